Context: an optimization exercise on an open-source flow, tuned for small area, a short achievable clock period and few clock cycles. The choices shown serve that exercise and are no tape-out recipe.
Where RTL was checked, it was by simulation tests only, not by an equivalence proof against the original.
Runs are listed by start time; runs that overlapped did not see each other's results, and the first one shown may already differ from the original design.
The series may have gaps, and a smaller design here may also do less where the tests do not look.
The RTL of runs 3, 4 and 8 was laid out without a check of its function.
Power figures rest on the tool's default switching activity, not on a simulated workload.

### design.v
module ndef_dec (
    input  wire        clk,
    input  wire        rst,           
    input  wire        req,
    input  wire [7:0]  op,
    input  wire [7:0]  arg,
    output reg         busy,
    output reg         done,
    output reg  [2:0]  res,
    output reg  [3:0]  cause,
    output reg         badtxt,
    output reg  [15:0] tb_len,
    output reg  [15:0] txt_off,
    output reg  [15:0] txt_len,
    output reg  [15:0] idx,
    input  wire [15:0] rd_addr,
    output reg  [7:0]  rd_data
);
    localparam CAP = 128;
    localparam [7:0] OP_DEC   = 8'h30;
    localparam [7:0] OP_TBCLR = 8'h40;
    localparam [7:0] OP_TBAPP = 8'h41;
    localparam [2:0] R_OK        = 3'd1;
    localparam [2:0] R_FOUND     = 3'd4;
    localparam [2:0] R_NOT_FOUND = 3'd5;
    localparam [2:0] R_REFUSED   = 3'd6;
    localparam [3:0] C_NONE       = 4'd0;
    localparam [3:0] C_CAP        = 4'd5;
    localparam [3:0] C_END        = 4'd7;
    localparam [3:0] C_TERMINATOR = 4'd8;
    localparam [3:0] C_TRUNCATED  = 4'd9;
    localparam [3:0] C_ILLEGAL_OP = 4'd10;
    localparam [3:0] D_IDLE  = 4'd0,
                     D_TYPE  = 4'd1,    
                     D_LEN   = 4'd2,    
                     D_LEXT  = 4'd3,    
                     D_DISP  = 4'd4,    
                     D_RHDR  = 4'd5,    
                     D_RTL   = 4'd6,    
                     D_RPL1  = 4'd7,    
                     D_RPL4  = 4'd8,    
                     D_RID   = 4'd9,    
                     D_BODY  = 4'd10,   
                     D_TXT   = 4'd11,   
                     D_LANG  = 4'd12,   
                     D_FIT   = 4'd13,   
                     D_SKIP  = 4'd14;   
    reg [7:0]  tb [0:CAP-1];
    reg [3:0]  dst;
    reg [15:0] ce;
    reg [7:0]  tlv_t;
    reg [15:0] tlv_l;
    reg [16:0] msgend;
    reg [7:0]  hdr;
    reg [7:0]  typelen;
    reg [31:0] paylen;
    reg [7:0]  ridlen;
    reg [7:0]  langlen;
    reg [15:0] body;
    reg [1:0]  cnt;
    always @(posedge clk)
        rd_data <= tb[rd_addr[6:0]];
    wire [7:0] cur = tb[idx[6:0]];
    wire [15:0] left = ce - idx;
    wire hdr_me  = hdr[6];
    wire hdr_sr  = hdr[4];
    wire hdr_il  = hdr[3];
    wire [2:0] hdr_tnf = hdr[2:0];
    wire [33:0] rec_end = {18'd0, body} + {26'd0, typelen} + {26'd0, ridlen} + {2'd0, paylen};
    wire [15:0] rec_end_c = (rec_end > {18'd0, ce}) ? ce : rec_end[15:0];
    wire [16:0] tlv_end = {1'b0, idx} + {1'b0, tlv_l};
    wire [15:0] tlv_end_c = (tlv_end > {1'b0, ce}) ? ce : tlv_end[15:0];
    wire [16:0] id_end = {1'b0, idx} + {9'd0, ridlen};
    wire [15:0] id_end_c = (id_end > {1'b0, ce}) ? ce : id_end[15:0];
    wire [32:0] lang_need  = {25'd0, langlen} + 33'd1;
    wire [31:0] text_len   = paylen - 32'd1 - {24'd0, langlen};
    wire [16:0] text_start = {1'b0, idx} + {9'd0, langlen};
    wire [32:0] text_end   = {16'd0, text_start} + {1'b0, text_len};
    wire app_we = (dst == D_IDLE) && req && (op == OP_TBAPP) && (tb_len < CAP);
    always @(posedge clk) begin
        if (!rst && app_we)
            tb[tb_len[6:0]] <= arg;
    end
    always @(posedge clk) begin
        if (rst) begin
            busy    <= 1'b0;
            done    <= 1'b0;
            res     <= 3'd0;
            cause   <= 4'd0;
            badtxt  <= 1'b0;
            tb_len  <= 16'd0;
            txt_off <= 16'd0;
            txt_len <= 16'd0;
            idx     <= 16'd0;
            dst     <= D_IDLE;
            ce      <= 16'd0;
            tlv_t   <= 8'd0;
            tlv_l   <= 16'd0;
            msgend  <= 17'd0;
            hdr     <= 8'd0;
            typelen <= 8'd0;
            paylen  <= 32'd0;
            ridlen  <= 8'd0;
            langlen <= 8'd0;
            body    <= 16'd0;
            cnt     <= 2'd0;
        end else begin
            case (dst)
            D_IDLE: begin
                if (req) begin
                    done <= 1'b1;
                    case (op)
                    OP_TBCLR: begin
                        tb_len <= 16'd0;
                        res    <= R_OK;
                        cause  <= C_NONE;
                    end
                    OP_TBAPP: begin
                        if (tb_len >= CAP) begin
                            res   <= R_REFUSED;
                            cause <= C_CAP;
                        end else begin
                            tb_len <= tb_len + 16'd1;
                            res    <= R_OK;
                            cause  <= C_NONE;
                        end
                    end
                    OP_DEC: begin
                        busy    <= 1'b1;
                        done    <= 1'b0;
                        ce      <= tb_len;
                        idx     <= 16'd0;
                        txt_off <= 16'd0;
                        txt_len <= 16'd0;
                        badtxt  <= 1'b0;
                        dst     <= D_TYPE;
                    end
                    default: begin
                        res   <= R_REFUSED;
                        cause <= C_ILLEGAL_OP;
                    end
                    endcase
                end
            end
            D_TYPE: begin
                if (idx >= ce) begin
                    res   <= R_NOT_FOUND;
                    cause <= C_END;
                    busy  <= 1'b0;
                    done  <= 1'b1;
                    dst   <= D_IDLE;
                end else begin
                    tlv_t <= cur;
                    idx   <= idx + 16'd1;
                    if (cur != 8'h00)
                        dst <= D_LEN;
                end
            end
            D_LEN: begin
                if (left < 16'd1) begin
                    idx <= ce;
                    res   <= R_NOT_FOUND;
                    cause <= (tlv_t == 8'hFE) ? C_TERMINATOR : C_TRUNCATED;
                    busy  <= 1'b0;
                    done  <= 1'b1;
                    dst   <= D_IDLE;
                end else begin
                    idx <= idx + 16'd1;
                    if (cur == 8'hFF) begin
                        cnt <= 2'd0;
                        dst <= D_LEXT;
                    end else begin
                        tlv_l <= {8'd0, cur};
                        dst   <= D_DISP;
                    end
                end
            end
            D_LEXT: begin
                if (cnt == 2'd0 && left < 16'd2) begin
                    idx <= ce;
                    res   <= R_NOT_FOUND;
                    cause <= (tlv_t == 8'hFE) ? C_TERMINATOR : C_TRUNCATED;
                    busy  <= 1'b0;
                    done  <= 1'b1;
                    dst   <= D_IDLE;
                end else begin
                    tlv_l <= {tlv_l[7:0], cur};
                    idx   <= idx + 16'd1;
                    cnt   <= cnt + 2'd1;
                    if (cnt == 2'd1)
                        dst <= D_DISP;
                end
            end
            D_DISP: begin
                msgend <= tlv_end;
                if (tlv_t == 8'hFE) begin
                    res   <= R_NOT_FOUND;
                    cause <= C_TERMINATOR;
                    busy  <= 1'b0;
                    done  <= 1'b1;
                    dst   <= D_IDLE;
                end else if (tlv_t == 8'h03) begin
                    dst <= D_RHDR;
                end else begin
                    idx <= tlv_end_c;
                    dst <= D_TYPE;
                end
            end
            D_RHDR: begin
                if ({1'b0, idx} < msgend && idx < ce) begin
                    hdr <= cur;
                    idx <= idx + 16'd1;
                    dst <= D_RTL;
                end else begin
                    dst <= D_TYPE;
                end
            end
            D_RTL: begin
                if (left < 16'd1) begin
                    idx   <= ce;
                    res   <= R_NOT_FOUND;
                    cause <= C_TRUNCATED;
                    busy  <= 1'b0;
                    done  <= 1'b1;
                    dst   <= D_IDLE;
                end else begin
                    typelen <= cur;
                    idx     <= idx + 16'd1;
                    dst     <= hdr_sr ? D_RPL1 : D_RPL4;
                    cnt     <= 2'd0;
                end
            end
            D_RPL1: begin
                if (left < 16'd1) begin
                    idx   <= ce;
                    res   <= R_NOT_FOUND;
                    cause <= C_TRUNCATED;
                    busy  <= 1'b0;
                    done  <= 1'b1;
                    dst   <= D_IDLE;
                end else begin
                    paylen <= {24'd0, cur};
                    idx    <= idx + 16'd1;
                    ridlen <= 8'd0;
                    dst    <= hdr_il ? D_RID : D_BODY;
                end
            end
            D_RPL4: begin
                if (cnt == 2'd0 && left < 16'd4) begin
                    idx   <= ce;
                    res   <= R_NOT_FOUND;
                    cause <= C_TRUNCATED;
                    busy  <= 1'b0;
                    done  <= 1'b1;
                    dst   <= D_IDLE;
                end else begin
                    paylen <= {paylen[23:0], cur};
                    idx    <= idx + 16'd1;
                    cnt    <= cnt + 2'd1;
                    ridlen <= 8'd0;
                    if (cnt == 2'd3)
                        dst <= hdr_il ? D_RID : D_BODY;
                end
            end
            D_RID: begin
                if (left < 16'd1) begin
                    idx   <= ce;
                    res   <= R_NOT_FOUND;
                    cause <= C_TRUNCATED;
                    busy  <= 1'b0;
                    done  <= 1'b1;
                    dst   <= D_IDLE;
                end else begin
                    ridlen <= cur;
                    idx    <= idx + 16'd1;
                    dst    <= D_BODY;
                end
            end
            D_BODY: begin
                body <= idx;
                if (hdr_tnf == 3'd1 && typelen == 8'd1) begin
                    if (left < 16'd1) begin
                        idx   <= ce;
                        res   <= R_NOT_FOUND;
                        cause <= C_TRUNCATED;
                        busy  <= 1'b0;
                        done  <= 1'b1;
                        dst   <= D_IDLE;
                    end else if (cur == 8'h54) begin
                        idx <= idx + 16'd1;
                        dst <= D_TXT;
                    end else begin
                        dst <= D_SKIP;
                    end
                end else begin
                    dst <= D_SKIP;
                end
            end
            D_TXT: begin
                idx <= id_end_c;
                if (paylen == 32'd0) begin
                    badtxt <= 1'b1;
                    dst    <= D_SKIP;
                end else begin
                    dst <= D_LANG;
                end
            end
            D_LANG: begin
                if (left < 16'd1) begin
                    idx   <= ce;
                    res   <= R_NOT_FOUND;
                    cause <= C_TRUNCATED;
                    busy  <= 1'b0;
                    done  <= 1'b1;
                    dst   <= D_IDLE;
                end else begin
                    langlen <= cur;
                    idx     <= idx + 16'd1;
                    dst     <= D_FIT;
                end
            end
            D_FIT: begin
                if (lang_need > {1'b0, paylen}) begin
                    badtxt <= 1'b1;
                    idx    <= rec_end_c;
                    dst    <= hdr_me ? D_TYPE : D_RHDR;
                end else if (text_end > {17'd0, ce}) begin
                    idx   <= ce;
                    res   <= R_NOT_FOUND;
                    cause <= C_TRUNCATED;
                    busy  <= 1'b0;
                    done  <= 1'b1;
                    dst   <= D_IDLE;
                end else begin
                    txt_off <= text_start[15:0];
                    txt_len <= text_len[15:0];
                    idx     <= text_end[15:0];
                    res   <= R_FOUND;
                    cause <= C_NONE;
                    busy  <= 1'b0;
                    done  <= 1'b1;
                    dst   <= D_IDLE;
                end
            end
            D_SKIP: begin
                idx <= rec_end_c;
                dst <= hdr_me ? D_TYPE : D_RHDR;
            end
            default: dst <= D_IDLE;
            endcase
        end
    end
endmodule
### run.sh
#!/bin/bash
# synth_recipe.tcl (not shown) runs the flow's synth.tcl, then flattens the netlist and writes it again
# the make line also repeats each setting of config.mk as NAME=value (left out here)
make -C /OpenROAD-flow-scripts/flow DESIGN_CONFIG=/design/flow/config.mk WORK_HOME=/design/flow/orfs CLKGATE_MAP_FILE= SYNTH_SCRIPT=/design/flow/synth_recipe.tcl finish
### config.mk
export PLATFORM = sky130hd
export DESIGN_NAME = ndef_dec
export DESIGN_NICKNAME = ndef_dec
export VERILOG_FILES = /design/flow/design.v
export SDC_FILE = /design/flow/constraint.sdc
export NUM_CORES = 4
export LEC_CHECK = 0
export CAP_MARGIN = 20
export CORE_MARGIN = 2
export CORE_UTILIZATION = 40
export SLEW_MARGIN = 20
### constraint.sdc
create_clock -name core_clock -period 10.0 [get_ports {clk}]
set_input_delay 2.0000 -clock core_clock [delete_from_list [all_inputs] [get_ports {clk}]]
set_output_delay 2.0000 -clock core_clock [all_outputs]
set_load 0.01 [all_outputs]
==> results.toml, run 1 <==
[clock_network]
clock_path_buffers = 3
cts_setup_buffers = 0
cts_hold_buf = 0
clk_pin_slew_ns = 0.06
clock_latency_ns = 0.81
cts_buffers = 135
post_cts_resized = 0
root_buffer = "clkbuf_16"
cts_tree = "built"
numClockSinks = 1254
h-tree-depth = 4

[die]
fp.coreArea_mm2 = 0.165
die_width_um = 411
die_area_mm2 = 0.169
die_y_um = 411
initial_core_util = 0.402
fp-row-count = 149
boundaryPins = 117

[run]
maxCapViolations = 0

[layout]
seqCellArea_mm2 = 0.0354
fin_cells = 6973
multiInputGateArea_mm2 = 0.0294
nFillCells = 14500
area_growth_pct = 12.6
drive_above_1_share = 0.214
final_nets = 4934

[setup_path]
critPathLaunch = "paylen[1]"
crit_required_ns = 10.59
worstReg2RegStart = "paylen[1]"
path_class = "reg -> reg"
crit_path_end_kind = "flip-flop"
ff2ff_path_depth = 29
arrival_ns = 8.85
cp_slowest_cell = "nand4b_1"
slowest_delay_ns = 0.56
start_kind = "flip-flop"
crit_fanout = 7
r2r_setup_slack_ns = 1.74

[route]
drc = 0
routedWlPerCell_um = 30.2
avgViaCountPerCell = 6.34
vias = 44200
drtAntennaViolNets = 0
drt_iter0_drc = 5461
drt-pass1-iter-count = 6
finalWirelength_um = 211000

[synth]
synth-edff-count = 1024
syn_area_mm2 = 0.0663
syn_avg_cell_area_um2 = 14.4
netlist_instances = 4603
async_flop_share = 0
synth_ff_type = "edfxtp_1"
synth-seq-area-share = 0.534
synth.distinct_cells = 89
synth_seq_cells = 1254
yosysWarningCount = 1

[global_route]
antenna_found_initial = 8
grt_pass1_wl_um = 304000
track_usage = 0.247
first_global_vias = 42900
grt_max_degree = 109
grt_overflow = 0

[sta]
period_share = 0.826
rsz0062_at_grt = "no"
tns_ns = 0
relSlewSlack = 0.179
worst_pin_slew_ns = 1.22
timing_hold_violations_final = 0
skew_ns = 0.0656
setup_viol = 0
max_freq_mhz = 121
drv_slew = 0
fin_crit_ns = 8.26
holdWs_ns = 0.455

[power_and_ir_drop]
cellPowerDensity_mw_per_mm2 = 152
ir_drop_v = 0.000127
leakage_nw = 24.3

[place]
placedCellCount = 6722
place_hpwl_um = 140000
place_congestion = 0.959
portBuffers = 107

[worst_hold_path]
hold_class = "reg -> reg"

[run_status]
status = "finished clean"
routing by layer:
metal	share of wire	track usage
met4	0.031	0.0782
met5	0.00020	0
met2	0.46	0.378
met3	0.10	0.0610
met1	0.41	0.345
registers in the layout (all words and copies together) (netlist names), 6 cells and up, named ones only:
register / flops
txt_len: 16
idx: 16
ridlen: 8
typelen: 8
tlv_t: 8
paylen: 32
rd_data: 8
langlen: 8
body: 16
msgend: 17
hdr: 6
tb: 1024
tlv_l: 16
ce: 16
txt_off: 16
tb_len: 16
placed cells by master, fill, tap and decap left out, types with 28 or more instances in the layout:
master           count
edfxtp_1          1024
mux4_2             604
nor2_1             349
nand2_1            256
dfxtp_1            226
ha_1               203
a21oi_1            198
inv_1              150
clkbuf_16          135
buf_4              109
a22oi_1            101
o21ai_0            100
clkdlybuf4s50_1     94
xnor2_1             82
nand3_1             78
mux2i_1             59
a211oi_1            56
nor3_1              54
a22o_1              54
a21o_1              50
nor2b_1             42
xor2_1              40
a31oi_1             37
o21a_1              36
nand4_1             36
a221oi_1            28
power by group:
part           internal (mW)  total, mW  switching, mW
Sequential              5.64       5.65        0.00292
Clock                   3.02       5.22           2.21
Combinational          0.179      0.435          0.256
worst max-delay path, delay by kind of cell (launching register included):
family / cells / cell delay, ns
adders and majority gates: 5 / 1.67
DFF: 1 / 0.43
AOI/OAI and AO/OA: 14 / 3.73
buffers and inverters: 3 / 0.32
and+or+nand+nor: 6 / 1.71
xor gates and xnor gates: 1 / 0.18
synthesized netlist by cell type (all sizes together), types with 50 or more instances:
master | count | area share
ha | 203 | 0.038
buf | 89 | 0.0063
nor2 | 375 | 0.021
mux4 | 604 | 0.21
dfxtp | 230 | 0.069
o21ai | 105 | 0.0079
a22o | 54 | 0.0071
inv | 150 | 0.0085
a21o | 50 | 0.0057
nor3 | 57 | 0.0044
a22oi | 101 | 0.011
a21oi | 199 | 0.015
nand2 | 257 | 0.015
nand3 | 78 | 0.0059
a211oi | 56 | 0.0063
xnor2 | 82 | 0.011
edfxtp | 1024 | 0.46
mux2i | 59 | 0.0089
clkbuf | 194 | 0.011
final cells by class:
| type | count | share of cell area |
|---|---|---|
| Tap cell | 2189 | 0.0367 |
| Clock inverter | 77 | 0.0139 |
| Sequential cell | 1254 | 0.474 |
| Inverter | 152 | 0.00765 |
| Antenna cell | 2 | 0.0000671 |
| Multi-Input combinational cell | 2914 | 0.393 |
| Clock buffer | 168 | 0.0479 |
| Timing Repair Buffer | 217 | 0.0264 |
through the flow:
| step | util | total power [mW] | instance area [µm²] | worst slack [ns] |
|---|---|---|---|---|
| CTS | 0.452 | 11.4 | 74500 | 1.74 |
| floorplan | - | 6.00 | 66300 | 3.75 |
| detailed placement | 0.424 | 6.19 | 69900 | 1.84 |
| global placement | 0.424 | 6.19 | 69900 | 1.90 |
| global route | 0.453 | 11.6 | 74600 | 1.16 |
| finish | 0.453 | 11.3 | 74600 | 1.74 |
cells by family (layout without fill, tap and decap cells):
| kind of cell | after synthesis | count (layout) | share of synthesized area |
|---|---|---|---|
| fa+ha+maj | 225 | 225 | 0.0450 |
| simple gates | 1044 | 1044 | 0.0748 |
| xor+xnor | 123 | 123 | 0.0165 |
| mux | 678 | 678 | 0.217 |
| compound gates | 844 | 844 | 0.0876 |
| flops | 1254 | 1254 | 0.534 |
| buf+inv | 435 | 614 | 0.0259 |
| other cells | 0 | 2 | 0 |
worst min-delay path by stage:
stage	start	slack [ns]	end	depth (start not counted)
after global placement	msgend[1]	0.44	msgend[1]	2
after global routing	msgend[8]	0.47	msgend[8]	2
final	msgend[9]	0.46	msgend[9]	2
after floorplan	body[1]	0.44	body[1]	2
after CTS	msgend[4]	0.45	msgend[4]	2
after detailed placement	msgend[4]	0.45	msgend[4]	2
Testbench counts, summed over its fixed seeds: cycles 21,140.
==> run 2: changes to the inputs <==
==> design.v (replaced) <==
module ndef_dec (
    input  wire        clk,
    input  wire        rst,           
    input  wire        req,
    input  wire [7:0]  op,
    input  wire [7:0]  arg,
    output wire        busy,
    output reg         done,
    output reg  [2:0]  res,
    output reg  [3:0]  cause,
    output reg         badtxt,
    output wire [15:0] tb_len,
    output wire [15:0] txt_off,
    output wire [15:0] txt_len,
    output wire [15:0] idx,
    input  wire [15:0] rd_addr,
    output wire [7:0]  rd_data
);
    localparam CAP = 128;
    localparam [7:0] OP_DEC   = 8'h30;
    localparam [7:0] OP_TBCLR = 8'h40;
    localparam [7:0] OP_TBAPP = 8'h41;
    localparam [2:0] R_OK        = 3'd1;
    localparam [2:0] R_FOUND     = 3'd4;
    localparam [2:0] R_NOT_FOUND = 3'd5;
    localparam [2:0] R_REFUSED   = 3'd6;
    localparam [3:0] C_NONE       = 4'd0;
    localparam [3:0] C_CAP        = 4'd5;
    localparam [3:0] C_END        = 4'd7;
    localparam [3:0] C_TERMINATOR = 4'd8;
    localparam [3:0] C_TRUNCATED  = 4'd9;
    localparam [3:0] C_ILLEGAL_OP = 4'd10;
    localparam [3:0] M_T    = 4'd0,     
                     M_HDR  = 4'd1,     
                     M_RS   = 4'd2,     
                     M_L    = 4'd3,     
                     M_LX1  = 4'd4,     
                     M_LX2  = 4'd5,     
                     M_TL   = 4'd6,     
                     M_PL1  = 4'd7,     
                     M_PL4A = 4'd8,     
                     M_PL4B = 4'd9,
                     M_PL4C = 4'd10,
                     M_PL4D = 4'd11,    
                     M_ID   = 4'd12,    
                     M_TCHK = 4'd13,    
                     M_LANG = 4'd14,    
                     M_TXT  = 4'd15;    
    reg [CAP*8-1:0] ring;
    reg [6:0] rot;
    reg [7:0] len;                   
    reg       wbusy;                 
    wire      full = len[7];
    assign tb_len = {8'd0, len};
    assign busy   = wbusy;
    wire acc    = req && !wbusy;
    wire is_clr = acc && (op == OP_TBCLR);
    wire is_app = acc && (op == OP_TBAPP);
    wire is_dec = acc && (op == OP_DEC);
    reg        pend;                 
    reg [7:0]  pb;                   
    reg [6:0]  pp;                   
    wire [6:0] wa      = wbusy ? pp : len[6:0];
    wire       aligned = ((wa + rot) == 7'd0);
    wire       inj     = wbusy ? aligned : (is_app && !full && aligned);
    wire [7:0] wdata   = wbusy ? pb : arg;
    always @(posedge clk)
        ring <= {(inj ? wdata : ring[7:0]), ring[CAP*8-1:8]};
    wire [6:0] ra = rd_addr[6:0] + rot;
    reg  [7:0] rd_lo, rd_hi;
    reg        rd_sel;
    always @(posedge clk) begin
        rd_lo  <= ring[ra[5:0]*8 +: 8];
        rd_hi  <= ring[512 + ra[5:0]*8 +: 8];
        rd_sel <= ra[6];
    end
    assign rd_data = rd_sel ? rd_hi : rd_lo;
    reg [3:0]  mode;
    reg        fin;                  
    reg        found;
    reg [7:0]  np;                   
    reg        t_fe, t_03;           
    reg        lhi_nz;               
    reg [7:0]  msgend;               
    reg        h_me, h_sr, h_il, h_tnf1;
    reg        tl1;                  
    reg [8:0]  rend;                 
    reg [7:0]  pl;                   
    reg        pl_big;               
    reg [7:0]  p2;                   
    reg        s_badtxt;
    wire [7:0] b   = pb;
    wire [7:0] p1  = {1'b0, pp} + 8'd1;       
    wire       hit = pend && !fin && (np == {1'b0, pp});
    wire       rs_hdr = !h_me && (np < msgend);
    wire       as_t   = (mode == M_T) || (mode == M_RS && !rs_hdr);
    wire       as_hdr = (mode == M_HDR) || (mode == M_RS && rs_hdr);
    wire [8:0] rend_inc  = rend + 9'd1 + ((mode == M_PL4A || mode == M_PL4B || mode == M_PL4C) ? 9'd0 : {1'b0, b});
    wire [8:0] rend_next = {rend_inc[8] | rend[8], rend_inc[7:0]};
    wire [8:0] tlv_end   = {1'b0, p1} + {1'b0, b};                
    wire [7:0] tlv_end_s = {tlv_end[8] | tlv_end[7], tlv_end[6:0]};
    wire [8:0] tl_sum    = {1'b0, p1} + {1'b0, b};                
    wire [8:0] id_p2     = {1'b0, p1} + 9'd1 + {1'b0, b};         
    wire [7:0] id_p2_s   = {id_p2[8] | id_p2[7], id_p2[6:0]};
    reg [3:0]  n_mode;
    reg        n_fin, n_found;
    reg [7:0]  n_np;
    reg        n_t_fe, n_t_03, n_lhi_nz;
    reg [7:0]  n_msgend;
    reg        n_me, n_sr, n_il, n_tnf1, n_tl1;
    reg [8:0]  n_rend;
    reg [7:0]  n_pl, n_p2;
    reg        n_pl_big, n_badtxt;
    reg        go_body;
    always @* begin
        n_mode = mode;  n_fin = fin;  n_found = found;  n_np = np;
        n_t_fe = t_fe;  n_t_03 = t_03;  n_lhi_nz = lhi_nz;
        n_msgend = msgend;
        n_me = h_me;  n_sr = h_sr;  n_il = h_il;  n_tnf1 = h_tnf1;  n_tl1 = tl1;
        n_rend = rend;  n_pl = pl;  n_p2 = p2;
        n_pl_big = pl_big;  n_badtxt = s_badtxt;
        go_body = 1'b0;
        if (hit) begin
            n_np = p1;
            if (as_t) begin
                n_t_fe = (b == 8'hFE);
                n_t_03 = (b == 8'h03);
                n_mode = (b != 8'h00) ? M_L : M_T;
            end else if (as_hdr) begin
                n_me   = b[6];
                n_sr   = b[4];
                n_il   = b[3];
                n_tnf1 = (b[2:0] == 3'd1);
                n_mode = M_TL;
            end else begin
                case (mode)
                M_L, M_LX2: begin
                    if (mode == M_L && b == 8'hFF) begin
                        n_mode = M_LX1;
                    end else begin
                        if (mode == M_LX2 && lhi_nz)
                            n_msgend = 8'hFF;
                        else
                            n_msgend = tlv_end_s;
                        if (t_fe) begin
                            n_fin   = 1'b1;
                            n_found = 1'b0;
                        end else if (t_03) begin
                            n_mode = ((mode == M_LX2 && lhi_nz) || b != 8'h00) ? M_HDR : M_T;
                        end else begin
                            n_mode = M_T;
                            n_np   = (mode == M_LX2 && lhi_nz) ? 8'hFF : tlv_end_s;
                        end
                    end
                end
                M_LX1: begin
                    n_lhi_nz = (b != 8'h00);
                    n_mode   = M_LX2;
                end
                M_TL: begin
                    n_rend   = tl_sum;
                    n_tl1    = (b == 8'd1);
                    n_pl     = 8'd0;
                    n_pl_big = 1'b0;
                    n_mode   = h_sr ? M_PL1 : M_PL4A;
                end
                M_PL1, M_PL4D: begin
                    n_pl     = b;
                    n_pl_big = pl_big | (mode == M_PL4D && pl != 8'd0);
                    n_rend   = {rend_next[8] | (mode == M_PL4D && (pl_big || pl != 8'd0)), rend_next[7:0]};
                    n_p2     = p1 + 8'd1;
                    if (h_il) n_mode = M_ID;
                    else      go_body = 1'b1;
                end
                M_PL4A, M_PL4B, M_PL4C: begin
                    n_pl     = b;
                    n_pl_big = pl_big | (pl != 8'd0);
                    n_rend   = rend_next;
                    n_mode   = mode + 4'd1;
                end
                M_ID: begin
                    n_rend  = rend_next;
                    n_p2    = id_p2_s;
                    go_body = 1'b1;
                end
                M_TCHK: begin
                    if (b == 8'h54) begin
                        n_np = p2;
                        if (pl == 8'd0 && !pl_big) begin
                            n_badtxt = 1'b1;
                            n_mode   = M_RS;
                        end else begin
                            n_mode = M_LANG;
                        end
                    end else begin
                        n_np   = {rend[8] | rend[7], rend[6:0]};
                        n_mode = M_RS;
                    end
                end
                M_LANG: begin
                    if (!pl_big && b >= pl) begin
                        n_badtxt = 1'b1;
                        n_np     = {rend[8] | rend[7], rend[6:0]};
                        n_mode   = M_RS;
                    end else begin
                        n_p2 = p1 + b;                   
                        n_pl = pl - 8'd1 - b;            
                        if (!pl_big && pl == 8'd1) begin
                            n_fin   = 1'b1;
                            n_found = 1'b1;
                        end else begin
                            n_mode = M_TXT;
                            n_np   = rend[8] ? 8'hFF : (rend[7:0] - 8'd1);
                        end
                    end
                end
                M_TXT: begin
                    n_fin   = 1'b1;
                    n_found = 1'b1;
                end
                default: ;
                endcase
            end
            if (go_body) begin
                if (h_tnf1 && tl1) begin
                    n_mode = M_TCHK;
                end else begin
                    n_np   = {n_rend[8] | n_rend[7], n_rend[6:0]};
                    n_mode = M_RS;
                end
            end
        end
    end
    wire txt_now  = hit && (mode == M_TXT);
    wire lang_now = hit && (mode == M_LANG) && !pl_big && (pl == 8'd1) && (b == 8'd0);
    reg [2:0] d_res;
    reg [3:0] d_cause;
    reg [7:0] d_idx, d_off, d_len;
    always @* begin
        d_idx = fin ? np : len;
        d_off = 8'd0;
        d_len = 8'd0;
        if (fin ? found : txt_now) begin
            d_off = p2;
            d_len = pl;
        end else if (lang_now) begin
            d_off = len;
        end
        if (n_fin) begin
            if (n_found) begin
                d_res   = R_FOUND;
                d_cause = C_NONE;
            end else begin
                d_res   = R_NOT_FOUND;
                d_cause = C_TERMINATOR;
            end
        end else begin
            d_res = R_NOT_FOUND;
            case (n_mode)
            M_T, M_HDR, M_RS:   d_cause = C_END;
            M_L, M_LX1, M_LX2:  d_cause = n_t_fe ? C_TERMINATOR : C_TRUNCATED;
            default:            d_cause = C_TRUNCATED;
            endcase
        end
    end
    reg [7:0] o_off, o_len, o_idx;
    assign txt_off = {8'd0, o_off};
    assign txt_len = {8'd0, o_len};
    assign idx     = {8'd0, o_idx};
    always @(posedge clk) begin
        if (rst) begin
            done   <= 1'b0;
            res    <= 3'd0;
            cause  <= 4'd0;
            badtxt <= 1'b0;
            len    <= 8'd0;
            o_off  <= 8'd0;
            o_len  <= 8'd0;
            o_idx  <= 8'd0;
            pend   <= 1'b0;
            wbusy  <= 1'b0;
        end else begin
            pend <= is_app && !full;
            if (wbusy) begin
                if (aligned) begin
                    wbusy <= 1'b0;
                    done  <= 1'b1;
                end
            end else if (is_app && !full && !aligned) begin
                wbusy <= 1'b1;
                done  <= 1'b0;
            end else if (acc)
                done <= 1'b1;
            if (is_clr) begin
                len   <= 8'd0;
                res   <= R_OK;
                cause <= C_NONE;
            end else if (is_app) begin
                if (full) begin
                    res   <= R_REFUSED;
                    cause <= C_CAP;
                end else begin
                    len   <= len + 8'd1;
                    res   <= R_OK;
                    cause <= C_NONE;
                end
            end else if (is_dec) begin
                res    <= d_res;
                cause  <= d_cause;
                badtxt <= n_badtxt;
                o_off  <= d_off;
                o_len  <= d_len;
                o_idx  <= d_idx;
            end else if (acc) begin
                res   <= R_REFUSED;
                cause <= C_ILLEGAL_OP;
            end
        end
    end
    always @(posedge clk) begin
        if (!wbusy) begin
            pb <= arg;
            pp <= len[6:0];
        end
    end
    always @(posedge clk) begin
        if (rst || is_clr)
            rot <= 7'd0;
        else
            rot <= rot - 7'd1;
    end
    always @(posedge clk) begin
        if (rst || is_clr) begin
            mode     <= M_T;
            fin      <= 1'b0;
            np       <= 8'd0;
            s_badtxt <= 1'b0;
        end else begin
            mode     <= n_mode;
            fin      <= n_fin;
            np       <= n_np;
            s_badtxt <= n_badtxt;
        end
    end
    always @(posedge clk) begin
        found   <= n_found;
        t_fe    <= n_t_fe;
        t_03    <= n_t_03;
        lhi_nz  <= n_lhi_nz;
        msgend  <= n_msgend;
        h_me    <= n_me;
        h_sr    <= n_sr;
        h_il    <= n_il;
        h_tnf1  <= n_tnf1;
        tl1     <= n_tl1;
        rend    <= n_rend;
        pl      <= n_pl;
        pl_big  <= n_pl_big;
        p2      <= n_p2;
    end
endmodule
--- a/config.mk
+++ b/config.mk
@@ -9,3 +9,4 @@
 export CORE_MARGIN = 2
-export CORE_UTILIZATION = 40
+export CORE_UTILIZATION = 60
+export SETUP_SLACK_MARGIN = 5
 export SLEW_MARGIN = 20
==> run 2 against run 1 <==
Critical path depth fell by 21. Register-to-register slack improved by 4.0 ns. Worst setup slack gained 3.3 ns. Count of clock-buffer cells in the layout shrank 4. Power shrank 14%. Sequential cell count fell by 91. Clock power is 21% lower. Combinational power rose by 96%. Synthesized cell count shrank 45%. Maximum frequency rose by 67%. Hold slack got worse by 0.13 ns.
==> results.toml, run 2 <==
[run_status]
status = "finished clean"

[clock_network]
clk_pin_slew_ns = 0.06
root_buffer = "clkbuf_16"
h-tree-depth = 3
cts_buffers = 108
numClockSinks = 1163
clock_latency_ns = 0.67
cts_tree = "built"
cts_hold_buf = 0
clock_path_buffers = 3

[sta]
worst_pin_slew_ns = 1.09
max_freq_mhz = 202
setup_slack_ns = 5.04
fin_crit_ns = 4.96
timing_hold_violations_final = 0
relSlewSlack = 0.276
period_share = 0.496
skew_ns = 0.0259
setup_viol = 0
rsz0062_at_grt = "no"
tns_ns = 0
drv_slew = 0

[layout]
drive_above_1_share = 0.212
final_nets = 2734
multiInputGateArea_mm2 = 0.0134
largest_reg_flops = 1024
area_growth_pct = 14.1
final_cell_mix = "dfxtp_1 (1122), mux4_2 (336), clkbuf_16 (115)"
seqCellArea_mm2 = 0.0237
fin_cells = 3550
utilization = 0.689
final_common_cell = "dfxtp_1"
nFillCells = 4288

[power_and_ir_drop]
leakage_nw = 16.5
ir_drop_v = 0.000178
cellPowerDensity_mw_per_mm2 = 224

[synth]
netlist_instances = 2529
synth_seq_cells = 1163
synth.distinct_cells = 83
ys_top_cells_by_count = "dfxtp_1 (1122), mux4_2 (336), nor2_1 (112), nand2_1 (82), a21oi_1 (67)"
yosysMostFrequentCell = "dfxtp_1"
async_flop_share = 0
synth-seq-area-share = 0.625
syn_avg_cell_area_um2 = 15.0
yosys.area.top_type = "dfxtp_1"
synth_ff_type = "dfxtp_1"
synth-edff-count = 41
syn_area_mm2 = 0.0379
yosys.area.top_type_share = 0.593
yosysWarningCount = 1
synth_area_leaders = "dfxtp_1 (59%), mux4_2 (20%), edfxtp_1 (3.3%)"

[global_route]
track_usage = 0.247
antenna_found_initial = 2
first_global_vias = 21500
grt_pass1_wl_um = 123000
grt_overflow = 0
grt_max_degree = 88

[setup_path]
crit_path_end_kind = "flip-flop"
slowest_delay_ns = 0.93
crit_chain = "clkdlybuf4s50_1, ha_4, fa_4, buf_12, buf_12, mux4_2, mux4_2, mux4_2"
cp.buffers_inverters = 3
cp_slowest_cell = "fa_4"
start_kind = "primary input"
critical-path-top-delay-family = "multiplexers"
crit_required_ns = 10.54
crit_fanout = 67
path_class = "in -> reg"
arrival_ns = 5.50
crit_top_cell = "mux4_2"

[route]
drtAntennaViolNets = 0
drc = 0
finalWirelength_um = 79500
routedWlPerCell_um = 22.4
drt-pass1-iter-count = 5
drt_iter0_drc = 1526
vias = 20700
avgViaCountPerCell = 5.84

[die]
initial_core_util = 0.604
die_width_um = 255
boundaryPins = 117
die_y_um = 255
die_area_mm2 = 0.0652
fp-row-count = 92
fp.coreArea_mm2 = 0.0627

[place]
place_congestion = 0.956
post-place-ws_ns = 3.54
place_hpwl_um = 50400
placedCellCount = 3353
portBuffers = 75

[worst_hold_path]
hold_class = "reg -> reg"

[run]
maxCapViolations = 0
## run 2: logic make-up (layout without fill, tap and decap cells)
logic type               after synthesis  in the layout  synth area share
AND/OR/NAND/NOR                      355            355            0.0456
adder cells (fa/ha/maj)               73             73            0.0255
AO/OA/AOI/OAI                        284            284            0.0503
multiplexers                         380            380             0.212
XOR/XNOR                              63             63            0.0146
buffers and inverters                210            353            0.0261
flip-flops                          1163           1163             0.625
other                                  1             33         0.0000990
## run 2: worst paths after layout
kind	cells after the start	to	slack, ns	from
worst max-delay path	8	rd_hi[0]	5.04	rd_addr[0]
worst min-delay path	0	ring[849]	0.33	ring[857]
worst max register to register	13	ring[1020]	5.71	wbusy
worst min register to register	0	ring[849]	0.33	ring[857]
## run 2: through the flow
step / hold slack [ns] / total power, mW / cell area, µm²
3_3_place_gp: 0.329 / 5.60 / 39300
2_1_floorplan: 0.326 / 5.37 / 38000
5_1_grt: 0.322 / 10.0 / 43200
4_1_cts: 0.326 / 9.75 / 43100
3_5_place_dp: 0.331 / 5.61 / 39300
6_report: 0.327 / 9.69 / 43200
## run 2: timing repair
item                                   CTS  global route
setup endpoints to repair               15            12
gates cloned                             1             1
setup buffers                            6             1
pin swaps                                2             1
endpoints found under the hold margin    0             0
resized for setup                       10             6
## run 2: where the power goes
group | total (mW) | leakage [nW] | switching [mW] | internal [mW]
logic | 0.853 | 5.28 | 0.498 | 0.354
clock network | 4.13 | 1.80 | 1.71 | 2.42
registers | 4.71 | 9.40 | 0.0356 | 4.67
## run 2: layout make-up
class                   instances  share of cell area
diodes                          1           0.0000579
clock buffers                 164              0.0759
clock inverters                23             0.00897
inverters                      61             0.00530
multi-input cells            1187               0.310
flip-flops and latches       1163               0.548
well taps                     846              0.0245
repair buffers                105              0.0272
## run 2: routing by layer
layer / GRT usage / share of wire
met1: 0.359 / 0.45
met2: 0.390 / 0.47
met3: 0.0408 / 0.052
met4: 0.0688 / 0.024
met5: 0 / 0.00013
Testbench counts for the RTL of run 2, summed over its fixed seeds: cycles 15,689.
==> run 3: changes to the inputs <==
--- a/design.v
+++ b/design.v
@@ -62,4 +62,4 @@
     reg [6:0]  pp;                   
-    wire [6:0] wa      = wbusy ? pp : len[6:0];
-    wire       aligned = ((wa + rot) == 7'd0);
+    reg  [6:0] dreg;
+    wire       aligned = wbusy ? (dreg == 7'd1) : (dreg == 7'd0);
     wire       inj     = wbusy ? aligned : (is_app && !full && aligned);
@@ -68,3 +68,13 @@
         ring <= {(inj ? wdata : ring[7:0]), ring[CAP*8-1:8]};
-    wire [6:0] ra = rd_addr[6:0] + rot;
+    wire [6:0] ra_g = rd_addr[6:0] & rot;
+    wire [6:0] ra_p = rd_addr[6:0] ^ rot;
+    wire [6:0] ra_c;                 
+    assign ra_c[0] = 1'b0;
+    assign ra_c[1] = ra_g[0];
+    assign ra_c[2] = ra_g[1] | (ra_p[1] & ra_g[0]);
+    assign ra_c[3] = ra_g[2] | (ra_p[2] & ra_c[2]);
+    assign ra_c[4] = ra_g[3] | (ra_p[3] & ra_g[2]) | (ra_p[3] & ra_p[2] & ra_c[2]);
+    assign ra_c[5] = ra_g[4] | (ra_p[4] & ra_c[4]);
+    assign ra_c[6] = ra_g[5] | (ra_p[5] & ra_g[4]) | (ra_p[5] & ra_p[4] & ra_c[4]);
+    wire [6:0] ra = ra_p ^ ra_c;
     reg  [7:0] rd_lo, rd_hi;
@@ -326,6 +336,9 @@
     always @(posedge clk) begin
-        if (rst || is_clr)
-            rot <= 7'd0;
-        else
-            rot <= rot - 7'd1;
+        if (rst || is_clr) begin
+            rot  <= 7'd0;
+            dreg <= 7'd0;
+        end else begin
+            rot  <= rot - 7'd1;
+            dreg <= dreg - ((is_app && !full) ? 7'd0 : 7'd1);
+        end
     end
==> flow/run.sh (new file) <==
#!/bin/bash
# The standard layout (standard.sh, with its unchanged synthesis), with
# more timing-repair effort: repair_timing aims for 6.5 ns of setup slack,
# ports are buffered with buf_2, and the resizer may change a cell's footprint.
bash standard.sh SETUP_SLACK_MARGIN=6.5 MATCH_CELL_FOOTPRINT=0 \
    "BUFFER_PORTS_ARGS=-buffer_cell sky130_fd_sc_hd__buf_2" finish > standard.log 2>&1
==> standard.sh (new file) <==
#!/bin/bash
# synth_recipe.tcl (not shown) runs the flow's synth.tcl, then flattens the netlist and writes it again
# the make line also repeats each setting of config.mk as NAME=value (left out here)
make -C /OpenROAD-flow-scripts/flow DESIGN_CONFIG=/design/flow/config.mk WORK_HOME=/design/flow/orfs CLKGATE_MAP_FILE= SYNTH_SCRIPT=/design/flow/synth_recipe.tcl "${@:-finish}"
--- a/config.mk
+++ b/config.mk
@@ -9,4 +9,3 @@
 export CORE_MARGIN = 2
-export CORE_UTILIZATION = 60
-export SETUP_SLACK_MARGIN = 5
+export CORE_UTILIZATION = 50
 export SLEW_MARGIN = 20
removed: run.sh
==> run 3 against run 2 <==
Critical endpoint is now rd_lo[3]. Combinational power grew 34%. Global-route usage fell by 3.1 points. Critical path type unchanged. Synthesized cell count down 0.87%. Sequential share of layout area is 0.83 points lower. Non-clock buffer count grew 56.
==> results.toml, run 3 <==
[place]
dpl_cell_area_mm2 = 0.0391
place_congestion = 0.959
portBuffers = 75
place_hpwl_um = 49200
placedCellCount = 3461

[layout]
drive_above_1_share = 0.283
final_nets = 2771
largest_reg_flops = 1024
utilization = 0.594
fin_cells = 3733
final_cell_mix = "dfxtp_1 (1116), mux4_2 (336), clkbuf_16 (128)"
area_growth_pct = 17.6
fin_area_mm2 = 0.0443
diodes = 0
final_common_cell = "dfxtp_1"

[sta]
period_share = 0.438
max_freq_mhz = 229
relSlewSlack = 0.326
rsz0062_at_grt = "yes"
skew_ns = 0.0160
fin_crit_ns = 4.38
timing_hold_violations_final = 0
tns_ns = 0
drv_slew = 0
setup_viol = 0
worst_pin_slew_ns = 1.01

[synth]
synthMuxAreaShare = 0.211
synth.distinct_cells = 77
synth_xor_area_frac = 0.0149
async_flop_share = 0
ys_top_cells_by_count = "dfxtp_1 (1122), mux4_2 (336), nor2_1 (124), nand2_1 (102), clkbuf_1 (82)"
yosysWarningCount = 1
syn_avg_cell_area_um2 = 15.0
synth-edff-count = 48
synth-simple-area-share = 0.0457
synth_fa_ha_area_frac = 0.0245
netlist_instances = 2507
yosys.area.top_type = "dfxtp_1"
synth_ff_type = "dfxtp_1"
yosys.area.top_type_share = 0.596
synth-seq-area-share = 0.634
synth_comb_area_leader = "multiplexers"
synth_area_leaders = "dfxtp_1 (60%), mux4_2 (20%), edfxtp_1 (3.8%)"
yosysMostFrequentCell = "dfxtp_1"
synth_compound_area_frac = 0.0456
synth_seq_cells = 1170
syn_area_mm2 = 0.0377

[setup_path]
crit_fanout = 6
start_kind = "primary input"
cp.buffers_inverters = 3
crit_path_end_kind = "flip-flop"
path_class = "in -> reg"
critical-path-top-delay-family = "multiplexers"
crit_required_ns = 10.53
crit_chain = "buf_6, ha_4, fa_4, clkbuf_16, buf_4, mux4_2, mux4_2, mux4_2"
crit_top_cell = "mux4_2"
slowest_delay_ns = 0.91
arrival_ns = 4.90
cp_slowest_cell = "fa_4"

[die]
die_width_um = 279
fp-row-count = 100
initial_core_util = 0.505
die_y_um = 279
die_area_mm2 = 0.0776
boundaryPins = 117
fp.coreArea_mm2 = 0.0746

[clock_network]
numClockSinks = 1170
cts_buffers = 111
clock_latency_ns = 0.66
h-tree-depth = 3
clock_path_buffers = 3
clk_pin_slew_ns = 0.07
cts_tree = "built"
root_buffer = "clkbuf_16"

[run]
maxCapViolations = 0

[route]
vias = 20800
finalWirelength_um = 85800
drc = 0
routedWlPerCell_um = 23.0
drtAntennaViolNets = 0
drt-pass1-iter-count = 5
avgViaCountPerCell = 5.58
drt_iter0_drc = 1247

[global_route]
first_global_vias = 21500
antenna_found_initial = 0
grt_pass1_wl_um = 129000
grt_max_degree = 49
grt_overflow = 0
track_usage = 0.216

[worst_hold_path]
hold_class = "reg -> reg"

[run_status]
status = "finished clean"

[power_and_ir_drop]
ir_drop_v = 0.000179
leakage_nw = 17.1
cellPowerDensity_mw_per_mm2 = 228
run 3: final cells by class:
cell class | count | area (µm²)
Fill cell | 5792 | 30300
Sequential cell | 1170 | 23900
Multi-Input combinational cell | 1165 | 13400
Inverter | 58 | 224
Timing Repair Buffer | 161 | 1760
Clock buffer | 164 | 3310
Clock inverter | 46 | 459
Tap cell | 969 | 1210
run 3: through the flow:
| stage | setup slack [ns] | hold WS, ns | power [mW] |
|---|---|---|---|
| global placement | 4.02 | 0.329 | 5.66 |
| finish | 5.62 | 0.329 | 10.1 |
| detailed placement | 4.00 | 0.331 | 5.66 |
| global route | 5.62 | 0.335 | 10.5 |
| CTS | 5.60 | 0.325 | 10.1 |
| floorplan | 5.41 | 0.326 | 5.45 |
run 3: cell families after synthesis:
logic type,after synthesis
other,1
DFF,1170
xor gates and xnor gates,64
and+or+nand+nor,373
adders and majority gates,69
buffers and inverters,204
AOI/OAI and AO/OA,255
muxes,371
run 3: timing repair:
item	CTS	global route
pin swaps	7	11
setup buffers	20	13
endpoints found under the setup margin	68	43
hold buffers	0	0
cloned	15	14
resized for setup	101	46
run 3: worst paths after layout:
kind | cells past startpoint | slack, ns | end | startpoint
setup / recovery | 8 | 5.62 | rd_lo[3] | rd_addr[0]
hold / removal | 0 | 0.33 | ring[455] | ring[463]
setup reg to reg | 14 | 6.63 | np[7] | pp[1]
hold reg to reg | 0 | 0.33 | ring[455] | ring[463]
run 3: metal layers:
metal  GRT usage  share of wire  up-vias
li1            -              -     9522
met1       0.298           0.45    10600
met2       0.351           0.47      551
met3      0.0341          0.046      160
met4      0.0718          0.032        0
met5           0              0        -
run 3: worst reg2reg max path, delay by kind of cell (launching register included):
kind	cells	cell delay, ns
compound gates	7	1.07
fa+ha+maj	2	0.56
flops	1	0.49
mux	1	0.42
simple gates	2	0.34
buf+inv	1	0.22
xor+xnor	1	0.19
run 3: report_power, final:
group | internal, mW | switching (mW) | total [mW] | leakage, nW
clock network | 2.46 | 1.77 | 4.23 | 1.88
registers | 4.71 | 0.0239 | 4.73 | 9.53
logic | 0.506 | 0.632 | 1.14 | 5.72
==> run 4: changes to the inputs <==
--- a/design.v
+++ b/design.v
@@ -16,3 +16,3 @@
     input  wire [15:0] rd_addr,
-    output wire [7:0]  rd_data
+    output reg  [7:0]  rd_data
 );
@@ -50,8 +50,10 @@
     reg [6:0] rot;
+    reg [6:0] ofs;                   
     reg [7:0] len;                   
-    reg       wbusy;                 
+    reg       busy_r;
+    reg       wpend;                 
     wire      full = len[7];
     assign tb_len = {8'd0, len};
-    assign busy   = wbusy;
-    wire acc    = req && !wbusy;
+    assign busy   = busy_r;
+    wire acc    = req && !busy_r;
     wire is_clr = acc && (op == OP_TBCLR);
@@ -59,11 +61,11 @@
     wire is_dec = acc && (op == OP_DEC);
+    wire app_ok = is_app && !full;
     reg        pend;                 
     reg [7:0]  pb;                   
-    reg [6:0]  pp;                   
-    reg  [6:0] dreg;
-    wire       aligned = wbusy ? (dreg == 7'd1) : (dreg == 7'd0);
-    wire       inj     = wbusy ? aligned : (is_app && !full && aligned);
-    wire [7:0] wdata   = wbusy ? pb : arg;
+    wire       ofs1    = (ofs == 7'd1);         
+    wire       ofs2    = (ofs == 7'd2);
+    wire       inj     = wpend && ofs1;
+    wire [7:0] slot0   = inj ? pb : ring[7:0];
     always @(posedge clk)
-        ring <= {(inj ? wdata : ring[7:0]), ring[CAP*8-1:8]};
+        ring <= {slot0, ring[CAP*8-1:8]};
     wire [6:0] ra_g = rd_addr[6:0] & rot;
@@ -79,10 +81,34 @@
     wire [6:0] ra = ra_p ^ ra_c;
-    reg  [7:0] rd_lo, rd_hi;
-    reg        rd_sel;
-    always @(posedge clk) begin
-        rd_lo  <= ring[ra[5:0]*8 +: 8];
-        rd_hi  <= ring[512 + ra[5:0]*8 +: 8];
-        rd_sel <= ra[6];
+    wire [7:0]   ra_lo1 = 8'd1 << ra[2:0];
+    wire [15:0]  ra_hi1 = 16'd1 << ra[6:3];
+    wire [127:0] rsel;
+    genvar gi, gj;
+    generate
+        for (gi = 0; gi < CAP; gi = gi + 1) begin : g_sel
+            assign rsel[gi] = ra_hi1[gi / 8] & ra_lo1[gi % 8];
+        end
+    endgenerate
+    wire [7:0] grp_n [0:42];
+    generate
+        for (gi = 0; gi < 43; gi = gi + 1) begin : g_grp
+            for (gj = 0; gj < 8; gj = gj + 1) begin : g_bit
+                ndef_aoi3 u_aoi (
+                    .a0((gi == 0) ? slot0[gj] : ring[(3*gi)*8 + gj]), .s0(rsel[3*gi]),
+                    .a1(ring[(3*gi+1)*8 + gj]),   .s1(rsel[3*gi+1]),
+                    .a2((3*gi+2 < CAP) ? ring[((3*gi+2) % CAP)*8 + gj] : 1'b0),
+                    .s2((3*gi+2 < CAP) ? rsel[(3*gi+2) % CAP] : 1'b0),
+                    .y_n(grp_n[gi][gj])
+                );
+            end
+        end
+    endgenerate
+    reg [7:0] rsel_or;
+    integer gk;
+    always @* begin
+        rsel_or = 8'd0;
+        for (gk = 0; gk < 43; gk = gk + 1)
+            rsel_or = rsel_or | ~grp_n[gk];
     end
-    assign rd_data = rd_sel ? rd_hi : rd_lo;
+    always @(posedge clk)
+        rd_data <= rsel_or;
     reg [3:0]  mode;
@@ -102,4 +128,5 @@
     wire [7:0] b   = pb;
-    wire [7:0] p1  = {1'b0, pp} + 8'd1;       
-    wire       hit = pend && !fin && (np == {1'b0, pp});
+    wire [7:0] p1  = len;
+    wire [8:0] np1 = {1'b0, np} + 9'd1;
+    wire       hit = pend && !fin && (np1 == {1'b0, len});
     wire       rs_hdr = !h_me && (np < msgend);
@@ -109,7 +136,7 @@
     wire [8:0] rend_next = {rend_inc[8] | rend[8], rend_inc[7:0]};
-    wire [8:0] tlv_end   = {1'b0, p1} + {1'b0, b};                
-    wire [7:0] tlv_end_s = {tlv_end[8] | tlv_end[7], tlv_end[6:0]};
-    wire [8:0] tl_sum    = {1'b0, p1} + {1'b0, b};                
-    wire [8:0] id_p2     = {1'b0, p1} + 9'd1 + {1'b0, b};         
-    wire [7:0] id_p2_s   = {id_p2[8] | id_p2[7], id_p2[6:0]};
+    wire       s_nob     = (mode == M_PL1) || (mode == M_PL4D);
+    wire       s_cin     = s_nob || (mode == M_ID);
+    wire [8:0] psum      = {1'b0, p1} + {1'b0, s_nob ? 8'd0 : b} + {8'd0, s_cin};
+    wire [7:0] psum_s    = {psum[8] | psum[7], psum[6:0]};
+    wire [8:0] tsum      = {1'b0, pl} + {1'b0, ~b};
     reg [3:0]  n_mode;
@@ -153,3 +180,3 @@
                         else
-                            n_msgend = tlv_end_s;
+                            n_msgend = psum_s;
                         if (t_fe) begin
@@ -161,3 +188,3 @@
                             n_mode = M_T;
-                            n_np   = (mode == M_LX2 && lhi_nz) ? 8'hFF : tlv_end_s;
+                            n_np   = (mode == M_LX2 && lhi_nz) ? 8'hFF : psum_s;
                         end
@@ -170,3 +197,3 @@
                 M_TL: begin
-                    n_rend   = tl_sum;
+                    n_rend   = psum;
                     n_tl1    = (b == 8'd1);
@@ -180,3 +207,3 @@
                     n_rend   = {rend_next[8] | (mode == M_PL4D && (pl_big || pl != 8'd0)), rend_next[7:0]};
-                    n_p2     = p1 + 8'd1;
+                    n_p2     = psum_s;
                     if (h_il) n_mode = M_ID;
@@ -192,3 +219,3 @@
                     n_rend  = rend_next;
-                    n_p2    = id_p2_s;
+                    n_p2    = psum_s;
                     go_body = 1'b1;
@@ -210,3 +237,3 @@
                 M_LANG: begin
-                    if (!pl_big && b >= pl) begin
+                    if (!pl_big && !tsum[8]) begin
                         n_badtxt = 1'b1;
@@ -215,4 +242,4 @@
                     end else begin
-                        n_p2 = p1 + b;                   
-                        n_pl = pl - 8'd1 - b;            
+                        n_p2 = psum[7:0];                
+                        n_pl = tsum[7:0];                
                         if (!pl_big && pl == 8'd1) begin
@@ -290,13 +317,13 @@
             pend   <= 1'b0;
-            wbusy  <= 1'b0;
+            wpend  <= 1'b0;
+            busy_r <= 1'b0;
         end else begin
-            pend <= is_app && !full;
-            if (wbusy) begin
-                if (aligned) begin
-                    wbusy <= 1'b0;
-                    done  <= 1'b1;
-                end
-            end else if (is_app && !full && !aligned) begin
-                wbusy <= 1'b1;
-                done  <= 1'b0;
+            pend   <= app_ok;
+            wpend  <= app_ok || (wpend && !ofs1);
+            busy_r <= (app_ok && !ofs1) || (wpend && !ofs1 && !ofs2);
+            if (busy_r) begin
+                if (ofs2)
+                    done <= 1'b1;
+            end else if (app_ok && !ofs1) begin
+                done <= 1'b0;
             end else if (acc)
@@ -330,5 +357,4 @@
     always @(posedge clk) begin
-        if (!wbusy) begin
+        if (!busy_r) begin
             pb <= arg;
-            pp <= len[6:0];
         end
@@ -337,7 +363,7 @@
         if (rst || is_clr) begin
-            rot  <= 7'd0;
-            dreg <= 7'd0;
+            rot <= 7'd1;
+            ofs <= 7'd1;
         end else begin
-            rot  <= rot - 7'd1;
-            dreg <= dreg - ((is_app && !full) ? 7'd0 : 7'd1);
+            rot <= rot - 7'd1;
+            ofs <= app_ok ? ofs : ofs - 7'd1;
         end
@@ -374 +400,7 @@
 endmodule
+module ndef_aoi3 (
+    input  wire a0, s0, a1, s1, a2, s2,
+    output wire y_n
+);
+    assign y_n = ~((a0 & s0) | (a1 & s1) | (a2 & s2));
+endmodule
--- a/config.mk
+++ b/config.mk
@@ -10,2 +10,6 @@
 export CORE_UTILIZATION = 50
+export CTS_CLUSTER_DIAMETER = 60
+export CTS_CLUSTER_SIZE = 30
 export SLEW_MARGIN = 20
+export SYNTH_HIERARCHICAL = 1
+export SYNTH_MINIMUM_KEEP_SIZE = 0
==> run 4 against run 3 <==
Hold slack better by 0.0024 ns. Sequential share of layout area is 6.9 points higher. Sequential cell count is 15 lower. Still clean on timing, DRC and antenna. Synthesized cell count is 6.3% higher. Critical endpoint is now rd_data[1].
==> results.toml, run 4 <==
[sta]
rsz0062_at_grt = "yes"
fin_crit_ns = 5.08
relSlewSlack = 0.325
timing_hold_violations_final = 0
drv_slew = 0
worst_pin_slew_ns = 1.01
setup_viol = 0
tns_ns = 0
setup_slack_ns = 4.92
max_freq_mhz = 197
period_share = 0.508
skew_ns = 0.0239
holdWs_ns = 0.332

[die]
die_area_mm2 = 0.0702
initial_core_util = 0.506
fp-row-count = 95
boundaryPins = 117
die_width_um = 265
die_y_um = 265
fp.coreArea_mm2 = 0.0673

[layout]
final_cell_mix = "dfxtp_1 (1094), a222oi_1 (344), nor2_1 (190)"
final_nets = 2896
area_growth_pct = 14.1
drive_above_1_share = 0.150
final_common_cell = "dfxtp_1"
largest_reg_flops = 1024
fin_area_mm2 = 0.0388
utilization = 0.577
fin_cells = 3723

[power_and_ir_drop]
cellPowerDensity_mw_per_mm2 = 206
report.power.total_mw = 7.98
ir_drop_v = 0.000151
leakage_nw = 14.4

[place]
place_congestion = 0.925
placedCellCount = 3578
dpl_cell_area_mm2 = 0.0355
portBuffers = 75
place_hpwl_um = 62000
post-place-ws_ns = 3.44

[clock_network]
clock_latency_ns = 0.67
h-tree-depth = 2
clock_path_buffers = 3
cts_buffers = 59
clk_pin_slew_ns = 0.10
numClockSinks = 1155
root_buffer = "clkbuf_16"
cts_tree = "built"

[setup_path]
crit_fanout = 16
endpoint = "rd_data[1]"
r2r_setup_slack_ns = 5.94
timing.rr.end = "rd_data[1]"
start_kind = "primary input"
crit_required_ns = 10.52
worstReg2RegStart = "rot[0]"
ff2ff_path_depth = 10
critPathLaunch = "rd_addr[0]"
crit_path_end_kind = "flip-flop"
arrival_ns = 5.60
path_class = "in -> reg"

[global_route]
track_usage = 0.248
grt.busiest_layer = "met2"
grt_use_met1 = 0.363
grt_pass1_wl_um = 135000
grt_overflow = 0
met3_usage = 0.0357
first_global_vias = 22200
antenna_found_initial = 1
grt_max_degree = 47
grt_use_met2 = 0.389

[synth]
async_flop_share = 0
synth-edff-count = 49
netlist_instances = 2664
syn_avg_cell_area_um2 = 12.8
yosysWarningCount = 7
yosysMostFrequentCell = "dfxtp_1"
synth_seq_cells = 1155
ys_top_cells_by_count = "dfxtp_1 (1106), a222oi_1 (344), nor2_1 (251), nand2_1 (108), nand4_1 (88)"
yosys.area.top_type = "dfxtp_1"
yosys.area.top_type_share = 0.651
synth.distinct_cells = 87
syn_area_mm2 = 0.0340
synth_ff_type = "dfxtp_1"
synth_area_leaders = "dfxtp_1 (65%), a222oi_1 (10%), edfxtp_1 (4.3%)"
synth-seq-area-share = 0.694

[worst_hold_path]
worstHoldPathCells = 0
hold_class = "reg -> reg"

[route]
drc = 0
vias = 22800
drt_iter0_drc = 3167
drtAntennaViolNets = 0
avgViaCountPerCell = 6.13
routedWlPerCell_um = 24.1
finalWirelength_um = 89600
drt-pass1-iter-count = 13

[run_status]
status = "finished clean"

[run]
maxCapViolations = 0
run 4: worst min path at each step:
stage / startpoint / end / slack [ns]
2_1_floorplan: ring[312] / ring[304] / 0.33
3_3_place_gp: ring[561] / ring[553] / 0.33
3_5_place_dp: ring[320] / ring[312] / 0.34
4_1_cts: ring[480] / ring[472] / 0.33
5_1_grt: ring[480] / ring[472] / 0.33
6_report: ring[489] / ring[481] / 0.33
run 4: critical path: stages:
cell	delay [ns]
buf_6	0.10
ha_4	0.15
fa_2	0.34
fa_1	0.57
or3b_2	0.25
buf_4	0.41
nor2_4	0.09
a222oi_1	0.70
nand4_1	0.29
nor4_4	0.49
nand3_1	0.19
run 4: repair_timing:
action	in CTS	in global routing
resized for setup	131	58
pin swaps	49	59
hold buffers	0	0
setup buffers	25	15
cloned	1	1
setup endpoints to repair	56	31
run 4: cell type report:
cell class              instances  area, µm²
repair buffers                132        901
well taps                     873       1090
fillers                      5455      28500
flip-flops and latches       1155      23600
clock inverters                37        587
multi-input cells            1421      10900
diodes                          1       2.50
clock buffers                  65       1540
inverters                      39        154
run 4: modules after synthesis, one instance, submodules excluded:
module / flops+latches / cells
ndef_dec: 1155 / 2320
ndef_aoi3: 0 / 1
run 4: logic make-up after synthesis:
group,Yosys count,synth area share
flip-flops,1155,0.694
XOR/XNOR,49,0.0126
AO/OA/AOI/OAI,604,0.153
other,1,0.000110
buffers and inverters,136,0.0199
AND/OR/NAND/NOR,648,0.0940
multiplexers,18,0.00529
adder cells (fa/ha/maj),53,0.0210
run 4: where the power goes:
group	internal, mW	switching [mW]
clock	1.25	1.65
combinational	0.114	0.303
sequential	4.64	0.0162
total	6.01	1.97
run 4: per-layer routing:
metal	vias up	share of wire
met5	-	0
li1	10500	-
met2	777	0.45
met3	109	0.062
met1	11400	0.47
met4	0	0.020
==> run 5: changes to the inputs <==
--- a/design.v
+++ b/design.v
@@ -16,3 +16,3 @@
     input  wire [15:0] rd_addr,
-    output reg  [7:0]  rd_data
+    output wire [7:0]  rd_data
 );
@@ -81,34 +81,11 @@
     wire [6:0] ra = ra_p ^ ra_c;
-    wire [7:0]   ra_lo1 = 8'd1 << ra[2:0];
-    wire [15:0]  ra_hi1 = 16'd1 << ra[6:3];
-    wire [127:0] rsel;
-    genvar gi, gj;
-    generate
-        for (gi = 0; gi < CAP; gi = gi + 1) begin : g_sel
-            assign rsel[gi] = ra_hi1[gi / 8] & ra_lo1[gi % 8];
-        end
-    endgenerate
-    wire [7:0] grp_n [0:42];
-    generate
-        for (gi = 0; gi < 43; gi = gi + 1) begin : g_grp
-            for (gj = 0; gj < 8; gj = gj + 1) begin : g_bit
-                ndef_aoi3 u_aoi (
-                    .a0((gi == 0) ? slot0[gj] : ring[(3*gi)*8 + gj]), .s0(rsel[3*gi]),
-                    .a1(ring[(3*gi+1)*8 + gj]),   .s1(rsel[3*gi+1]),
-                    .a2((3*gi+2 < CAP) ? ring[((3*gi+2) % CAP)*8 + gj] : 1'b0),
-                    .s2((3*gi+2 < CAP) ? rsel[(3*gi+2) % CAP] : 1'b0),
-                    .y_n(grp_n[gi][gj])
-                );
-            end
-        end
-    endgenerate
-    reg [7:0] rsel_or;
-    integer gk;
-    always @* begin
-        rsel_or = 8'd0;
-        for (gk = 0; gk < 43; gk = gk + 1)
-            rsel_or = rsel_or | ~grp_n[gk];
+    wire [CAP*8-1:0] rview = {ring[CAP*8-1:8], slot0};
+    reg  [7:0] rd_lo, rd_hi;
+    reg        rd_sel;
+    always @(posedge clk) begin
+        rd_lo  <= rview[ra[5:0]*8 +: 8];
+        rd_hi  <= rview[512 + ra[5:0]*8 +: 8];
+        rd_sel <= ra[6];
     end
-    always @(posedge clk)
-        rd_data <= rsel_or;
+    assign rd_data = rd_sel ? rd_hi : rd_lo;
     reg [3:0]  mode;
@@ -400,7 +377 @@
 endmodule
-module ndef_aoi3 (
-    input  wire a0, s0, a1, s1, a2, s2,
-    output wire y_n
-);
-    assign y_n = ~((a0 & s0) | (a1 & s1) | (a2 & s2));
-endmodule
--- a/config.mk
+++ b/config.mk
@@ -13,3 +13 @@
 export SLEW_MARGIN = 20
-export SYNTH_HIERARCHICAL = 1
-export SYNTH_MINIMUM_KEEP_SIZE = 0
==> run 5 against run 4 <==
Maximum frequency grew 17%. Area after synthesis grew 9.5%. Power increased by 15%.
==> results.toml, run 5 <==
[setup_path]
arrival_ns = 4.83
ff2ff_path_depth = 17
start_kind = "primary input"
cp.buffers_inverters = 4
crit_chain = "buf_6, ha_4, fa_4, buf_12, buf_16, clkbuf_16, mux4_2, mux4_2, mux2_4, o22ai_2, a21oi_1"
crit_required_ns = 10.50
critical-path-top-delay-family = "multiplexers"
cp_slowest_cell = "fa_4"
path_class = "in -> reg"
slowest_delay_ns = 0.78
crit_path_end_kind = "flip-flop"
crit_top_cell = "mux4_2"
worst-path-stages = 11
crit_fanout = 8

[clock_network]
root_buffer = "clkbuf_16"
cts_hold_buf = 0
cts_tree = "built"
clk_pin_slew_ns = 0.10
clock_path_buffers = 3
cts_buffers = 72
clock_latency_ns = 0.65
numClockSinks = 1164
h-tree-depth = 3

[run_status]
status = "finished clean"

[place]
portBuffers = 75
dpl_cell_area_mm2 = 0.0385
placedCellCount = 3408
post-place-ws_ns = 3.96
place_congestion = 0.869
place_hpwl_um = 47000

[layout]
largest_reg_flops = 1024
fin_area_mm2 = 0.0433
final_common_cell = "dfxtp_1"
final_cell_mix = "dfxtp_1 (1104), mux4_2 (320), clkbuf_16 (91)"
fin_cells = 3661
seqCellArea_mm2 = 0.0238
final_nets = 2724
area_growth_pct = 16.3
multiInputGateArea_mm2 = 0.0132
nFillCells = 5727
diodes = 0
utilization = 0.585
drive_above_1_share = 0.298

[die]
die_y_um = 277
initial_core_util = 0.503
die_width_um = 277
boundaryPins = 117
die_area_mm2 = 0.0767
fp.coreArea_mm2 = 0.0741
fp-row-count = 100

[route]
avgViaCountPerCell = 5.60
vias = 20500
drtAntennaViolNets = 0
routedWlPerCell_um = 22.3
finalWirelength_um = 81600
drt_iter0_drc = 1501
drc = 0
drt-pass1-iter-count = 5

[synth]
syn_area_mm2 = 0.0373
synth-edff-count = 49
yosys.area.top_type = "dfxtp_1"
synth_area_leaders = "dfxtp_1 (60%), mux4_2 (19%), edfxtp_1 (3.9%)"
yosys.area.top_type_share = 0.599
synth_ff_type = "dfxtp_1"
yosysMostFrequentCell = "dfxtp_1"
synth_seq_cells = 1164
netlist_instances = 2473
synth-seq-area-share = 0.639
ys_top_cells_by_count = "dfxtp_1 (1115), mux4_2 (320), nor2_1 (93), nand2_1 (89), clkbuf_1 (85)"
yosysWarningCount = 1
async_flop_share = 0
synth.distinct_cells = 87
syn_avg_cell_area_um2 = 15.1

[sta]
tns_ns = 0
setup_slack_ns = 5.66
setup_viol = 0
period_share = 0.434
holdWs_ns = 0.329
max_freq_mhz = 231
relSlewSlack = 0.135
drv_slew = 0
fin_crit_ns = 4.34
rsz0062_at_grt = "yes"
timing_hold_violations_final = 0
skew_ns = 0.0328
worst_pin_slew_ns = 1.29

[power_and_ir_drop]
power_frac_clock = 0.362
power_frac_comb = 0.124
cellPowerDensity_mw_per_mm2 = 212
seqPwrFrac = 0.514
swShare = 0.259
leakage_nw = 16.7
report.power.total_mw = 9.19
switching_power_mw = 2.39
internal_power_mw = 6.81
ir_drop_v = 0.000121

[global_route]
first_global_vias = 21200
grt_overflow = 0
track_usage = 0.212
grt_pass1_wl_um = 126000
grt_max_degree = 48
antenna_found_initial = 1

[run]
maxCapViolations = 0

[worst_hold_path]
hold_class = "reg -> reg"
worstHoldPathCells = 0
-- run 5: cell types whose count changed in the layout (fill, tap and decap cells not counted), moves of 12 or more --
cell	before	now
buf_12	4	16
nand4_1	88	5
nor2_4	14	2
clkbuf_16	60	91
conb_1	48	32
nor2_1	190	90
a222oi_1	344	0
mux2_4	0	14
buf_6	8	34
nor4_4	19	0
buf_4	44	77
mux4_2	0	320
nand3_1	44	23
nor2_2	47	2
-- run 5: cells by family after synthesis --
logic type,synth area share
mux,0.209
fa+ha+maj,0.0192
flops,0.639
other cells,0.000101
compound gates,0.0520
simple gates,0.0442
xor+xnor,0.0118
buf+inv,0.0257
-- run 5: worst register-to-register path, cell delays in order, from the launching register on --
cell and delay (ns):
dfxtp_4 0.37, clkinvlp_4 0.10, buf_12 0.14, ha_4 0.16, or3_4 0.40, nand2_4 0.11, nand2_4 0.06, inv_2 0.10
ha_4 0.19, nor2b_4 0.12, o21ai_2 0.13, nand2b_1 0.09, a2111o_1 0.39, a31oi_2 0.21, xor2_1 0.19, o22ai_2 0.12
a2111oi_2 0.42, o31ai_1 0.13
-- run 5: cell type report --
cell class,instances,share of cell area
sequential,1164,0.550
multi-input combinational,1126,0.305
timing repair buffer,223,0.0534
clock buffer,80,0.0449
tap,969,0.0280
clock inverter,50,0.0149
inverter,49,0.00439
-- run 5: power by group through the flow --
stage / Clock (mW) / Sequential [mW] / Combinational, mW
final: 3.33 / 4.73 / 1.14
after global routing: 3.58 / 4.73 / 1.20
after CTS: 3.41 / 4.73 / 1.09
after detailed placement: 0 / 4.84 / 0.768
after global placement: 0 / 4.84 / 0.771
after floorplan: 0 / 4.82 / 0.611
-- run 5: what timing repair did --
item | CTS | global route
gates cloned | 20 | 6
setup buffers | 73 | 24
resized for setup | 141 | 73
pin swaps | 15 | 27
endpoints found under the setup margin | 89 | 56
-- run 5: worst paths after layout --
check,start,end,slack [ns]
max,rd_addr[0],rd_lo[7],5.66
min,ring[962],ring[954],0.33
max reg2reg,mode[0],np[7],6.45
min reg2reg,ring[962],ring[954],0.33
-- run 5: routing by layer --
metal  global-route usage  routed length (µm)  up-vias
met5                    0                   0        -
met4               0.0592                2100        0
met3               0.0324                3350      149
met2                0.332               37200      490
met1                0.310               39000    10500
li1                     -                   -     9376
Testbench counts for the RTL of run 5, summed over its fixed seeds: cycles 15,689.
==> run 6: changes to the inputs <==
==> flow/run.sh (replaced) <==
#!/bin/bash
# The standard layout (standard.sh, with its unchanged synthesis), with
# more timing-repair effort: repair_timing aims for 6.0 ns of setup slack,
# ports are buffered with buf_2, and the resizer may change a cell's footprint.
bash standard.sh SETUP_SLACK_MARGIN=6.0 MATCH_CELL_FOOTPRINT=0 \
    "BUFFER_PORTS_ARGS=-buffer_cell sky130_fd_sc_hd__buf_2" finish > standard.log 2>&1
--- a/config.mk
+++ b/config.mk
@@ -10,4 +10,4 @@
 export CORE_UTILIZATION = 50
-export CTS_CLUSTER_DIAMETER = 60
-export CTS_CLUSTER_SIZE = 30
+export CTS_CLUSTER_DIAMETER = 90
+export CTS_CLUSTER_SIZE = 24
 export SLEW_MARGIN = 20
==> run 6 against run 5 <==
Maximum frequency increased by 0.52%. Critical path type unchanged. Highest routed layer unchanged. Largest power group unchanged. Count of clock-buffer cells in the layout decreased by 20. Core utilization decreased by 2.8 points. Cell count decreased by 3.6%. Clock skew increased by 0.0097 ns. Synthesized cell count unchanged. Sequential cell count unchanged. Still clean.
==> results.toml, run 6 <==
[worst_hold_path]
hold_class = "reg -> reg"

[sta]
period_share = 0.431
tns_ns = 0
skew_ns = 0.0425
fin_crit_ns = 4.31
relSlewSlack = 0.363
drv_slew = 0
timing_hold_violations_final = 0
worst_pin_slew_ns = 0.948
max_freq_mhz = 232
setup_viol = 0
rsz0062_at_grt = "yes"

[synth]
ys_top_cells_by_count = "dfxtp_1 (1115), mux4_2 (320), nor2_1 (93), nand2_1 (89), clkbuf_1 (85)"
async_flop_share = 0
syn_area_mm2 = 0.0373
synth_seq_cells = 1164
synth_ff_type = "dfxtp_1"
synth-edff-count = 49
syn_avg_cell_area_um2 = 15.1
synth.distinct_cells = 87
yosys.area.top_type = "dfxtp_1"
yosys.area.top_type_share = 0.599
synth_area_leaders = "dfxtp_1 (60%), mux4_2 (19%), edfxtp_1 (3.9%)"
yosysWarningCount = 1
yosysMostFrequentCell = "dfxtp_1"
netlist_instances = 2473
synth-seq-area-share = 0.639

[power_and_ir_drop]
cellPowerDensity_mw_per_mm2 = 199
leakage_nw = 15.7
ir_drop_v = 0.000143
report.power.total_mw = 8.19

[die]
initial_core_util = 0.503
die_width_um = 277
fp-row-count = 100
die_area_mm2 = 0.0767
die_y_um = 277
boundaryPins = 117
fp.coreArea_mm2 = 0.0741

[route]
avgViaCountPerCell = 5.63
drt_iter0_drc = 1538
routedWlPerCell_um = 21.7
vias = 19900
drc = 0
finalWirelength_um = 76700
drt-pass1-iter-count = 7
drtAntennaViolNets = 0

[clock_network]
cts_hold_buf = 0
clk_pin_slew_ns = 0.09
clock_path_buffers = 3
cts_buffers = 56
numClockSinks = 1164
root_buffer = "clkbuf_16"
h-tree-depth = 2
clock_latency_ns = 0.66
cts_tree = "built"

[global_route]
first_global_vias = 20700
antenna_found_initial = 3
grt_pass1_wl_um = 121000
track_usage = 0.202
grt_overflow = 0
grt_max_degree = 59

[setup_path]
crit_chain = "buf_6, ha_4, fa_4, fa_4, xor2_4, buf_12, clkbuf_16, mux4_2, mux4_2"
critical-path-top-delay-family = "adder cells"
cp.buffers_inverters = 3
path_class = "in -> reg"
crit_fanout = 8
slowest_delay_ns = 0.52
crit_path_end_kind = "flip-flop"
crit_required_ns = 10.52
start_kind = "primary input"
arrival_ns = 4.84
cp_slowest_cell = "mux4_2"

[layout]
area_growth_pct = 10.7
drive_above_1_share = 0.248
fin_area_mm2 = 0.0412
final_cell_mix = "dfxtp_1 (1109), mux4_2 (320), nor2_1 (91)"
nFillCells = 5919
utilization = 0.557
fin_cells = 3530
final_common_cell = "dfxtp_1"
largest_reg_flops = 1024
final_nets = 2638
diodes = 0

[run]
maxCapViolations = 0

[place]
dpl_cell_area_mm2 = 0.0385
place_congestion = 0.893
placedCellCount = 3404
place_hpwl_um = 45600
portBuffers = 75

[run_status]
status = "finished clean"
## run 6: area by class of cell
cell class	count	area [µm²]	share of cell area
Clock buffer	60	1420	0.0343
Clock inverter	9	116	0.00282
Tap cell	969	1210	0.0294
Sequential cell	1164	23800	0.577
Multi-Input combinational cell	1126	13000	0.315
Inverter	49	188	0.00455
Timing Repair Buffer	153	1500	0.0364
## run 6: worst register-to-register path: stages (launching register included)
cell	delay [ns]
dfxtp_4	0.42
clkinvlp_4	0.17
ha_4	0.23
nand2_1	0.07
nand2_1	0.05
a22o_1	0.22
fa_1	0.44
fa_1	0.44
a21o_1	0.19
a21oi_2	0.19
nand2b_1	0.16
a21oi_1	0.10
a211o_2	0.36
a31oi_1	0.16
a221oi_1	0.11
a2bb2oi_1	0.21
a211oi_1	0.24
## run 6: final timing paths
| check | end | cells past startpoint | slack [ns] | from |
|---|---|---|---|---|
| max reg2reg | np[6] | 16 | 6.14 | mode[0] |
| min reg2reg | ring[640] | 0 | 0.33 | ring[648] |
| max | rd_hi[2] | 9 | 5.69 | rd_addr[0] |
| min | ring[640] | 0 | 0.33 | ring[648] |
## run 6: through the flow
| step | setup slack [ns] | hold slack, ns |
|---|---|---|
| finish | 5.69 | 0.333 |
| global route | 5.69 | 0.331 |
| CTS | 5.60 | 0.327 |
| detailed placement | 3.72 | 0.331 |
| global placement | 3.73 | 0.328 |
| floorplan | 5.54 | 0.326 |
## run 6: power by group
part	internal [mW]	switching, mW	total (mW)
Clock	1.03	1.42	2.45
Combinational	0.457	0.560	1.02
Sequential	4.69	0.0303	4.72
Total	6.18	2.01	8.19
## run 6: routing by layer
| metal | wire length (µm) | share of wire | GRT usage | up-vias |
|---|---|---|---|---|
| met3 | 3980 | 0.052 | 0.0326 | 118 |
| met5 | 0 | 0 | 0 | - |
| met2 | 34800 | 0.45 | 0.313 | 456 |
| li1 | - | - | - | 9158 |
| met1 | 36000 | 0.47 | 0.296 | 10100 |
| met4 | 1870 | 0.024 | 0.0541 | 0 |
## run 6: cells by family (layout without fill, tap and decap cells)
| logic type | count (synthesis) | after routing | share of synthesized area |
|---|---|---|---|
| adder cells (fa/ha/maj) | 53 | 53 | 0.0192 |
| AO/OA/AOI/OAI | 279 | 279 | 0.0520 |
| other | 1 | 32 | 0.000101 |
| buffers and inverters | 214 | 271 | 0.0257 |
| XOR/XNOR | 50 | 50 | 0.0118 |
| multiplexers | 372 | 372 | 0.209 |
| AND/OR/NAND/NOR | 340 | 340 | 0.0442 |
| flip-flops | 1164 | 1164 | 0.639 |
## run 6: timing repair
item	CTS	global route
gates resized for setup	80	28
pin swaps	8	9
endpoints found under the hold margin	0	0
setup buffers	29	17
endpoints found under the setup margin	57	40
gates cloned	11	0
==> run 7: changes to the inputs <==
--- a/design.v
+++ b/design.v
@@ -50,2 +50,3 @@
     reg [6:0] rot;
+    reg       rot_x01;               
     reg [6:0] ofs;                   
@@ -80,3 +81,3 @@
     assign ra_c[6] = ra_g[5] | (ra_p[5] & ra_g[4]) | (ra_p[5] & ra_p[4] & ra_c[4]);
-    wire [6:0] ra = ra_p ^ ra_c;
+    wire [6:0] ra = {ra_p[6:2] ^ ra_c[6:2], rd_addr[1] ^ (rd_addr[0] ? rot_x01 : rot[1]), ra_p[0]};
     wire [CAP*8-1:0] rview = {ring[CAP*8-1:8], slot0};
@@ -340,6 +341,8 @@
         if (rst || is_clr) begin
-            rot <= 7'd1;
-            ofs <= 7'd1;
+            rot     <= 7'd1;
+            rot_x01 <= 1'b1;
+            ofs     <= 7'd1;
         end else begin
-            rot <= rot - 7'd1;
+            rot     <= rot - 7'd1;
+            rot_x01 <= rot[1];       
             ofs <= app_ok ? ofs : ofs - 7'd1;
==> run 7 against run 6 <==
Largest power group unchanged. Power decreased by 1.2%. Core utilization is 0.067 points lower. Still clean on timing, DRC and antenna. Cell area shrank 0.12%. Routed wire length up 2.1%. Clock skew shrank 0.012 ns. Clock power is essentially flat. Global-route usage increased by 0.19 points. Sequential share of layout area is 0.11 points higher.
==> results.toml, run 7 <==
[run_status]
status = "finished clean"

[sta]
relSlewSlack = 0.358
timing_hold_violations_final = 0
holdWs_ns = 0.339
worst_pin_slew_ns = 0.955
skew_ns = 0.0307
setup_slack_ns = 5.74
setup_viol = 0
period_share = 0.426
max_freq_mhz = 235
fin_crit_ns = 4.26
rsz0062_at_grt = "yes"
drv_slew = 0
tns_ns = 0

[global_route]
grt_max_degree = 63
antenna_found_initial = 0
track_usage = 0.204
first_global_vias = 20400
grt_overflow = 0
grt_pass1_wl_um = 121000

[setup_path]
timing.rr.end = "o_off[6]"
path_class = "in -> reg"
crit_fanout = 7
crit_chain = "buf_12, ha_4, a21o_1, fa_4, buf_12, buf_16, mux4_2, nand2_2, a22oi_2, mux4_2"
start_kind = "primary input"
ff2ff_path_depth = 10
crit_required_ns = 10.50
cp.buffers_inverters = 3
arrival_ns = 4.76
r2r_setup_slack_ns = 6.19
cp_slowest_cell = "fa_4"
critical-path-top-delay-family = "adder cells"
worstReg2RegStart = "np[0]"
slowest_delay_ns = 0.78
crit_path_end_kind = "flip-flop"

[clock_network]
cts_buffers = 55
h-tree-depth = 2
cts_tree = "built"
clk_pin_slew_ns = 0.10
root_buffer = "clkbuf_16"
numClockSinks = 1165
clock_latency_ns = 0.65
clock_path_buffers = 3

[synth]
yosys.area.top_type = "dfxtp_1"
synth-seq-area-share = 0.639
synth.distinct_cells = 78
synth_ff_type = "dfxtp_1"
yosysMostFrequentCell = "dfxtp_1"
synth_area_leaders = "dfxtp_1 (60%), mux4_2 (20%), edfxtp_1 (3.9%)"
synth_seq_cells = 1165
syn_avg_cell_area_um2 = 15.0
async_flop_share = 0
syn_area_mm2 = 0.0373
ys_top_cells_by_count = "dfxtp_1 (1116), mux4_2 (328), nand2_1 (107), clkbuf_1 (96), nor2_1 (87)"
yosysWarningCount = 1
synth-edff-count = 49
yosys.area.top_type_share = 0.600
netlist_instances = 2480

[layout]
final_cell_mix = "dfxtp_1 (1113), mux4_2 (328), nand2_1 (99)"
largest_reg_flops = 1024
drive_above_1_share = 0.238
final_common_cell = "dfxtp_1"
nFillCells = 5848
final_nets = 2638
area_growth_pct = 10.5

[worst_hold_path]
hp-start = "ring[27]"
hold_class = "reg -> reg"
whs_endpoint = "ring[19]"
worstHoldPathCells = 0

[route]
vias = 19900
avgViaCountPerCell = 5.64
drt_iter0_drc = 1332
drt-pass1-iter-count = 5
finalWirelength_um = 78300
drtAntennaViolNets = 0
drc = 0
routedWlPerCell_um = 22.2

[run]
maxCapViolations = 0

[power_and_ir_drop]
leakage_nw = 15.5
ir_drop_v = 0.000162
cellPowerDensity_mw_per_mm2 = 197

[die]
initial_core_util = 0.503
die_width_um = 277
die_area_mm2 = 0.0767
fp-row-count = 100
fp.coreArea_mm2 = 0.0741
boundaryPins = 117
die_y_um = 277

[place]
place_hpwl_um = 46200
post-place-ws_ns = 3.67
portBuffers = 75
place_congestion = 0.868
==> run 7: layout make-up <==
| class | instances | area [µm²] | share of cell area |
|---|---|---|---|
| Tap cell | 969 | 1210 | 0.0294 |
| Sequential cell | 1165 | 23800 | 0.578 |
| Multi-Input combinational cell | 1135 | 12900 | 0.314 |
| Clock inverter | 6 | 83.8 | 0.00204 |
| Clock buffer | 61 | 1420 | 0.0345 |
| Inverter | 47 | 180 | 0.00437 |
| Antenna cell | 1 | 2.50 | 0.0000608 |
| Timing Repair Buffer | 146 | 1510 | 0.0367 |
==> run 7: where the power goes <==
group	internal, mW	leakage, nW	total, mW	switching [mW]
Clock	1.02	0.734	2.43	1.40
Combinational	0.428	5.30	0.949	0.521
Sequential	4.68	9.44	4.72	0.0340
==> run 7: cell families (layout without fill, tap and decap cells) <==
kind of cell	after synthesis	after routing	synth area share
flops	1165	1165	0.639
xor+xnor	53	53	0.0127
fa+ha+maj	53	53	0.0190
simple gates	351	351	0.0454
other cells	1	33	0.000101
compound gates	282	282	0.0503
buf+inv	211	260	0.0253
mux	364	364	0.208
==> run 7: worst max-delay path by stage <==
stage,startpoint,end,slack [ns],cells after the start
2_1_floorplan,rd_addr[1],rd_lo[0],5.58,8
3_3_place_gp,rd_addr[1],rd_lo[1],3.66,9
3_5_place_dp,rd_addr[1],rd_lo[1],3.67,9
4_1_cts,rd_addr[1],rd_lo[7],5.77,10
5_1_grt,rd_addr[1],rd_lo[6],5.71,10
6_report,rd_addr[1],rd_lo[7],5.74,10
==> run 7: stage by stage <==
step	total power, mW	util	cells	cell area, µm²
finish	8.09	0.556	3530	41200
global route	8.39	0.556	3529	41200
CTS	8.16	0.553	3521	41000
detailed placement	5.53	0.520	3418	38500
global placement	5.53	0.520	3418	38500
floorplan	5.36	-	2511	37600
==> run 7: what timing repair did <==
item	CTS	global route
pin swaps	13	5
endpoints found under the setup margin	52	41
resized for setup	94	26
setup buffers	20	6
hold buffers	0	0
gates cloned	16	2
==> run 7: routing by layer <==
layer | share of wire | track usage
met4 | 0.020 | 0.0461
met5 | 0 | 0
met3 | 0.043 | 0.0290
met2 | 0.47 | 0.327
met1 | 0.47 | 0.295
Testbench counts for the RTL of run 7, summed over its fixed seeds: cycles 15,689.
==> run 8: changes to the inputs <==
--- a/design.v
+++ b/design.v
@@ -51,2 +51,4 @@
     reg       rot_x01;               
+    reg [6:2] rot_n;                 
+    wire [6:0] rot_dec = rot - 7'd1;
     reg [6:0] ofs;                   
@@ -81,3 +83,4 @@
     assign ra_c[6] = ra_g[5] | (ra_p[5] & ra_g[4]) | (ra_p[5] & ra_p[4] & ra_c[4]);
-    wire [6:0] ra = {ra_p[6:2] ^ ra_c[6:2], rd_addr[1] ^ (rd_addr[0] ? rot_x01 : rot[1]), ra_p[0]};
+    wire [6:2] ra_hi = rd_addr[6:2] ^ ((ra_c[6:2] & rot_n[6:2]) | (~ra_c[6:2] & rot[6:2]));
+    wire [6:0] ra = {ra_hi, rd_addr[1] ^ (rd_addr[0] ? rot_x01 : rot[1]), ra_p[0]};
     wire [CAP*8-1:0] rview = {ring[CAP*8-1:8], slot0};
@@ -342,2 +345,3 @@
             rot     <= 7'd1;
+            rot_n   <= 5'h1F;
             rot_x01 <= 1'b1;
@@ -345,3 +349,4 @@
         end else begin
-            rot     <= rot - 7'd1;
+            rot     <= rot_dec;
+            rot_n   <= ~rot_dec[6:2];
             rot_x01 <= rot[1];       
==> run 8 against run 7 <==
Sequential cell count up 5. Count of clock-buffer cells in the layout shrank 2. Core utilization is 0.31 points lower. Sequential power grew 1%. Die area increased by 2.0%. Largest power group unchanged. Still clean on timing, DRC and antenna. Cell count up 6.3%. Worst setup slack improved by 0.27 ns. Critical path depth rose by 3.
==> results.toml, run 8 <==
[route]
finalWirelength_um = 84500
avgViaCountPerCell = 5.69
drt_iter0_drc = 1553
vias = 21400
drt-pass1-iter-count = 5
drtAntennaViolNets = 0
drc = 0
routedWlPerCell_um = 22.5

[clock_network]
clock_latency_ns = 0.65
h-tree-depth = 2
cts_tree = "built"
root_buffer = "clkbuf_16"
numClockSinks = 1170
cts_buffers = 56
clock_path_buffers = 3
clk_pin_slew_ns = 0.09

[sta]
relSlewSlack = 0.327
setup_slack_ns = 6.01
drv_slew = 0
rsz0062_at_grt = "yes"
fin_crit_ns = 3.99
period_share = 0.399
tns_ns = 0
setup_viol = 0
timing_hold_violations_final = 0
worst_pin_slew_ns = 1.01
max_freq_mhz = 251
skew_ns = 0.0182

[synth]
synth-seq-area-share = 0.629
ys_top_cells_by_count = "dfxtp_1 (1121), mux4_2 (256), nor2_1 (137), a21oi_1 (99), nand2_1 (94)"
syn_area_mm2 = 0.0380
synth_ff_type = "dfxtp_1"
synth-edff-count = 49
yosys.area.top_type_share = 0.590
netlist_instances = 2704
yosys.area.top_type = "dfxtp_1"
synth_seq_cells = 1170
synth.distinct_cells = 86
async_flop_share = 0
yosysMostFrequentCell = "dfxtp_1"
synth_area_leaders = "dfxtp_1 (59%), mux4_2 (15%), edfxtp_1 (3.9%)"
syn_avg_cell_area_um2 = 14.1
yosysWarningCount = 1

[global_route]
grt_use_met1 = 0.298
antenna_found_initial = 1
grt_use_met2 = 0.359
grt.busiest_layer = "met2"
track_usage = 0.215
first_global_vias = 22100
grt_pass1_wl_um = 130000
grt_max_degree = 65
met3_usage = 0.0242
grt_overflow = 0

[place]
place_hpwl_um = 48600
placedCellCount = 3633
post-place-ws_ns = 3.79
place_congestion = 0.906
portBuffers = 75
dpl_cell_area_mm2 = 0.0392

[setup_path]
start_kind = "primary input"
crit_required_ns = 10.51
path_class = "in -> reg"
arrival_ns = 4.50
crit_path_end_kind = "flip-flop"
crit_fanout = 6

[layout]
largest_reg_flops = 1024
area_growth_pct = 9.88
final_nets = 2852
final_common_cell = "dfxtp_1"
drive_above_1_share = 0.217
fin_area_mm2 = 0.0418
final_cell_mix = "dfxtp_1 (1115), mux4_2 (256), nor2_1 (135)"
nFillCells = 6174
fin_cells = 3754
diodes = 0
utilization = 0.553

[die]
fp.coreArea_mm2 = 0.0756
initial_core_util = 0.503
die_y_um = 280
boundaryPins = 117
fp-row-count = 101
die_area_mm2 = 0.0783
die_width_um = 280

[power_and_ir_drop]
ir_drop_v = 0.000186
cellPowerDensity_mw_per_mm2 = 200
leakage_nw = 16.0

[run_status]
status = "finished clean"

[worst_hold_path]
hold_class = "reg -> reg"

[run]
maxCapViolations = 0
==> run 8: changes by cell type in the layout (fill, tap and decap cells not counted), moves of 30 or more <==
| cell | change |
|---|---|
| a211oi_1 | +37 |
| a21oi_1 | +30 |
| mux2_2 | +47 |
| mux2i_1 | +65 |
| mux4_2 | -72 |
| nor2_1 | +51 |
==> run 8: stage by stage <==
stage | total power [mW] | hold WS [ns]
detailed placement | 5.73 | 0.331
global route | 8.65 | 0.341
global placement | 5.72 | 0.329
CTS | 8.38 | 0.339
floorplan | 5.48 | 0.326
finish | 8.34 | 0.340
==> run 8: cells by family after synthesis <==
family | count (synthesis) | synth area share
muxes | 406 | 0.193
adders and majority gates | 51 | 0.0176
DFF | 1170 | 0.629
and+or+nand+nor | 429 | 0.0548
other | 1 | 0.0000986
xor gates and xnor gates | 50 | 0.0115
buffers and inverters | 233 | 0.0294
AOI/OAI and AO/OA | 364 | 0.0648
==> run 8: worst paths after layout <==
| path | from | end | cells past startpoint | slack [ns] |
|---|---|---|---|---|
| worst max-delay path | rd_addr[1] | rd_lo[0] | 13 | 6.01 |
| worst min-delay path | ring[629] | ring[621] | 0 | 0.34 |
| worst min register to register | ring[629] | ring[621] | 0 | 0.34 |
| worst max register to register | np[2] | cause[1] | 10 | 6.16 |
==> run 8: per-layer routing <==
layer	vias to the layer above	share of wire
met5	-	0
met4	0	0.024
met3	110	0.033
met2	412	0.48
met1	10900	0.46
li1	9884	-
==> run 8: power breakdown <==
| part | internal [mW] | switching, mW | leakage [nW] |
|---|---|---|---|
| registers | 4.73 | 0.0415 | 9.51 |
| clock network | 1.05 | 1.43 | 0.758 |
| logic | 0.436 | 0.645 | 5.76 |
| total | 6.22 | 2.12 | 16.0 |
==> run 8: layout make-up <==
type,count,area [µm²],share of cell area
multi-input combinational,1333,13400,0.321
inverter,56,215,0.00515
clock inverter,9,134,0.00320
tap,978,1220,0.0293
timing repair buffer,149,1470,0.0351
clock buffer,59,1410,0.0338
sequential,1170,23900,0.573
==> run 8: repair_timing <==
action | in CTS | in global routing
cloned | 13 | 2
resized for setup | 59 | 32
pin swaps | 5 | 9
hold buffers | 0 | 0
setup endpoints to repair | 46 | 25
setup buffers | 27 | 11
==> run 8: worst max-delay path, stage by stage <==
cell and delay, ns:
buf_12 0.10, ha_4 0.20, a21o_4 0.23, mux2i_4 0.21, xnor2_4 0.32, buf_12 0.18, buf_16 0.14, buf_8 0.15
mux4_2 0.50, mux2i_1 0.16, nor2_1 0.07, a211oi_2 0.16, a211oi_1 0.06
==> run 9: changes to the inputs <==
--- a/design.v
+++ b/design.v
@@ -110,4 +110,4 @@
     wire [7:0] p1  = len;
-    wire [8:0] np1 = {1'b0, np} + 9'd1;
-    wire       hit = pend && !fin && (np1 == {1'b0, len});
+    wire [7:0] lm1 = len - 8'd1;              
+    wire       hit = pend && !fin && (np == lm1);
     wire       rs_hdr = !h_me && (np < msgend);
==> run 9 against run 8 <==
Worst setup slack gained 0.032 ns. Sequential cell count is the same. Clock skew shrank 0.0012 ns. Still clean. Critical endpoint is now rd_lo[4]. First-iteration DRC count shrank 6.3%. Highest routed layer unchanged.
==> results.toml, run 9 <==
[run_status]
status = "finished clean"

[sta]
worst_pin_slew_ns = 0.962
timing_hold_violations_final = 0
holdWs_ns = 0.339
skew_ns = 0.0170
rsz0062_at_grt = "yes"
fin_crit_ns = 3.96
drv_slew = 0
setup_viol = 0
max_freq_mhz = 253
period_share = 0.396
relSlewSlack = 0.359
tns_ns = 0

[die]
die_width_um = 279
die_area_mm2 = 0.0780
fp-row-count = 100
boundaryPins = 117
fp.coreArea_mm2 = 0.0747
initial_core_util = 0.507
die_y_um = 279

[synth]
yosys.area.top_type_share = 0.593
synth.distinct_cells = 86
syn_area_mm2 = 0.0379
synth-edff-count = 49
synth_area_leaders = "dfxtp_1 (59%), mux4_2 (15%), edfxtp_1 (3.9%)"
async_flop_share = 0
netlist_instances = 2772
yosysWarningCount = 1
yosysMostFrequentCell = "dfxtp_1"
synth_ff_type = "dfxtp_1"
ys_top_cells_by_count = "dfxtp_1 (1121), mux4_2 (256), nand2_1 (242), clkbuf_1 (96), nor2_1 (96)"
synth_seq_cells = 1170
yosys.area.top_type = "dfxtp_1"
syn_avg_cell_area_um2 = 13.7
synth-seq-area-share = 0.631

[setup_path]
crit_path_end_kind = "flip-flop"
crit_fanout = 8
timing.rr.end = "o_off[0]"
ff2ff_path_depth = 11
crit_required_ns = 10.56
start_kind = "primary input"
path_class = "in -> reg"
worstReg2RegStart = "len[0]"
arrival_ns = 4.51
r2r_setup_slack_ns = 6.17

[worst_hold_path]
whs_endpoint = "ring[675]"
worstHoldPathCells = 0
hold_class = "reg -> reg"
hp-start = "ring[683]"

[run]
maxCapViolations = 0

[clock_network]
cts_tree = "built"
cts_buffers = 55
h-tree-depth = 2
root_buffer = "clkbuf_16"
clock_latency_ns = 0.66
clk_pin_slew_ns = 0.09
numClockSinks = 1170
cts_hold_buf = 0
clock_path_buffers = 3

[power_and_ir_drop]
leakage_nw = 15.8
ir_drop_v = 0.000145
report.power.total_mw = 8.47
cellPowerDensity_mw_per_mm2 = 204

[layout]
seqCellArea_mm2 = 0.0239
utilization = 0.557
drive_above_1_share = 0.194
largest_reg_flops = 1024
final_nets = 2896
diodes = 0
final_common_cell = "dfxtp_1"
fin_cells = 3789
multiInputGateArea_mm2 = 0.0133
area_growth_pct = 9.80
nFillCells = 6103
final_cell_mix = "dfxtp_1 (1116), mux4_2 (256), nand2_1 (241)"

[place]
placedCellCount = 3680
place_hpwl_um = 48600
place_congestion = 0.908
portBuffers = 75

[route]
drt_iter0_drc = 1455
vias = 21700
finalWirelength_um = 90000
avgViaCountPerCell = 5.74
drtAntennaViolNets = 0
drc = 0
routedWlPerCell_um = 23.7
drt-pass1-iter-count = 5

[global_route]
antenna_found_initial = 1
first_global_vias = 22500
grt_max_degree = 65
grt_overflow = 0
track_usage = 0.222
grt_pass1_wl_um = 134000
==> run 9: cell type report <==
class                      count  area share
clock buffer                  61      0.0344
clock inverter                 6     0.00184
inverter                      51     0.00478
multi-input combinational   1393       0.321
sequential                  1170       0.575
tap                          969      0.0292
timing repair buffer         139      0.0333
==> run 9: power by group <==
part	switching (mW)	internal [mW]
sequential	0.0445	4.73
clock	1.42	1.03
combinational	0.785	0.454
==> run 9: critical path, cell delays in order <==
cell and delay [ns]:
buf_8 0.11, ha_4 0.20, a21o_1 0.22, a21o_1 0.23
a21o_1 0.22, a21o_1 0.25, mux2i_4 0.24, xnor2_4 0.35
buf_12 0.25, a311oi_1 0.06, a21o_1 0.20, a22o_1 0.17
==> run 9: repair_timing <==
| item | 4_1_cts | 5_1_grt |
|---|---|---|
| resized for setup | 65 | 49 |
| gates cloned | 12 | 10 |
| setup endpoints to repair | 93 | 41 |
| endpoints found under the hold margin | 0 | 0 |
| setup buffers | 11 | 9 |
| pin swaps | 4 | 12 |
==> run 9: how the worst max path moves through the flow <==
stage | slack (ns) | startpoint | to | cells past startpoint
after floorplan | 5.94 | rd_addr[1] | rd_lo[3] | 11
after global placement | 4.44 | rd_addr[0] | rd_lo[6] | 10
after detailed placement | 4.41 | rd_addr[0] | rd_hi[6] | 10
after CTS | 6.00 | rd_addr[1] | rd_lo[6] | 12
after global routing | 5.98 | rd_addr[0] | rd_hi[6] | 10
final | 6.04 | rd_addr[1] | rd_lo[4] | 12
==> run 9: logic make-up after synthesis <==
kind of cell             synth area share
AND/OR/NAND/NOR                    0.0663
other                           0.0000990
multiplexers                        0.169
AO/OA/AOI/OAI                      0.0730
buffers and inverters              0.0294
flip-flops                          0.631
XOR/XNOR                           0.0134
adder cells (fa/ha/maj)            0.0176
==> run 9: metrics by stage <==
stage / instance area (µm²) / worst slack (ns)
2_1_floorplan: 38300 / 5.94
3_3_place_gp: 39000 / 4.44
3_5_place_dp: 39000 / 4.41
4_1_cts: 41100 / 6.00
5_1_grt: 41600 / 5.98
6_report: 41600 / 6.04
==> run 9: per-layer routing <==
layer | share of wire | vias up | wire [µm] | global-route usage
met1 | 0.47 | 11200 | 42500 | 0.323
li1 | - | 10000 | - | -
met2 | 0.47 | 448 | 42200 | 0.359
met4 | 0.020 | 0 | 1780 | 0.0525
met3 | 0.039 | 101 | 3530 | 0.0235
met5 | 0 | - | 0 | 0
Testbench counts for the RTL of run 9, summed over its fixed seeds: cycles 15,689.
==> run 10: changes to the inputs <==
==> flow/run.sh (replaced) <==
#!/bin/bash
# The standard layout (standard.sh, with its unchanged synthesis), with
# more timing-repair effort: repair_timing aims for 6.5 ns of setup slack,
# ports are buffered with buf_2, and the resizer may change a cell's footprint.
bash standard.sh SETUP_SLACK_MARGIN=6.5 MATCH_CELL_FOOTPRINT=0 \
    "BUFFER_PORTS_ARGS=-buffer_cell sky130_fd_sc_hd__buf_2" finish > standard.log 2>&1
==> run 10 against run 9 <==
Power grew 8.0%. Non-clock buffer count is 126 higher. Combinational power grew 51%. Maximum frequency up 2.4%. Cell area increased by 6.6%. Hold slack barely moved.
==> results.toml, run 10 <==
[synth]
synth_ff_type = "dfxtp_1"
netlist_instances = 2772
yosysWarningCount = 1
yosysMostFrequentCell = "dfxtp_1"
synth-edff-count = 49
ys_top_cells_by_count = "dfxtp_1 (1121), mux4_2 (256), nand2_1 (242), clkbuf_1 (96), nor2_1 (96)"
synth_area_leaders = "dfxtp_1 (59%), mux4_2 (15%), edfxtp_1 (3.9%)"
synth.distinct_cells = 86
yosys.area.top_type = "dfxtp_1"
async_flop_share = 0
syn_area_mm2 = 0.0379
synth-seq-area-share = 0.631
synth_seq_cells = 1170
syn_avg_cell_area_um2 = 13.7
yosys.area.top_type_share = 0.593

[global_route]
grt_max_degree = 65
grt_pass1_wl_um = 153000
track_usage = 0.267
antenna_found_initial = 3
grt_overflow = 0
first_global_vias = 23700

[sta]
relSlewSlack = 0.258
period_share = 0.386
drv_slew = 0
worst_pin_slew_ns = 1.11
holdWs_ns = 0.338
max_freq_mhz = 259
fin_crit_ns = 3.86
setup_viol = 0
tns_ns = 0
timing_hold_violations_final = 0
rsz0062_at_grt = "yes"
skew_ns = 0.0152

[run]
maxCapViolations = 0

[clock_network]
root_buffer = "clkbuf_16"
cts_tree = "built"
clock_latency_ns = 0.66
clock_path_buffers = 3
numClockSinks = 1170
clk_pin_slew_ns = 0.09
cts_buffers = 56
h-tree-depth = 2

[setup_path]
critPathLaunch = "rd_addr[1]"
crit_chain = "buf_12, ha_4, a21o_1, a21o_1, a21o_1, a21o_1, mux2i_4, buf_12, xor2_4, buf_12, buf_12, a211oi_4, a41oi_2, a22o_1"
r2r_setup_slack_ns = 6.56
ff2ff_path_depth = 17
crit_path_end_kind = "flip-flop"
slowest_delay_ns = 0.25
path_class = "in -> reg"
worstReg2RegStart = "mode[0]"
crit_required_ns = 10.55
start_kind = "primary input"
crit_fanout = 6
cp_slowest_cell = "a22o_1"
endpoint = "rd_lo[2]"
timing.rr.end = "np[7]"
arrival_ns = 4.41

[route]
drt_iter0_drc = 1853
vias = 23000
avgViaCountPerCell = 5.88
drt-pass1-iter-count = 6
drc = 0
routedWlPerCell_um = 26.7
finalWirelength_um = 105000
drtAntennaViolNets = 0

[layout]
final_cell_mix = "dfxtp_1 (1109), mux4_2 (256), nand2_1 (238)"
drive_above_1_share = 0.261
final_nets = 3023
diodes = 0
final_common_cell = "dfxtp_1"
largest_reg_flops = 1024
area_growth_pct = 17.0
utilization = 0.593
fin_area_mm2 = 0.0443

[place]
portBuffers = 75
place_hpwl_um = 48000
place_congestion = 0.889
dpl_cell_area_mm2 = 0.0391

[die]
fp-row-count = 100
fp.coreArea_mm2 = 0.0747
initial_core_util = 0.507
die_area_mm2 = 0.0780
boundaryPins = 117
die_y_um = 279
die_width_um = 279

[worst_hold_path]
hold_class = "reg -> reg"

[run_status]
status = "finished clean"

[power_and_ir_drop]
ir_drop_v = 0.000134
cellPowerDensity_mw_per_mm2 = 206
leakage_nw = 16.9
report.power.total_mw = 9.15
-- run 10: cell count changes in the layout (fill, tap and decap cells not counted), sizes merged --
cell	previous run	this run
buf	125	230
clkbuf	75	98
clkinv	1	4
clkinvlp	0	2
inv	56	52
xor2	28	27
-- run 10: cells by family after synthesis --
group | after synthesis | share of synthesized area
xor+xnor | 58 | 0.0134
other cells | 1 | 0.0000990
compound gates | 400 | 0.0730
simple gates | 538 | 0.0663
buf+inv | 241 | 0.0294
mux | 313 | 0.169
flops | 1170 | 0.631
fa+ha+maj | 51 | 0.0176
-- run 10: area by class of cell --
class	count	area [µm²]
Clock buffer	63	1460
Clock inverter	6	88.8
Fill cell	5792	30400
Inverter	51	211
Multi-Input combinational cell	1392	14000
Sequential cell	1170	23900
Tap cell	969	1210
Timing Repair Buffer	265	3420
Timing Repair inverter	1	8.76
-- run 10: routing by layer --
| metal | global-route usage | wire [µm] |
|---|---|---|
| met5 | 0 | 13 |
| met3 | 0.0610 | 8100 |
| met4 | 0.0907 | 3290 |
| met2 | 0.413 | 47500 |
| met1 | 0.371 | 45800 |
-- run 10: worst min path at each step --
stage | startpoint | cells after the start | endpoint | slack, ns
floorplan | ring[1008] | 0 | ring[1000] | 0.33
finish | ring[641] | 0 | ring[633] | 0.34
global route | ring[937] | 0 | ring[929] | 0.34
global placement | ring[49] | 0 | ring[41] | 0.33
detailed placement | ring[658] | 0 | ring[650] | 0.33
CTS | ring[641] | 0 | ring[633] | 0.34
-- run 10: through the flow --
step / setup WS [ns] / cells
floorplan: 5.96 / 2803
CTS: 6.10 / 3875
detailed placement: 4.53 / 3675
finish: 6.14 / 3917
global route: 6.08 / 3917
global placement: 4.54 / 3675
-- run 10: worst max-delay path: cells and delay by family --
family	cells	cell delay [ns]
AOI/OAI and AO/OA	7	1.25
xor gates and xnor gates	1	0.17
muxes	1	0.22
buffers and inverters	4	0.54
adders and majority gates	1	0.20
-- run 10: what timing repair did --
item                       4_1_cts  5_1_grt
setup buffers                   70       36
pin swaps                       38       48
resized for setup              263       74
gates cloned                    61        6
setup endpoints to repair      129       42
hold buffers                     0        0
-- run 10: power by group --
group          leakage [nW]  switching (mW)  internal (mW)  total, mW
logic                  6.68            1.07          0.800       1.87
clock network         0.757            1.46           1.05       2.51
registers              9.49          0.0401           4.73       4.77
==> run 11: changes to the inputs <==
==> flow/run.sh (replaced) <==
#!/bin/bash
# The standard layout (standard.sh, with its unchanged synthesis), with
# more timing-repair effort: repair_timing aims for 6.0 ns of setup slack,
# ports are buffered with buf_2, and the resizer may change a cell's footprint.
bash standard.sh SETUP_SLACK_MARGIN=6.0 MATCH_CELL_FOOTPRINT=0 \
    "BUFFER_PORTS_ARGS=-buffer_cell sky130_fd_sc_hd__buf_2" finish > standard.log 2>&1
--- a/config.mk
+++ b/config.mk
@@ -9,5 +9,5 @@
 export CORE_MARGIN = 2
-export CORE_UTILIZATION = 50
+export CORE_UTILIZATION = 60
 export CTS_CLUSTER_DIAMETER = 90
-export CTS_CLUSTER_SIZE = 24
+export CTS_CLUSTER_SIZE = 28
 export SLEW_MARGIN = 20
==> run 11 against run 10 <==
Global-route usage decreased by 1.5 points. Sequential share of layout area rose by 4.0 points. Clock power shrank 7%. Cell count shrank 6.8%. First-iteration DRC count down 18%. Register-to-register slack worse by 0.42 ns. Critical endpoint unchanged. Largest power group unchanged.
==> results.toml, run 11 <==
[synth]
synth_seq_cells = 1170
syn_area_mm2 = 0.0379
yosysWarningCount = 1
syn_avg_cell_area_um2 = 13.7
synth-edff-count = 49
synth.distinct_cells = 86
yosys.area.top_type = "dfxtp_1"
netlist_instances = 2772
yosys.area.top_type_share = 0.593
async_flop_share = 0
synth_area_leaders = "dfxtp_1 (59%), mux4_2 (15%), edfxtp_1 (3.9%)"
synth_ff_type = "dfxtp_1"
ys_top_cells_by_count = "dfxtp_1 (1121), mux4_2 (256), nand2_1 (242), clkbuf_1 (96), nor2_1 (96)"
yosysMostFrequentCell = "dfxtp_1"
synth-seq-area-share = 0.631

[route]
drt_iter0_drc = 1523
drc = 0
drt-pass1-iter-count = 5
avgViaCountPerCell = 5.90
finalWirelength_um = 82800
vias = 21500
routedWlPerCell_um = 22.7
drtAntennaViolNets = 0

[place]
post-place-ws_ns = 4.16
portBuffers = 75
place_hpwl_um = 48200
place_congestion = 0.922

[power_and_ir_drop]
cellPowerDensity_mw_per_mm2 = 201
leakage_nw = 15.6
ir_drop_v = 0.000181

[sta]
worst_pin_slew_ns = 1.06
relSlewSlack = 0.291
tns_ns = 0
setup_viol = 0
drv_slew = 0
timing_hold_violations_final = 0
period_share = 0.401
max_freq_mhz = 249
fin_crit_ns = 4.01
setup_slack_ns = 5.99
rsz0062_at_grt = "yes"
skew_ns = 0.0231

[clock_network]
cts_hold_buf = 0
numClockSinks = 1170
cts_buffers = 49
clock_path_buffers = 3
h-tree-depth = 2
cts_tree = "built"
clk_pin_slew_ns = 0.10
root_buffer = "clkbuf_16"
clock_latency_ns = 0.64

[global_route]
grt_overflow = 0
grt_pass1_wl_um = 126000
track_usage = 0.252
antenna_found_initial = 2
first_global_vias = 22100
grt_max_degree = 66

[die]
die_y_um = 255
die_width_um = 255
initial_core_util = 0.604
boundaryPins = 117
fp.coreArea_mm2 = 0.0627
die_area_mm2 = 0.0651
fp-row-count = 92

[layout]
final_cell_mix = "dfxtp_1 (1117), mux4_2 (256), nand2_1 (242)"
area_growth_pct = 8.85
multiInputGateArea_mm2 = 0.0133
final_common_cell = "dfxtp_1"
drive_above_1_share = 0.191
final_nets = 2882
largest_reg_flops = 1024
seqCellArea_mm2 = 0.0239
nFillCells = 4632

[run]
maxCapViolations = 0

[run_status]
status = "finished clean"

[setup_path]
arrival_ns = 4.59
crit_path_end_kind = "flip-flop"
crit_required_ns = 10.58
crit_fanout = 64
start_kind = "primary input"
path_class = "in -> reg"

[worst_hold_path]
hold_class = "reg -> reg"
[run 11: cell types whose count changed in the layout (fill, tap and decap cells not counted), sizes merged]
cell,delta
inv,+3
nor2,+1
diode,+1
clkinv,-2
clkbuf,-32
clkinvlp,-2
buf,-111
[run 11: cell type report]
| cell class | count | area share |
|---|---|---|
| Antenna cell | 1 | 0.0000607 |
| Clock buffer | 54 | 0.0312 |
| Clock inverter | 6 | 0.00261 |
| Inverter | 51 | 0.00483 |
| Multi-Input combinational cell | 1393 | 0.324 |
| Sequential cell | 1170 | 0.580 |
| Tap cell | 846 | 0.0257 |
| Timing Repair Buffer | 131 | 0.0317 |
[run 11: worst max-delay path, cell delays in order]
cell,delay (ns)
buf_2,0.17
mux2i_4,0.33
xnor2_4,0.17
buf_4,0.19
buf_6,0.60
mux4_2,0.34
nand2_1,0.06
a311oi_1,0.45
a21o_1,0.13
a22o_1,0.11
[run 11: final timing paths]
check | cells past startpoint | slack (ns) | from | end
min | 0 | 0.35 | ring[84] | ring[76]
min reg2reg | 0 | 0.35 | ring[84] | ring[76]
max | 10 | 5.99 | rd_addr[0] | rd_lo[2]
max reg2reg | 16 | 6.14 | mode[0] | np[7]
[run 11: repair_timing]
action,in CTS,in global routing
pin swaps,4,13
setup buffers,12,8
setup endpoints to repair,78,46
resized for setup,76,40
cloned,10,5
[run 11: stage by stage]
step	power [mW]	std cells	hold slack (ns)	util	cell area, µm²
6_report	8.28	3652	0.345	0.657	41200
5_1_grt	8.57	3651	0.341	0.657	41200
4_1_cts	8.26	3638	0.341	0.652	40900
3_5_place_dp	5.83	3556	0.331	0.619	38900
3_3_place_gp	5.82	3555	0.328	0.619	38800
2_1_floorplan	5.54	2803	0.326	-	38300
[run 11: per-layer routing]
metal,vias up,GRT usage,wire length (µm)
met3,122,0.0381,4400
met4,0,0.0630,1740
li1,9985,-,-
met2,523,0.406,38900
met1,10900,0.360,37700
met5,-,0,0
[run 11: kinds of logic after synthesis]
group	after synthesis	share of synthesized area
flops	1170	0.631
simple gates	538	0.0663
compound gates	400	0.0730
mux	313	0.169
buf+inv	241	0.0294
xor+xnor	58	0.0134
fa+ha+maj	51	0.0176
other cells	1	0.0000990
[run 11: report_power, final]
| group | internal, mW | total (mW) | switching [mW] |
|---|---|---|---|
| Combinational | 0.452 | 1.16 | 0.711 |
| Clock | 0.943 | 2.34 | 1.40 |
| Sequential | 4.73 | 4.78 | 0.0419 |
| Total | 6.13 | 8.28 | 2.15 |
==> run 12: changes to the inputs <==
--- a/config.mk
+++ b/config.mk
@@ -9,5 +9,6 @@
 export CORE_MARGIN = 2
-export CORE_UTILIZATION = 60
+export CORE_UTILIZATION = 50
+export CTS_BUF_LIST = sky130_fd_sc_hd__clkbuf_8 sky130_fd_sc_hd__clkbuf_16
 export CTS_CLUSTER_DIAMETER = 90
-export CTS_CLUSTER_SIZE = 28
+export CTS_CLUSTER_SIZE = 24
 export SLEW_MARGIN = 20
==> run 12 against run 11 <==
Via count increased by 0.71%. Critical path type unchanged. Hold slack got worse by 0.0068 ns. Combinational power rose by 6%. Die area is 20% higher. Register-to-register slack gained 0.03 ns. Sequential share of layout area is 0.49 points lower. Non-clock buffer count grew 12. Count of clock-buffer cells in the layout up 3. Cell count increased by 3.9%. Worst setup slack improved by 0.066 ns. Critical path depth grew 1. Sequential power barely moved.
==> results.toml, run 12 <==
[run_status]
status = "finished clean"

[power_and_ir_drop]
internal_power_mw = 6.22
report.power.total_mw = 8.46
leakage_nw = 15.8
ir_drop_v = 0.000145
seqPwrFrac = 0.565
cellPowerDensity_mw_per_mm2 = 203
swShare = 0.265
power_frac_comb = 0.146
switching_power_mw = 2.24
power_frac_clock = 0.289

[route]
avgViaCountPerCell = 5.72
drt-pass1-iter-count = 5
drc = 0
routedWlPerCell_um = 23.5
vias = 21700
finalWirelength_um = 89300
drtAntennaViolNets = 0
drt_iter0_drc = 1458

[clock_network]
root_buffer = "clkbuf_16"
h-tree-depth = 2
clk_pin_slew_ns = 0.09
clock_latency_ns = 0.66
numClockSinks = 1170
cts_buffers = 55
cts_hold_buf = 0
cts_tree = "built"
clock_path_buffers = 3

[layout]
diodes = 0
largest_reg_flops = 1024
final_common_cell = "dfxtp_1"
final_cell_mix = "dfxtp_1 (1116), mux4_2 (256), nand2_1 (241)"
final_nets = 2900
area_growth_pct = 9.79
drive_above_1_share = 0.193
utilization = 0.557

[die]
fp.coreArea_mm2 = 0.0747
die_width_um = 279
die_y_um = 279
boundaryPins = 117
initial_core_util = 0.507
fp-row-count = 100
die_area_mm2 = 0.0780

[setup_path]
timing.rr.end = "np[7]"
crit_chain = "buf_2, ha_4, a21o_1, mux2i_4, xor2_4, buf_6, buf_16, mux4_2, mux2i_1, a21oi_1, a22o_1"
path_class = "in -> reg"
worstReg2RegStart = "mode[3]"
start_kind = "primary input"
cp_slowest_cell = "mux2i_4"
critical-path-top-delay-family = "multiplexers"
crit_required_ns = 10.55
crit_path_end_kind = "flip-flop"
r2r_setup_slack_ns = 6.17
crit_fanout = 15
cp.buffers_inverters = 3
slowest_delay_ns = 0.41
ff2ff_path_depth = 16
arrival_ns = 4.49

[synth]
syn_area_mm2 = 0.0379
synth-seq-area-share = 0.631
synth_ff_type = "dfxtp_1"
yosysWarningCount = 1
yosys.area.top_type = "dfxtp_1"
synth-edff-count = 49
synth_area_leaders = "dfxtp_1 (59%), mux4_2 (15%), edfxtp_1 (3.9%)"
yosys.area.top_type_share = 0.593
ys_top_cells_by_count = "dfxtp_1 (1121), mux4_2 (256), nand2_1 (242), clkbuf_1 (96), nor2_1 (96)"
netlist_instances = 2772
synth.distinct_cells = 86
async_flop_share = 0
synth_seq_cells = 1170
syn_avg_cell_area_um2 = 13.7
yosysMostFrequentCell = "dfxtp_1"

[place]
place_hpwl_um = 48600
place_congestion = 0.908
portBuffers = 75
post-place-ws_ns = 4.41

[global_route]
grt_max_degree = 65
track_usage = 0.222
antenna_found_initial = 1
grt_pass1_wl_um = 134000
first_global_vias = 22500
grt_overflow = 0

[sta]
relSlewSlack = 0.357
worst_pin_slew_ns = 0.965
period_share = 0.394
skew_ns = 0.0166
fin_crit_ns = 3.94
setup_slack_ns = 6.06
timing_hold_violations_final = 0
holdWs_ns = 0.338
tns_ns = 0
max_freq_mhz = 254
rsz0062_at_grt = "yes"
setup_viol = 0
drv_slew = 0

[worst_hold_path]
hp-start = "ring[683]"
worstHoldPathCells = 0
whs_endpoint = "ring[675]"
hold_class = "reg -> reg"

[run]
maxCapViolations = 0
run 12: cell counts after synthesis:
No cell type changed its count.
run 12: worst reg2reg max path, delay by kind of cell (launching register included):
family                     cells  cell delay (ns)
buffers and inverters          3             0.50
DFF                            1             0.35
and+or+nand+nor                5             0.86
adders and majority gates      1             0.28
AOI/OAI and AO/OA              5             1.38
xor gates and xnor gates       2             0.34
run 12: what timing repair did:
action,in CTS,in global routing
gates cloned,12,9
setup buffers,11,14
endpoints found under the setup margin,93,44
gates resized for setup,65,42
hold endpoints to repair,0,0
pin swaps,3,3
run 12: how the worst max path moves through the flow:
| stage | startpoint | end | slack [ns] | cells after the start |
|---|---|---|---|---|
| 2_1_floorplan | rd_addr[1] | rd_lo[3] | 5.94 | 11 |
| 3_3_place_gp | rd_addr[0] | rd_lo[6] | 4.44 | 10 |
| 3_5_place_dp | rd_addr[0] | rd_hi[6] | 4.41 | 10 |
| 4_1_cts | rd_addr[1] | rd_lo[6] | 6.00 | 12 |
| 5_1_grt | rd_addr[1] | rd_hi[2] | 5.94 | 12 |
| 6_report | rd_addr[1] | rd_lo[5] | 6.06 | 11 |
run 12: power groups by stage:
stage | Sequential [mW] | Clock [mW] | Combinational, mW
2_1_floorplan | 4.86 | 0 | 0.685
3_3_place_gp | 4.89 | 0 | 0.947
3_5_place_dp | 4.89 | 0 | 0.949
4_1_cts | 4.78 | 2.52 | 1.11
5_1_grt | 4.78 | 2.68 | 1.30
6_report | 4.78 | 2.45 | 1.23
run 12: kinds of logic after synthesis:
kind of cell | share of synthesized area
DFF | 0.631
and+or+nand+nor | 0.0663
AOI/OAI and AO/OA | 0.0730
muxes | 0.169
buffers and inverters | 0.0294
xor gates and xnor gates | 0.0134
adders and majority gates | 0.0176
other | 0.0000990
run 12: per-stage QoR:
stage	area [µm²]	cells
after floorplan	38300	2803
after global routing	41600	3793
after global placement	39000	3680
after detailed placement	39000	3680
after CTS	41100	3770
final	41600	3793
run 12: layout make-up:
cell class / instances / area [µm²]
Fill cell: 6105 / 33100
Sequential cell: 1170 / 23900
Multi-Input combinational cell: 1393 / 13300
Timing Repair Buffer: 143 / 1420
Clock buffer: 57 / 1420
Tap cell: 969 / 1210
Inverter: 51 / 199
Clock inverter: 10 / 91.3
run 12: per-layer routing:
metal  vias up  global-route usage  part of all wire
met4         0              0.0528             0.020
met1     11100               0.323              0.48
li1      10000                   -                 -
met2       443               0.359              0.47
met3       100              0.0235             0.036
met5         -                   0                 0
==> run 13: changes to the inputs <==
--- a/config.mk
+++ b/config.mk
@@ -10,5 +10,4 @@
 export CORE_UTILIZATION = 50
-export CTS_BUF_LIST = sky130_fd_sc_hd__clkbuf_8 sky130_fd_sc_hd__clkbuf_16
-export CTS_CLUSTER_DIAMETER = 90
-export CTS_CLUSTER_SIZE = 24
+export CTS_CLUSTER_DIAMETER = 100
+export CTS_CLUSTER_SIZE = 30
 export SLEW_MARGIN = 20
==> run 13 against run 12 <==
Still clean on timing, DRC and antenna. Area after synthesis is the same. Clock power is 8% lower. Maximum frequency shrank 0.18%. Critical path type unchanged.
==> results.toml, run 13 <==
[sta]
tns_ns = 0
fin_crit_ns = 3.95
skew_ns = 0.0248
period_share = 0.395
rsz0062_at_grt = "yes"
drv_slew = 0
max_freq_mhz = 253
setup_viol = 0
timing_hold_violations_final = 0
relSlewSlack = 0.346
worst_pin_slew_ns = 0.981

[clock_network]
clk_pin_slew_ns = 0.10
numClockSinks = 1170
h-tree-depth = 2
cts_tree = "built"
clock_latency_ns = 0.64
clock_path_buffers = 3
root_buffer = "clkbuf_16"
cts_buffers = 46

[run_status]
status = "finished clean"

[power_and_ir_drop]
report.power.total_mw = 8.25
leakage_nw = 15.6
cellPowerDensity_mw_per_mm2 = 200
ir_drop_v = 0.000133

[synth]
syn_avg_cell_area_um2 = 13.7
synth-edff-count = 49
async_flop_share = 0
netlist_instances = 2772
synth_ff_type = "dfxtp_1"
yosysWarningCount = 1
yosys.area.top_type_share = 0.593
synth_area_leaders = "dfxtp_1 (59%), mux4_2 (15%), edfxtp_1 (3.9%)"
synth_seq_cells = 1170
yosys.area.top_type = "dfxtp_1"
synth.distinct_cells = 86
syn_area_mm2 = 0.0379
ys_top_cells_by_count = "dfxtp_1 (1121), mux4_2 (256), nand2_1 (242), clkbuf_1 (96), nor2_1 (96)"
synth-seq-area-share = 0.631
yosysMostFrequentCell = "dfxtp_1"

[die]
boundaryPins = 117
initial_core_util = 0.507
die_area_mm2 = 0.0780
die_width_um = 279
die_y_um = 279
fp-row-count = 100
fp.coreArea_mm2 = 0.0747

[setup_path]
cp_slowest_cell = "mux2i_4"
path_class = "in -> reg"
start_kind = "primary input"
crit_chain = "buf_2, ha_4, a21o_1, mux2i_4, xnor2_4, clkbuf_16, mux4_2, mux2i_1, a21oi_1, a22o_1"
arrival_ns = 4.48
ff2ff_path_depth = 11
timing.rr.end = "o_off[0]"
crit_fanout = 15
worstReg2RegStart = "len[0]"
slowest_delay_ns = 0.40
critPathLaunch = "rd_addr[1]"
crit_required_ns = 10.53
r2r_setup_slack_ns = 6.17
crit_path_end_kind = "flip-flop"
endpoint = "rd_lo[5]"

[layout]
final_nets = 2882
area_growth_pct = 9.05
final_cell_mix = "dfxtp_1 (1116), mux4_2 (256), nand2_1 (242)"
largest_reg_flops = 1024
fin_area_mm2 = 0.0413
drive_above_1_share = 0.189
diodes = 0
nFillCells = 6129
final_common_cell = "dfxtp_1"

[route]
drt-pass1-iter-count = 5
drt_iter0_drc = 1358
finalWirelength_um = 88200
vias = 21600
drtAntennaViolNets = 0
avgViaCountPerCell = 5.72
routedWlPerCell_um = 23.4
drc = 0

[place]
place_hpwl_um = 48600
place_congestion = 0.908
dpl_cell_area_mm2 = 0.0390
portBuffers = 75

[worst_hold_path]
hold_class = "reg -> reg"

[global_route]
track_usage = 0.220
grt_overflow = 0
grt_pass1_wl_um = 133000
grt_max_degree = 65
antenna_found_initial = 0
first_global_vias = 22400

[run]
maxCapViolations = 0
==> run 13: cell counts after synthesis <==
No cell type changed its count.
==> run 13: worst min-delay path by stage <==
| stage | from | to | slack, ns | cells after the start |
|---|---|---|---|---|
| after floorplan | ring[1008] | ring[1000] | 0.33 | 0 |
| after global placement | ring[52] | ring[44] | 0.33 | 0 |
| after detailed placement | ring[211] | ring[203] | 0.33 | 0 |
| after CTS | ring[439] | ring[431] | 0.34 | 0 |
| after global routing | ring[997] | ring[989] | 0.35 | 0 |
| final | ring[809] | ring[801] | 0.35 | 0 |
==> run 13: cells by family (layout without fill, tap and decap cells) <==
| logic type | count (synthesis) | after routing | synth area share |
|---|---|---|---|
| DFF | 1170 | 1170 | 0.631 |
| and+or+nand+nor | 538 | 538 | 0.0663 |
| AOI/OAI and AO/OA | 400 | 400 | 0.0730 |
| muxes | 313 | 313 | 0.169 |
| buffers and inverters | 241 | 242 | 0.0294 |
| xor gates and xnor gates | 58 | 59 | 0.0134 |
| adders and majority gates | 51 | 51 | 0.0176 |
| other | 1 | 32 | 0.0000990 |
==> run 13: where the power goes <==
part           internal (mW)  total (mW)  leakage (nW)  switching, mW
Sequential              4.73        4.78          9.48         0.0441
Clock                  0.877        2.26         0.633           1.39
Combinational          0.446        1.21          5.49          0.759
Total                   6.06        8.25          15.6           2.19
==> run 13: metrics by stage <==
step / instances / setup WS [ns] / util / hold WS, ns
floorplan: 2803 / 5.94 / - / 0.326
global placement: 3680 / 4.44 / 0.522 / 0.327
finish: 3774 / 6.05 / 0.553 / 0.345
global route: 3774 / 5.91 / 0.553 / 0.352
CTS: 3760 / 5.99 / 0.547 / 0.343
detailed placement: 3680 / 4.41 / 0.522 / 0.331
==> run 13: routing by layer <==
layer | share of wire | track usage
met1 | 0.47 | 0.321
met2 | 0.47 | 0.356
met5 | 0 | 0
met3 | 0.040 | 0.0260
met4 | 0.018 | 0.0463
==> run 13: area by class of cell <==
cell class	instances	area, µm²	area share
Clock buffer	49	1180	0.0287
Clock inverter	8	105	0.00254
Inverter	51	199	0.00482
Multi-Input combinational cell	1393	13300	0.323
Sequential cell	1170	23900	0.579
Tap cell	969	1210	0.0294
Timing Repair Buffer	134	1330	0.0321
==> run 13: worst max-delay path: cells and delay by family <==
family | cells | cell delay, ns
adder cells (fa/ha/maj) | 1 | 0.27
XOR/XNOR | 1 | 0.27
multiplexers | 3 | 0.89
buffers and inverters | 2 | 0.45
AO/OA/AOI/OAI | 3 | 0.57
==> run 13: what timing repair did <==
action                     in CTS  in global routing
resized for setup              64                 49
setup buffers                  11                  6
setup endpoints to repair      93                 51
pin swaps                       3                  2
hold buffers                    0                  0
gates cloned                   12                  8
==> run 14: changes to the inputs <==
==> flow/run.sh (replaced) <==
#!/bin/bash
# The standard layout (standard.sh, with its unchanged synthesis), with
# more timing-repair effort: repair_timing aims for 6.25 ns of setup slack,
# ports are buffered with buf_2, and the resizer may change a cell's footprint.
bash standard.sh SETUP_SLACK_MARGIN=6.25 MATCH_CELL_FOOTPRINT=0 \
    "BUFFER_PORTS_ARGS=-buffer_cell sky130_fd_sc_hd__buf_2" finish > standard.log 2>&1
==> run 14 against run 13 <==
Sequential cell count unchanged. Routed wire length up 9.8%. Cell count up 2.1%. Maximum frequency up 2.1%. Die area unchanged. Sequential power about the same. Area after synthesis unchanged. Highest routed layer is now met5. Power up 6.5%. Cell area up 4.4%. Count of clock-buffer cells in the layout up 3.
==> results.toml, run 14 <==
[setup_path]
crit_top_cell = "buf_6"
start_kind = "primary input"
critPathLaunch = "rd_addr[1]"
arrival_ns = 4.44
critical-path-top-delay-family = "buffers and inverters"
crit_fanout = 7
crit_path_end_kind = "flip-flop"
slowest_delay_ns = 0.28
crit_chain = "buf_8, ha_4, a21o_1, buf_6, mux2i_4, buf_6, xor2_4, buf_6, buf_12, clkbuf_16, and2_4, a211oi_2, a311oi_1, a31oi_1, a21oi_1"
path_class = "in -> reg"
worstReg2RegStart = "mode[0]"
cp_slowest_cell = "a311oi_1"
cp.buffers_inverters = 6
crit_required_ns = 10.57

[sta]
tns_ns = 0
worst_pin_slew_ns = 1.12
timing_hold_violations_final = 0
drv_slew = 0
setup_viol = 0
rsz0062_at_grt = "yes"
setup_slack_ns = 6.13
holdWs_ns = 0.328
relSlewSlack = 0.248
fin_crit_ns = 3.87
period_share = 0.387
max_freq_mhz = 259
skew_ns = 0.0235

[synth]
synth_area_leaders = "dfxtp_1 (59%), mux4_2 (15%), edfxtp_1 (3.9%)"
synth-edff-count = 49
syn_area_mm2 = 0.0379
yosys.area.top_type_share = 0.593
synth_seq_cells = 1170
yosysMostFrequentCell = "dfxtp_1"
yosys.area.top_type = "dfxtp_1"
yosysWarningCount = 1
netlist_instances = 2772
synth_ff_type = "dfxtp_1"
synth-seq-area-share = 0.631
synth.distinct_cells = 86
ys_top_cells_by_count = "dfxtp_1 (1121), mux4_2 (256), nand2_1 (242), clkbuf_1 (96), nor2_1 (96)"
syn_avg_cell_area_um2 = 13.7
async_flop_share = 0

[die]
fp-row-count = 100
boundaryPins = 117
fp.coreArea_mm2 = 0.0747
die_y_um = 279
die_area_mm2 = 0.0780
die_width_um = 279
initial_core_util = 0.507

[place]
placedCellCount = 3679
place_hpwl_um = 48000
place_congestion = 0.877
portBuffers = 75
dpl_cell_area_mm2 = 0.0391
post-place-ws_ns = 4.15

[layout]
final_nets = 2960
largest_reg_flops = 1024
final_cell_mix = "dfxtp_1 (1113), mux4_2 (256), nand2_1 (240)"
drive_above_1_share = 0.241
utilization = 0.577
fin_cells = 3854
nFillCells = 5923
final_common_cell = "dfxtp_1"
fin_area_mm2 = 0.0431
area_growth_pct = 13.8

[global_route]
antenna_found_initial = 1
grt_use_met1 = 0.350
grt_max_degree = 69
grt_use_met2 = 0.380
grt_pass1_wl_um = 142000
grt.busiest_layer = "met2"
met3_usage = 0.0377
track_usage = 0.242
grt_overflow = 0
first_global_vias = 22700

[power_and_ir_drop]
ir_drop_v = 0.000152
cellPowerDensity_mw_per_mm2 = 204
leakage_nw = 16.4
report.power.total_mw = 8.78

[route]
drt-pass1-iter-count = 5
drtAntennaViolNets = 0
drt_iter0_drc = 1785
finalWirelength_um = 96800
drc = 0
routedWlPerCell_um = 25.1
avgViaCountPerCell = 5.81
vias = 22400

[clock_network]
h-tree-depth = 2
cts_buffers = 46
cts_tree = "built"
root_buffer = "clkbuf_16"
clk_pin_slew_ns = 0.11
clock_path_buffers = 3
clock_latency_ns = 0.63
numClockSinks = 1170

[run_status]
status = "finished clean"

[worst_hold_path]
hp-start = "ring[721]"
hold_class = "reg -> reg"

[run]
maxCapViolations = 0
[run 14: changes by cell type in the layout (fill, tap and decap cells not counted), sizes merged]
| cell | change |
|---|---|
| diode | +1 |
| inv | -3 |
| clkbuf | +18 |
| clkinv | +1 |
| xor2 | -1 |
| buf | +64 |
[run 14: layout make-up]
| cell class | instances | area (µm²) | share of cell area |
|---|---|---|---|
| flip-flops and latches | 1170 | 23900 | 0.555 |
| multi-input cells | 1392 | 13800 | 0.321 |
| repair buffers | 213 | 2620 | 0.0608 |
| well taps | 969 | 1210 | 0.0281 |
| clock buffers | 52 | 1190 | 0.0277 |
| inverters | 51 | 204 | 0.00473 |
| clock inverters | 6 | 104 | 0.00241 |
| diodes | 1 | 2.50 | 0.0000581 |
[run 14: logic make-up (layout without fill, tap and decap cells)]
logic type | count (synthesis) | after routing | synth area share
buffers and inverters | 241 | 322 | 0.0294
AO/OA/AOI/OAI | 400 | 400 | 0.0730
adder cells (fa/ha/maj) | 51 | 51 | 0.0176
other | 1 | 33 | 0.0000990
AND/OR/NAND/NOR | 538 | 538 | 0.0663
multiplexers | 313 | 313 | 0.169
flip-flops | 1170 | 1170 | 0.631
XOR/XNOR | 58 | 58 | 0.0134
[run 14: final timing paths]
kind	slack, ns	cells after the start	endpoint
min	0.33	0	ring[713]
max reg2reg	6.39	16	np[7]
max	6.13	15	rd_hi[2]
min reg2reg	0.33	0	ring[713]
[run 14: report_power, final]
| group | switching [mW] | leakage (nW) | total [mW] | internal (mW) |
|---|---|---|---|---|
| sequential | 0.0477 | 9.49 | 4.78 | 4.74 |
| combinational | 0.970 | 6.24 | 1.70 | 0.728 |
| clock | 1.42 | 0.632 | 2.30 | 0.882 |
| total | 2.44 | 16.4 | 8.78 | 6.35 |
[run 14: routing by layer]
metal / part of all wire / wire length (µm)
met1: 0.46 / 44900
met2: 0.46 / 44800
met3: 0.052 / 5080
met4: 0.020 / 1960
met5: 0.00013 / 13
[run 14: timing repair]
item	CTS	global route
hold buffers	0	0
gates resized for setup	161	95
endpoints found under the hold margin	0	0
endpoints found under the setup margin	98	50
pin swaps	27	70
setup buffers	39	31
cloned	36	10

## port drivers added, routing unchanged
In the flow no input, the clock included, has a driving cell. The finished layouts below were timed again as built, in two steps.
Step 1 sets driving cells, clkbuf_16 on the clock port and buf_2 on the other inputs (assumed; they add their load-dependent delay and slew).
Step 2 moves the port delays by t, midway between the first and last clock arrival at a register: inputs arrive t later, outputs are due t later. That takes back most of the time a late clock gives input paths.
Slacks: ideal / step 1 / step 2; pairs: ideal / step 1.
run | shift t [ns] | setup WS [ns] | latest minus earliest clock arrival (ns) | worst data-port slew with drivers (ns)
run 1 | 0.858 | 1.736 / 1.736 / 1.736 | 0.066 / 0.066 | 0.07
run 2 | 0.729 | 5.042 / 5.066 / 4.337 | 0.030 / 0.030 | 0.10
run 3 | 0.714 | 5.624 / 5.654 / 4.940 | 0.018 / 0.018 | 0.07
run 4 | 0.723 | 4.921 / 4.941 / 4.218 | 0.030 / 0.030 | 0.05
run 5 | 0.695 | 5.664 / 5.694 / 5.000 | 0.039 / 0.039 | 0.07
run 6 | 0.700 | 5.686 / 5.710 / 5.010 | 0.042 / 0.043 | 0.07
run 7 | 0.696 | 5.743 / 5.685 / 4.989 | 0.032 / 0.032 | 0.17
run 8 | 0.704 | 6.012 / 6.010 / 5.306 | 0.029 / 0.028 | 0.09
run 9 | 0.724 | 6.044 / 6.070 / 5.346 | 0.022 / 0.022 | 0.06
run 10 | 0.716 | 6.136 / 6.159 / 5.443 | 0.017 / 0.016 | 0.06
run 11 | 0.697 | 5.992 / 6.037 / 5.340 | 0.025 / 0.024 | 0.09
run 12 | 0.725 | 6.057 / 6.106 / 5.381 | 0.022 / 0.022 | 0.05
run 13 | 0.694 | 6.050 / 6.022 / 5.403 | 0.034 / 0.034 | 0.05
run 14 | 0.698 | 6.132 / 6.163 / 5.466 | 0.041 / 0.041 | 0.05
After both steps setup and hold are still met in every run listed. The setup slack of run 7, which loses most, moves by -0.058 ns with the drivers and by -0.754 ns with both steps.
